This design comes from an exercise in tuning for small area, a short achievable clock period and few clock cycles per item on the open sky130 flow, not from production work.
Function was checked by simulation only, so behaviour that the tests miss may differ from the original.
Runs are listed by start time; runs that overlapped did not see each other's results, and the first one shown may already differ from the original design.
The series may have gaps, and a smaller design here may also do less where the tests do not look.
Power figures rest on the tool's default switching activity, not on a simulated workload.

===== design/flow/run.sh =====
#!/bin/bash
# synth_recipe.tcl (not shown) runs the flow's synth.tcl, then flattens the netlist and writes it again
# the make line also repeats each setting of config.mk as NAME=value (left out here)
make -C /OpenROAD-flow-scripts/flow DESIGN_CONFIG=/design/flow/config.mk WORK_HOME=/design/flow/orfs CLKGATE_MAP_FILE= SYNTH_SCRIPT=/design/flow/synth_recipe.tcl finish

===== design/flow/config.mk =====
export PLATFORM = sky130hd
export DESIGN_NAME = ladder_filter
export DESIGN_NICKNAME = ladder_filter
export VERILOG_FILES = /design/flow/design.v
export SDC_FILE = /design/flow/constraint.sdc
export NUM_CORES = 4
export LEC_CHECK = 0
export CAP_MARGIN = 30
export CORE_MARGIN = 2
export CORE_UTILIZATION = 40
export SLEW_MARGIN = 30

===== design/flow/constraint.sdc =====
create_clock -name core_clock -period 20.0 [get_ports {clk}]
set_input_delay 4.0000 -clock core_clock [delete_from_list [all_inputs] [get_ports {clk}]]
set_output_delay 4.0000 -clock core_clock [all_outputs]
set_load 0.01 [all_outputs]

===== design/flow/design.v =====
module ladder_filter (
    input  wire        clk,
    input  wire        rst,         
    input  wire        cfg_we,
    input  wire [1:0]  cfg_addr,
    input  wire [31:0] cfg_data,
    input  wire        in_valid,
    output wire        in_ready,
    input  wire [31:0] in_x,
    input  wire [31:0] in_env,
    input  wire [31:0] in_fm,
    output reg         out_valid,
    output reg  [31:0] out_y
);
    localparam signed [31:0] ONE      = 32'sd65536;
    localparam signed [31:0] C_M095   = -32'sd62259;      
    localparam signed [31:0] FC_MIN   = 32'sd327680;      
    localparam signed [31:0] FC_MAX   = 32'sd1300561920;  
    localparam signed [31:0] C_FXK    = 32'sd68866;       
    localparam signed [31:0] C_N0     = 32'sd30;          
    localparam signed [31:0] C_N1     = 32'sd405813;      
    localparam signed [31:0] C_D1     = 32'sd809917;      
    localparam signed [31:0] C_D2     = 32'sd289383;      
    localparam signed [31:0] C_K6     = 32'sd471773984;   
    localparam signed [31:0] C_K5     = 32'sd382585517;   
    localparam signed [31:0] C_K4     = 32'sd31226140;    
    localparam signed [31:0] C_K3     = 32'sd40301764;    
    localparam signed [31:0] C_K2     = 32'sd14016267;    
    localparam signed [31:0] C_K1     = 32'sd1114033;     
    localparam signed [31:0] C_INV17  = 32'sd3855;        
    localparam signed [31:0] C_4_27   = 32'sd9709;        
    localparam signed [31:0] C_HPA    = 32'sd1386;        
    localparam signed [31:0] SAT_LIM  = 32'sd98304;       
    localparam signed [31:0] CUT_RST  = 32'sd52428800;    
    localparam [4:0] S_IDLE = 5'd0,  S_E    = 5'd1,  S_LO   = 5'd2,  S_FM1  = 5'd3,
                     S_FM2  = 5'd4,  S_FC   = 5'd5,  S_FX   = 5'd6,  S_NUM  = 5'd7,
                     S_DEN1 = 5'd8,  S_DEN2 = 5'd9,  S_DEN3 = 5'd10, S_DIV  = 5'd11,
                     S_K1   = 5'd12, S_K2   = 5'd13, S_K3   = 5'd14, S_K4   = 5'd15,
                     S_K5   = 5'd16, S_G1   = 5'd17, S_G2   = 5'd18, S_G3   = 5'd19,
                     S_K    = 5'd20, S_SQ   = 5'd21, S_CU   = 5'd22, S_SAT  = 5'd23,
                     S_V    = 5'd24, S_HP   = 5'd25, S_Y1   = 5'd26, S_Y2   = 5'd27,
                     S_Y3   = 5'd28, S_Y4   = 5'd29, S_OUT  = 5'd30;
    reg [4:0] state;
    reg signed [31:0] cutoff, rs, envmod, fmamt;
    reg signed [31:0] y1, y2, y3, y4, hp;
    reg signed [31:0] x, env, fm;
    reg signed [31:0] e, off, fc, fx, num, den, t, hk, k0, g, k, sat, v, y0;
    reg        [16:0] b0;
    reg        [33:0] rem;
    reg        [4:0]  cnt;
    assign in_ready = (state == S_IDLE);
    reg  signed [31:0] ma, mb;
    wire signed [63:0] mprod = ma * mb;
    wire signed [31:0] mres  = mprod[47:16];
    wire signed [31:0] b0s = {15'd0, b0};
    always @(*) begin
        ma = 32'sd0;
        mb = 32'sd0;
        case (state)
            S_E:    begin ma = envmod;       mb = env;          end
            S_LO:   begin ma = cutoff;       mb = C_M095;       end
            S_FM1:  begin ma = fmamt;        mb = fm;           end
            S_FM2:  begin ma = t;            mb = cutoff;       end
            S_FX:   begin ma = fc;           mb = C_FXK;        end
            S_NUM:  begin ma = C_N1;         mb = fx;           end
            S_DEN1: begin ma = C_D1;         mb = fx;           end
            S_DEN2: begin ma = C_D2;         mb = fx;           end
            S_DEN3: begin ma = t;            mb = fx;           end
            S_K1:   begin ma = fx + C_K6;    mb = fx;           end
            S_K2:   begin ma = hk;           mb = fx;           end
            S_K3:   begin ma = hk;           mb = fx;           end
            S_K4:   begin ma = hk;           mb = fx;           end
            S_K5:   begin ma = hk;           mb = fx;           end
            S_G1:   begin ma = k0;           mb = C_INV17;      end
            S_G2:   begin ma = t;            mb = rs;           end
            S_G3:   begin ma = g;            mb = ONE + rs;     end
            S_K:    begin ma = k0;           mb = rs;           end
            S_SQ:   begin ma = y4;           mb = y4;           end
            S_CU:   begin ma = t;            mb = y4;           end
            S_SAT:  begin ma = C_4_27;       mb = t;            end
            S_V:    begin ma = k;            mb = sat;          end
            S_HP:   begin ma = C_HPA;        mb = v - hp;       end
            S_Y1:   begin ma = b0s;          mb = y0 - y1 + y2;         end
            S_Y2:   begin ma = b0s;          mb = y1 - (y2 <<< 1) + y3; end
            S_Y3:   begin ma = b0s;          mb = y2 - (y3 <<< 1) + y4; end
            S_Y4:   begin ma = b0s;          mb = y3 - (y4 <<< 1);      end
            S_OUT:  begin ma = g;            mb = y4;           end
            default: ;
        endcase
    end
    function signed [31:0] smax(input signed [31:0] a, input signed [31:0] b);
        smax = (a > b) ? a : b;
    endfunction
    function signed [31:0] smin(input signed [31:0] a, input signed [31:0] b);
        smin = (a < b) ? a : b;
    endfunction
    wire [33:0] rem_try = (cnt == 5'd16) ? rem : {rem[32:0], 1'b0};
    wire [33:0] den_u   = {2'b00, den};
    wire        rem_ge  = (rem_try >= den_u);
    wire signed [31:0] fc_sum = cutoff + off;
    wire signed [31:0] hp_in  = v - hp;
    always @(posedge clk) begin
        if (rst) begin
            state     <= S_IDLE;
            out_valid <= 1'b0;
            out_y     <= 32'd0;
            cutoff    <= CUT_RST;
            rs        <= 32'sd0;
            envmod    <= 32'sd0;
            fmamt     <= 32'sd0;
            y1        <= 32'sd0;
            y2        <= 32'sd0;
            y3        <= 32'sd0;
            y4        <= 32'sd0;
            hp        <= 32'sd0;
        end else begin
            out_valid <= 1'b0;
            if (cfg_we) begin
                case (cfg_addr)
                    2'd0: cutoff <= cfg_data;
                    2'd1: rs     <= cfg_data;
                    2'd2: envmod <= cfg_data;
                    2'd3: fmamt  <= cfg_data;
                endcase
            end
            case (state)
                S_IDLE: if (in_valid) begin
                    x     <= in_x;
                    env   <= in_env;
                    fm    <= in_fm;
                    state <= S_E;
                end
                S_E:  begin e <= mres; state <= S_LO; end
                S_LO: begin
                    off   <= smin(smax(e, mres), cutoff <<< 2);
                    state <= (fmamt != 32'sd0) ? S_FM1 : S_FC;
                end
                S_FM1: begin t <= mres; state <= S_FM2; end
                S_FM2: begin off <= off + (mres >>> 1); state <= S_FC; end
                S_FC: begin fc <= smin(smax(fc_sum, FC_MIN), FC_MAX); state <= S_FX; end
                S_FX:   begin fx  <= mres >>> 16;   state <= S_NUM;  end
                S_NUM:  begin num <= C_N0 + mres;   state <= S_DEN1; end
                S_DEN1: begin den <= ONE + mres;    state <= S_DEN2; end
                S_DEN2: begin t   <= mres;          state <= S_DEN3; end
                S_DEN3: begin
                    den   <= den + mres;
                    rem   <= {2'b00, num};
                    b0    <= 17'd0;
                    cnt   <= 5'd16;
                    state <= S_DIV;
                end
                S_DIV: begin
                    rem   <= rem_ge ? (rem_try - den_u) : rem_try;
                    b0    <= {b0[15:0], rem_ge};
                    cnt   <= cnt - 5'd1;
                    if (cnt == 5'd0)
                        state <= S_K1;
                end
                S_K1: begin hk <= mres - C_K5; state <= S_K2; end
                S_K2: begin hk <= mres - C_K4; state <= S_K3; end
                S_K3: begin hk <= mres + C_K3; state <= S_K4; end
                S_K4: begin hk <= mres + C_K2; state <= S_K5; end
                S_K5: begin k0 <= mres + C_K1; state <= S_G1; end
                S_G1: begin t  <= mres - ONE;  state <= S_G2; end
                S_G2: begin g  <= mres + ONE;  state <= S_G3; end
                S_G3: begin g  <= mres;        state <= S_K;  end
                S_K:  begin k  <= mres;        state <= S_SQ; end
                S_SQ: begin t <= mres; state <= S_CU; end
                S_CU: begin t <= mres; state <= S_SAT; end
                S_SAT: begin
                    if (y4 >= SAT_LIM)
                        sat <= ONE;
                    else if (y4 <= -SAT_LIM)
                        sat <= -ONE;
                    else
                        sat <= y4 - mres;
                    state <= S_V;
                end
                S_V:  begin v <= mres; state <= S_HP; end
                S_HP: begin
                    hp    <= hp + mres;
                    y0    <= x - hp_in;
                    state <= S_Y1;
                end
                S_Y1: begin y1 <= y1 + (mres <<< 1); state <= S_Y2; end
                S_Y2: begin y2 <= y2 + mres;         state <= S_Y3; end
                S_Y3: begin y3 <= y3 + mres;         state <= S_Y4; end
                S_Y4: begin y4 <= y4 + mres;         state <= S_OUT; end
                S_OUT: begin
                    out_y     <= mres <<< 1;
                    out_valid <= 1'b1;
                    state     <= S_IDLE;
                end
                default: state <= S_IDLE;
            endcase
        end
    end
endmodule

==> impl_metrics.csv, run 1 <==
group,metric,value,unit
hold_path,hold_start,"envmod[22]",
timing,min_period_over_period,0.967,
global_routing,grt_pass1_wl,601,mm
setup_path,critPathKind,"flip-flop to flip-flop",
timing,finalSetupTns,0,ns
placement,gp_congestion,1.02,
global_routing,grt_max_degree,115,
clock_tree,cts_resized,0,
pwr,total_power,0.0137,W
synth,synth_area_leaders,"fa_1 19%, edfxtp_1 18%, ha_1 9.8%",
cells_and_area,largest_reg_flops,34,
drt,drt_iter0_markers,10525,
timing,tightest_slew,1.14,ns
synth,synth-async-reset-ratio,0,
clock_tree,cts_buffers,101,
synth,synth_common_cells,"1587 x nand2_1, 1542 x inv_1, 942 x fa_1, 846 x nor2_1, 820 x a21oi_1",
pwr,ir_drop,0.170,mV
cells_and_area,final_cells,14488,
die,fp.dieW,496,um
die,dieArea,0.246,mm^2
synth,synth_edf_count,584,
clock_tree,cts_max_level,3,
drt,post-route-drc-count,0,
synth,ys.flop_type,"edfxtp_1",
drt,routed_via_density,5.91,
synth,yosysMostFrequentCell,"nand2_1",
setup_path,critPathMaxFanout,40,
clock_tree,cts_post_setup_buffers_inserted,0,
timing,setup_violations,0,
hold_path,min_path_cells,2,
clock_tree,cts_buffer_depth,3,
timing,rsz0062_at_grt,"false",
setup_path,end_kind,"flip-flop",
synth,synthCells,11112,
die,fp.dieH,496,um
synth,synth_top_area_cell,"fa_1",
setup_path,worst-r2r-cell-count,65,
placement,dp.cells,14287,
cells_and_area,area_delta_synth_final,10.9,%
synth,synth_compound_area_frac,0.150,
global_routing,grtUsageTotal,0.338,
drt,routed_wl,421,mm
synth,ys_types,113,
hold_path,holdPathEnd,"envmod[22]",
timing,fmax,51.7,MHz
synth,syn_area,0.0969,mm^2
die,num_io_pins,168,
setup_path,rr_endpoint,"off[30]",
global_routing,antenna_found_initial,27,
clock_tree,hold_buffers,0,
setup_path,critical_path_arrival,19.84,ns
synth,synthAdderAreaFrac,0.292,
timing,slew_headroom,0.234,
setup_path,r2r_slack,0.65,ns
timing,finalHoldViolations,0,
clock_tree,cts_root_buffer,"clkbuf_16",
synth,synthSimpleGateAreaFrac,0.160,
drt,dr_total_vias,85600,
placement,portBuffers,166,
clock_tree,cts_tree,"done",
synth,synth.mux.area_fraction,0.0126,
global_routing,gr-total-overflow,0,
drt,postRouteAntennaNets,0,
synth,avgSynthCellArea,8.72,um^2
pwr,power_density,128,mW/mm^2
synth,netlist.area_leader.share,0.195,
placement,placed_cell_area,0.104,mm^2
synth,ys_seq_area_frac,0.248,
setup_path,crit_start,"state[3]",
setup_path,required,20.49,ns
drt,wl_per_cell,29.1,um
setup_path,worstReg2RegStart,"state[3]",
placement,hpwlAfterDp,335,mm
status,status,"complete, no violations",
die,fp-row-count,180,
timing,drv_slew,0,
drt,dr.pass1.iters,7,
setup_path,cp-start-kind,"flip-flop",
synth,ys_warn_count,1,
cells_and_area,fin_nets,13041,
die,coreArea,0.241,mm^2
cells_and_area,top_register,"rem",
job,cap_violations,0,
timing,period_needed,19.35,ns
die,initial_core_util,0.403,
hold_path,min_path_type,"flip-flop to flip-flop",
synth,synth_comb_area_leader,"adder cells",
setup_path,critPathMaxStageDelay,0.89,ns
synth,ys_seq_elements,908,
cells_and_area,drive_gt1_frac,0.0645,
synth,synthXorXnorAreaFrac,0.0577,
setup_path,slowest_stage,"a221oi_1",
timing,whs,0.456,ns
pwr,p_leak,45.2,nW
clock_tree,cts.reportedPaths.clkPinSlew,0.06,ns
clock_tree,clock_latency,0.80,ns
timing,skew,0.0765,ns
global_routing,grt_pass1_vias,84324,
clock_tree,cts.sinks,908,
cells_and_area,finalInstanceArea,0.107,mm^2
[critical path, delay by kind of cell, from the launching register on]
family / cells / cell delay, ns
AO/OA/AOI/OAI: 29 / 7.81
adder cells (fa/ha/maj): 12 / 5.34
AND/OR/NAND/NOR: 12 / 2.71
buffers and inverters: 8 / 1.62
flip-flops: 1 / 0.70
XOR/XNOR: 2 / 0.38
multiplexers: 2 / 0.37
[through the flow]
step / setup slack, ns / util
after floorplan: 3.18 / -
after global placement: 1.07 / 0.431
after detailed placement: 1.05 / 0.431
after CTS: 0.974 / 0.446
after global routing: 0.0795 / 0.446
final: 0.650 / 0.446
[layout by cell type, fill, tap and decap left out, types with 165 or more instances in the layout]
master,count
o21ai_0,383
fa_1,942
xnor2_1,469
edfxtp_1,584
inv_1,1542
clkdlybuf4s50_1,165
nand2_1,1581
ha_1,756
nand3_1,178
nor2_1,827
a21oi_1,818
dfxtp_1,321
buf_4,300
[kinds of logic (layout without fill, tap and decap cells)]
| kind of cell | count (synthesis) | in the layout |
|---|---|---|
| simple gates | 3474 | 3474 |
| compound gates | 2247 | 2247 |
| buf+inv | 2043 | 2227 |
| fa+ha+maj | 1699 | 1699 |
| flops | 908 | 908 |
| xor+xnor | 622 | 622 |
| mux | 118 | 118 |
| other cells | 1 | 8 |
[report_power, final]
| part | switching, W | internal [W] | total (W) |
|---|---|---|---|
| logic | 0.00603 | 0.00316 | 0.00919 |
| clock network | 0.000892 | 0.00116 | 0.00205 |
| registers | 0.0000713 | 0.00243 | 0.00250 |
| total | 0.00699 | 0.00674 | 0.0137 |
[cell type report]
type	count	area [um^2]
flip-flops and latches	908	24000
clock buffers	137	2810
clock inverters	54	703
fillers	23395	133000
well taps	3185	3990
inverters	1555	5840
multi-input cells	8162	65900
diodes	6	15.0
repair buffers	481	4190
[how the worst max path moves through the flow]
stage / slack, ns / depth (start not counted) / end
6_report: 0.65 / 65 / off[30]
5_1_grt: 0.08 / 72 / off[30]
4_1_cts: 0.97 / 65 / off[30]
3_5_place_dp: 1.05 / 67 / off[30]
3_3_place_gp: 1.07 / 69 / off[29]
2_1_floorplan: 3.18 / 78 / off[25]
[layer usage]
metal	track usage	share of wire	vias to the layer above
li1	-	-	37508
met1	0.445	0.41	42542
met2	0.521	0.44	4522
met3	0.0675	0.092	1004
met4	0.181	0.065	24
met5	0.00676	0.00092	-
Testbench counts, summed over its fixed seeds: cycles 116,488, samples 2,560.
==> inputs of run 2 (changes only) <==
==> design/flow/design.v (replaced) <==
module ladder_filter (
    input  wire        clk,
    input  wire        rst,         
    input  wire        cfg_we,
    input  wire [1:0]  cfg_addr,
    input  wire [31:0] cfg_data,
    input  wire        in_valid,
    output wire        in_ready,
    input  wire [31:0] in_x,
    input  wire [31:0] in_env,
    input  wire [31:0] in_fm,
    output reg         out_valid,
    output wire [31:0] out_y
);
    localparam signed [31:0] ONE      = 32'sd65536;
    localparam signed [31:0] C_M095   = -32'sd62259;      
    localparam signed [31:0] FC_MIN   = 32'sd327680;      
    localparam signed [31:0] FC_MAX   = 32'sd1300561920;  
    localparam signed [31:0] C_FXK    = 32'sd68866;
    localparam signed [31:0] C_N0     = 32'sd30;
    localparam signed [31:0] C_N1     = 32'sd405813;
    localparam signed [31:0] C_D1     = 32'sd809917;
    localparam signed [31:0] C_D2     = 32'sd289383;
    localparam signed [31:0] C_K6     = 32'sd471773984;
    localparam signed [31:0] C_K5     = 32'sd382585517;
    localparam signed [31:0] C_K4     = 32'sd31226140;
    localparam signed [31:0] C_K3     = 32'sd40301764;
    localparam signed [31:0] C_K2     = 32'sd14016267;
    localparam signed [31:0] C_K1     = 32'sd1114033;
    localparam signed [19:0] C_INV17  = 20'sd3855;
    localparam signed [19:0] C_4_27   = 20'sd9709;
    localparam signed [19:0] C_HPA    = 20'sd1386;
    localparam signed [31:0] SAT_LIM  = 32'sd98304;       
    localparam signed [31:0] CUT_RST  = 32'sd52428800;    
    reg [3:0] phase;       
    reg       v_cur;       
    reg       v_prev;      
    wire busy   = v_cur | (v_prev & (phase <= 4'd3));
    wire last   = (phase == 4'd13);
    assign in_ready = ~busy | last;
    wire accept = in_valid & in_ready;
    reg signed [31:0] cutoff, rs, rs1, envmod, fmamt;
    reg signed [31:0] y1, y2, y3, y4, hp;
    reg signed [31:0] A, B, X, D, LO, G;
    reg        [14:0] fx;
    reg        [17:0] fxk;     
    reg        [19:0] nd;      
    reg        [18:0] den;
    reg        [15:0] b0;
    assign out_y = G;
    wire [3:0] wop = busy ? phase : 4'd13;
    reg  signed [31:0] wa, wb;
    always @(*) begin
        case (wop)
            4'd0:  begin wa = A;  wb = envmod; end                     
            4'd1:  begin wa = B;  wb = fmamt;  end                     
            4'd2:  begin wa = B;  wb = cutoff; end                     
            4'd3:  begin wa = G;  wb = y4;     end                     
            4'd4:  begin wa = A;  wb = C_FXK;  end                     
            4'd5:  begin wa = {C_K6[31:18], fxk}; wb = {17'd0, fx}; end  
            4'd10: begin wa = A;  wb = rs;     end                     
            4'd11: begin wa = D;  wb = B;      end                     
            4'd12: begin wa = A;  wb = rs1;    end                     
            4'd13: begin wa = C_M095; wb = cutoff; end                 
            default: begin wa = A; wb = {17'd0, fx}; end               
        endcase
    end
    wire signed [63:0] wprod = wa * wb;
    wire signed [31:0] mw    = wprod[47:16];
    reg signed [31:0] na;
    reg signed [19:0] nb;
    always @(*) begin
        case (phase)
            4'd3:  begin na = y4;   nb = y4[19:0];     end             
            4'd4:  begin na = D;    nb = y4[19:0];     end             
            4'd5:  begin na = C_D2; nb = {5'd0, fx};   end             
            4'd6:  begin na = C_D1; nb = {5'd0, fx};   end             
            4'd7:  begin na = {12'd0, nd}; nb = {5'd0, fx}; end        
            4'd8:  begin na = C_N1; nb = {5'd0, fx};   end             
            4'd9:  begin na = B;    nb = C_4_27;       end             
            4'd10: begin na = A;    nb = C_INV17;      end             
            4'd11: begin na = rs;   nb = A[19:0];      end             
            4'd12: begin na = B;    nb = C_HPA;        end             
            default: begin na = D;  nb = {4'd0, b0};   end             
        endcase
    end
    wire signed [51:0] nprod = na * nb;
    wire signed [31:0] mn    = nprod[47:16];
    function signed [31:0] smax(input signed [31:0] a, input signed [31:0] b);
        smax = (a > b) ? a : b;
    endfunction
    function signed [31:0] smin(input signed [31:0] a, input signed [31:0] b);
        smin = (a < b) ? a : b;
    endfunction
    wire signed [31:0] fmterm = (fmamt != 32'sd0) ? (B >>> 1) : 32'sd0;
    wire signed [31:0] fc_sum = cutoff + A + fmterm;
    wire signed [31:0] off_v  = smin(smax(A, LO), cutoff <<< 2);
    wire signed [31:0] fc_v   = smin(smax(fc_sum, FC_MIN), FC_MAX);
    wire signed [31:0] sat_v  = (y4 >= SAT_LIM)  ? ONE :
                                (y4 <= -SAT_LIM) ? -ONE : (y4 - mn);
    wire signed [31:0] c1 = X + hp - y1 + y2;
    wire signed [31:0] c2 = y1 - (y2 <<< 1) + y3;
    wire signed [31:0] c3 = y2 - (y3 <<< 1) + y4;
    wire signed [31:0] c4 = y3 - (y4 <<< 1);
    wire [14:0] fx_n = mw[30:16];
    reg [19:0] r0, r1, r2, r3, r4;
    reg [3:0]  qb;
    always @(*) begin
        r0 = nd;
        r1 = {r0[18:0], 1'b0}; qb[3] = (r1 >= {1'b0, den}); if (qb[3]) r1 = r1 - {1'b0, den};
        r2 = {r1[18:0], 1'b0}; qb[2] = (r2 >= {1'b0, den}); if (qb[2]) r2 = r2 - {1'b0, den};
        r3 = {r2[18:0], 1'b0}; qb[1] = (r3 >= {1'b0, den}); if (qb[1]) r3 = r3 - {1'b0, den};
        r4 = {r3[18:0], 1'b0}; qb[0] = (r4 >= {1'b0, den}); if (qb[0]) r4 = r4 - {1'b0, den};
    end
    always @(posedge clk) begin
        if (rst) begin
            phase     <= 4'd0;
            v_cur     <= 1'b0;
            v_prev    <= 1'b0;
            out_valid <= 1'b0;
            cutoff    <= CUT_RST;
            rs        <= 32'sd0;
            rs1       <= ONE;
            envmod    <= 32'sd0;
            fmamt     <= 32'sd0;
            y1        <= 32'sd0;
            y2        <= 32'sd0;
            y3        <= 32'sd0;
            y4        <= 32'sd0;
            hp        <= 32'sd0;
        end else begin
            out_valid <= 1'b0;
            if (cfg_we) begin
                case (cfg_addr)
                    2'd0: cutoff <= cfg_data;
                    2'd1: begin rs <= cfg_data; rs1 <= cfg_data + ONE; end
                    2'd2: envmod <= cfg_data;
                    2'd3: fmamt  <= cfg_data;
                endcase
            end
            if (accept) begin
                phase  <= 4'd0;
                v_cur  <= 1'b1;
                v_prev <= last & v_cur;
            end else begin
                phase  <= last ? 4'd0 : phase + 4'd1;
                if (last) begin
                    v_prev <= v_cur;
                    v_cur  <= 1'b0;
                end
            end
            case (wop)
                4'd0:  A <= mw;
                4'd1:  B <= mw;
                4'd2:  B <= mw;
                4'd3:  begin G <= mw <<< 1; out_valid <= v_prev; end
                4'd4:  begin fx <= fx_n; fxk <= {3'd0, fx_n} + C_K6[17:0]; end
                4'd5:  A <= mw - C_K5;
                4'd6:  A <= mw - C_K4;
                4'd7:  A <= mw + C_K3;
                4'd8:  A <= mw + C_K2;
                4'd9:  A <= mw + C_K1;
                4'd10: D <= mw;
                4'd11: begin B <= mw - hp; D <= c1 - mw; end
                4'd12: G <= mw;
                4'd13: LO <= mw;
                default: ;
            endcase
            case (phase)
                4'd0: begin
                    if (v_prev) y2 <= y2 + mn;
                    D <= mn + c3;
                end
                4'd1: begin
                    if (v_prev) y3 <= y3 + mn;
                    D <= mn + c4;
                end
                4'd2: begin
                    if (v_prev) y4 <= y4 + mn;
                    A <= off_v;
                end
                4'd3: begin D <= mn; A <= fc_v; end
                4'd4:  B <= mn;
                4'd5:  nd <= mn[19:0];
                4'd6:  den <= mn[18:0] + 19'd65536;
                4'd7:  den <= den + mn[18:0];
                4'd8:  nd <= mn[19:0] + 20'd30;
                4'd9:  begin B <= sat_v; nd <= r4; b0 <= {b0[11:0], qb}; end
                4'd10: begin A <= mn - ONE; nd <= r4; b0 <= {b0[11:0], qb}; end
                4'd11: begin A <= mn + ONE; nd <= r4; b0 <= {b0[11:0], qb}; end
                4'd12: begin
                    if (v_cur) hp <= hp + mn;
                    nd <= r4; b0 <= {b0[11:0], qb};
                end
                4'd13: begin
                    if (v_cur) y1 <= y1 + (mn <<< 1);
                    D <= (mn <<< 1) + c2;
                end
                default: ;
            endcase
            if (accept) begin
                A <= in_env;
                B <= in_fm;
                X <= in_x;
            end
        end
    end
endmodule
==> impl_metrics.csv, run 2 <==
group,metric,value,unit
status,status,"complete, no violations",
timing,period_needed,16.88,ns
global_routing,gr-total-overflow,0,
synth,avgSynthCellArea,8.44,um^2
synth,netlist.area_leader.share,0.315,
setup_path,critPathMaxFanout,31,
die,initial_core_util,0.401,
synth,synth-async-reset-ratio,0,
placement,dp_slack,3.62,ns
synth,ys_seq_area_frac,0.132,
cells_and_area,layout_commonest_cell,"inv_1",
cells_and_area,fin_nets,15671,
clock_tree,clock_latency,0.76,ns
clock_tree,cts_buffers,78,
drt,dr.pass1.iters,7,
cells_and_area,drive_gt1_frac,0.0552,
synth,ys_warn_count,1,
clock_tree,cts_buffer_depth,3,
setup_path,required,20.47,ns
cells_and_area,area_delta_synth_final,8.95,%
setup_path,cp-start-kind,"flip-flop",
drt,routed_via_density,5.89,
timing,drv_slew,0,
hold_path,min_path_type,"flip-flop to flip-flop",
clock_tree,cts_tree,"done",
synth,synth_edf_count,274,
clock_tree,cts_post_setup_buffers_inserted,0,
timing,postLayoutSetupSlackWorst,3.12,ns
die,num_io_pins,168,
drt,drt_iter0_markers,11464,
global_routing,grt_pass1_wl,686,mm
clock_tree,cts_max_level,3,
synth,yosysMostFrequentCell,"inv_1",
die,dieArea,0.278,mm^2
synth,synthCells,12969,
timing,finalHoldViolations,0,
setup_path,end_kind,"flip-flop",
global_routing,antenna_found_initial,40,
placement,gp_congestion,1.07,
placement,portBuffers,167,
global_routing,grt_pass1_vias,96367,
timing,slew_headroom,0.269,
drt,wl_per_cell,28.8,um
clock_tree,cts.reportedPaths.clkPinSlew,0.07,ns
clock_tree,cts_root_buffer,"clkbuf_16",
setup_path,slowest_stage,"or2_2",
setup_path,critPathKind,"flip-flop to flip-flop",
global_routing,grt_max_degree,86,
drt,dr_total_vias,97817,
die,fp-row-count,192,
timing,min_period_over_period,0.844,
die,fp.dieH,527,um
setup_path,cp_common_cell,"fa_1",
synth,ys_types,114,
clock_tree,cts_resized,0,
timing,setup_violations,0,
drt,post-route-drc-count,0,
setup_path,path_buf_inv,10,
synth,synth_top_area_cell,"fa_1",
timing,rsz0062_at_grt,"false",
timing,skew,0.0534,ns
synth,synth_common_cells,"2103 x inv_1, 1787 x nand2_1, 1721 x fa_1, 1208 x nor2_1, 866 x ha_1",
cells_and_area,finalInstanceArea,0.119,mm^2
clock_tree,cts.sinks,584,
timing,tightest_slew,1.09,ns
timing,finalSetupTns,0,ns
clock_tree,hold_buffers,0,
global_routing,grtUsageTotal,0.340,
synth,synth_area_leaders,"fa_1 31%, ha_1 9.9%, edfxtp_1 7.5%",
setup_path,crit_family,"adder cells",
setup_path,critPathMaxStageDelay,0.73,ns
timing,fmax,59.2,MHz
synth,syn_area,0.109,mm^2
timing,whs,0.452,ns
drt,routed_wl,478,mm
drt,postRouteAntennaNets,0,
placement,placed_cell_area,0.117,mm^2
placement,hpwlAfterDp,384,mm
cells_and_area,layout_common_cells,"2103 x inv_1, 1782 x nand2_1, 1721 x fa_1, 1195 x nor2_1, 866 x ha_1",
die,fp.dieW,527,um
synth,ys_seq_elements,584,
synth,ys.flop_type,"dfxtp_1",
setup_path,critical_path_arrival,17.35,ns
job,cap_violations,0,
die,coreArea,0.273,mm^2
## run 2: cell types whose count changed in the layout (fill, tap and decap cells not counted), moves of 41 or more
cell | before | now
fa_1 | 942 | 1721
inv_1 | 1542 | 2103
nor2_1 | 827 | 1195
edfxtp_1 | 584 | 274
nand2_1 | 1581 | 1782
ha_1 | 756 | 866
xnor2_1 | 469 | 397
a211oi_1 | 46 | 102
nand4_1 | 96 | 48
a21o_1 | 146 | 187
a221o_1 | 12 | 53
## run 2: cell families (layout without fill, tap and decap cells)
kind of cell / after synthesis / in the layout / share of synthesized area
flops: 584 / 584 / 0.132
compound gates: 2476 / 2476 / 0.149
xor+xnor: 583 / 583 / 0.0470
mux: 123 / 123 / 0.0118
buf+inv: 2703 / 2747 / 0.0931
simple gates: 3912 / 3912 / 0.153
other cells: 1 / 15 / 0.0000343
fa+ha+maj: 2587 / 2587 / 0.414
## run 2: cell type report
type                    instances  area (um^2)
fillers                     27145       154000
multi-input cells            9682        85600
flip-flops and latches        584        14400
inverters                    2112         7930
well taps                    3589         4490
repair buffers                492         4130
clock buffers                 101         2130
clock inverters                42          541
diodes                         14         35.0
## run 2: routing by layer
metal,global-route usage,up-vias,wire length [um]
met4,0.208,34,36100
met5,0,-,193
met1,0.442,49010,186000
li1,-,42218,-
met2,0.508,5304,202000
met3,0.0851,1251,53300
## run 2: path summary, 6_finish.rpt
| check | from | to | depth (start not counted) | slack [ns] |
|---|---|---|---|---|
| worst max-delay path | phase[2] | D[31] | 55 | 3.12 |
| worst min-delay path | envmod[29] | envmod[29] | 2 | 0.45 |
| worst min register to register | envmod[29] | envmod[29] | 2 | 0.45 |
| worst max register to register | phase[2] | D[31] | 55 | 3.12 |
## run 2: metrics by stage
step                       util  cells
final                     0.437  16616
after global routing      0.437  16602
after CTS                 0.437  16599
after detailed placement  0.427  16456
after global placement    0.427  16454
after floorplan               -  12969
## run 2: worst min-delay path: cells and delay by family, from the launching register on
kind	cells	cell delay, ns
flip-flops	1	0.30
AND/OR/NAND/NOR	1	0.05
AO/OA/AOI/OAI	1	0.05
Testbench counts for the RTL of run 2, summed over its fixed seeds: cycles 35,888, samples 2,560.
Power of run 2 is not shown: default switching activity piles up to over one toggle a cycle in this logic, so the estimate is an artifact.
==> inputs of run 3 (changes only) <==
==> design/flow/design.v (replaced) <==
module ladder_filter (
    input  wire        clk,
    input  wire        rst,         
    input  wire        cfg_we,
    input  wire [1:0]  cfg_addr,
    input  wire [31:0] cfg_data,
    input  wire        in_valid,
    output wire        in_ready,
    input  wire [31:0] in_x,
    input  wire [31:0] in_env,
    input  wire [31:0] in_fm,
    output reg         out_valid,
    output wire [31:0] out_y
);
    localparam signed [31:0] ONE      = 32'sd65536;
    localparam signed [31:0] C_M095   = -32'sd62259;      
    localparam signed [31:0] FC_MIN   = 32'sd327680;      
    localparam signed [31:0] FC_MAX   = 32'sd1300561920;  
    localparam signed [31:0] C_FXK    = 32'sd68866;
    localparam signed [31:0] C_N0     = 32'sd30;
    localparam signed [31:0] C_N1     = 32'sd405813;
    localparam signed [31:0] C_D1     = 32'sd809917;
    localparam signed [31:0] C_D2     = 32'sd289383;
    localparam signed [31:0] C_K6     = 32'sd471773984;
    localparam signed [31:0] C_K5     = 32'sd382585517;
    localparam signed [31:0] C_K4     = 32'sd31226140;
    localparam signed [31:0] C_K3     = 32'sd40301764;
    localparam signed [31:0] C_K2     = 32'sd14016267;
    localparam signed [31:0] C_K1     = 32'sd1114033;
    localparam signed [31:0] C_INV17  = 32'sd3855;
    localparam signed [31:0] C_4_27   = 32'sd9709;
    localparam signed [31:0] C_HPA    = 32'sd1386;
    localparam signed [31:0] SAT_LIM  = 32'sd98304;       
    localparam signed [31:0] CUT_RST  = 32'sd52428800;    
    localparam signed [31:0] M_K5     = -C_K5;
    localparam signed [31:0] M_K4     = -C_K4;
    localparam signed [31:0] M_ONE    = -ONE;
    localparam signed [19:0] M_4_27   = -20'sd9709;
    reg [13:0] ph;         
    reg        v_cur;      
    reg        v_prev;     
    wire busy = v_cur | (v_prev & ~ph[13]);
    assign in_ready = ~busy | ph[13];
    wire accept = in_valid & in_ready;
    reg signed [31:0] cutoff, rs, rs1, envmod, fmamt;
    reg signed [31:0] y1, y2, y3, y4, hp;
    reg signed [31:0] A, B, X, F1, F2, G, LO;
    reg        [14:0] fx;
    reg        [19:0] nd;      
    reg        [18:0] den;
    reg        [14:0] b0;
    assign out_y = G;
    wire [13:0] ph_n     = (rst | accept) ? 14'd1 : {ph[12:0], ph[13]};
    wire        v_cur_n  = ~rst & (accept | (~ph[13] & v_cur));
    wire        v_prev_n = ~rst & (accept ? (ph[13] & v_cur) : (ph[13] ? v_cur : v_prev));
    wire        busy_n   = v_cur_n | (v_prev_n & ~ph_n[13]);
    wire [13:0] ws_n     = ph_n & {14{busy_n}};
    reg  [13:0] ws;        
    reg         wlo;       
    reg g_wa_a, g_wa_b, g_wa_g, g_wa_f1, g_wb_fx, g_wb_y4;
    reg g_na_f1, g_na_a, g_nb_b0, g_nb_fx, g_nadd_y4;
    always @(posedge clk) begin
        ws        <= ws_n;
        wlo       <= ~busy_n;
        g_wa_a    <= ws_n[0] | ws_n[7] | ws_n[11];
        g_wa_b    <= ws_n[1] | ws_n[2];
        g_wa_g    <= ws_n[3] | ws_n[12];
        g_wa_f1   <= ws_n[4] | ws_n[10] | ws_n[13];
        g_wb_fx   <= ws_n[5] | ws_n[6] | ws_n[7] | ws_n[8];
        g_wb_y4   <= ws_n[9] | ws_n[10] | ws_n[12];
        g_na_f1   <= ph_n[0] | ph_n[2] | ph_n[6] | ph_n[11];
        g_na_a    <= ph_n[4] | ph_n[8] | ph_n[9] | ph_n[10] | ph_n[13];
        g_nb_b0   <= ph_n[0] | ph_n[2] | ph_n[6];
        g_nb_fx   <= ph_n[5] | ph_n[7] | ph_n[8] | ph_n[9] | ph_n[10];
        g_nadd_y4 <= ph_n[6] | ph_n[11];
    end
    wire [31:0] wa =
          ({32{g_wa_a}}   & A)
        | ({32{g_wa_b}}   & B)
        | ({32{g_wa_g}}   & G)
        | ({32{g_wa_f1}}  & F1)
        | ({32{ws[9]}}    & y4)
        | ({32{wlo}}      & cutoff)
        | ({32{ws[5]}}    & C_D2)
        | ({32{ws[6]}}    & C_D1)
        | ({32{ws[8]}}    & C_N1);
    wire [31:0] wb =
          ({32{ws[0]}}                   & envmod)
        | ({32{ws[1]}}                   & fmamt)
        | ({32{ws[2]}}                   & cutoff)
        | ({32{ws[3]}}                   & rs1)
        | ({32{ws[4]}}                   & {17'd0, b0})
        | ({32{g_wb_fx}}                & {17'd0, fx})
        | ({32{g_wb_y4}}                & y4)
        | ({32{ws[11]}}                  & rs)
        | ({32{ws[13]}}                  & C_HPA)
        | ({32{wlo}}                     & C_M095);
    wire [31:0] wadd =
          ({32{ws[4]}}  & y3)
        | ({32{ws[6]}}  & ONE)
        | ({32{ws[7]}}  & M_K4)
        | ({32{ws[8]}}  & C_N0)
        | ({32{ws[13]}} & hp);
    wire signed [31:0] mw;
    ladder_bmac #(.WB(32)) u_w (.a(wa), .b(wb), .addrow({wadd, 16'd0}), .cin(1'b0), .r(mw));
    wire [17:0] fxk = {3'd0, fx} + C_K6[17:0];    
    wire [31:0] na =
          ({32{g_na_f1}}                         & F1)
        | ({32{ph[1]}}                          & rs)
        | ({32{g_na_a}}                          & A)
        | ({32{ph[5]}}                          & {C_K6[31:18], fxk})
        | ({32{ph[7]}}                          & {12'd0, nd})
        | ({32{ph[12]}}                         & F2);
    wire [19:0] nb =
          ({20{g_nb_b0}}                         & {5'd0, b0})
        | ({20{ph[1]}}                          & G[19:0])
        | ({20{ph[4]}}                          & C_FXK[19:0])
        | ({20{g_nb_fx}}                         & {5'd0, fx})
        | ({20{ph[11]}}                         & M_4_27)
        | ({20{ph[12]}}                         & F1[19:0])
        | ({20{ph[13]}}                         & C_INV17[19:0]);
    wire [31:0] nadd =
          ({32{ph[1]}}  & ONE)
        | ({32{ph[2]}}  & y2)
        | ({32{ph[5]}}  & M_K5)
        | ({32{g_nadd_y4}} & y4)
        | ({32{ph[7]}}  & {13'd0, den})
        | ({32{ph[8]}}  & C_K3)
        | ({32{ph[9]}}  & C_K2)
        | ({32{ph[10]}} & C_K1)
        | ({32{ph[12]}} & ~hp)
        | ({32{ph[13]}} & M_ONE);
    wire [15:0] nlow = {16{ph[11] | ph[12]}};
    wire signed [31:0] mn;
    ladder_bmac #(.WB(20)) u_n (.a(na), .b(nb), .addrow({nadd, nlow}), .cin(ph[12]), .r(mn));
    function signed [31:0] smax(input signed [31:0] a, input signed [31:0] b);
        smax = (a > b) ? a : b;
    endfunction
    function signed [31:0] smin(input signed [31:0] a, input signed [31:0] b);
        smin = (a < b) ? a : b;
    endfunction
    wire signed [31:0] fmterm = (fmamt != 32'sd0) ? (B >>> 1) : 32'sd0;
    wire signed [31:0] fc_sum = cutoff + A + fmterm;
    wire signed [31:0] off_v  = smin(smax(A, LO), cutoff <<< 2);
    wire signed [31:0] fc_v   = smin(smax(fc_sum, FC_MIN), FC_MAX);
    wire sat_hi = (y4 >= SAT_LIM);
    wire sat_lo = (y4 <= -SAT_LIM);
    wire signed [31:0] sat_v  = sat_hi ? ONE : sat_lo ? -ONE : mn;
    wire signed [31:0] p1_v   = X - y1 + y2 - F1;
    wire signed [31:0] y1_n   = y1 + (F1 <<< 1);
    wire signed [31:0] p2_v   = (F1 <<< 1) + y1 - (y2 <<< 1) + y3;
    wire signed [31:0] p3_v   = y2 - (y3 <<< 1) + y4;
    wire signed [31:0] p4_v   = y3 - (y4 <<< 1);
    reg [19:0] r0, r1, r2, r3;
    reg [2:0]  qb;
    always @(*) begin
        r0 = nd;
        r1 = {r0[18:0], 1'b0}; qb[2] = (r1 >= {1'b0, den}); if (qb[2]) r1 = r1 - {1'b0, den};
        r2 = {r1[18:0], 1'b0}; qb[1] = (r2 >= {1'b0, den}); if (qb[1]) r2 = r2 - {1'b0, den};
        r3 = {r2[18:0], 1'b0}; qb[0] = (r3 >= {1'b0, den}); if (qb[0]) r3 = r3 - {1'b0, den};
    end
    wire div_en = ph[9] | ph[10] | ph[11] | ph[12] | ph[13];
    always @(posedge clk) begin
        if (rst) begin
            ph        <= ph_n;
            v_cur     <= v_cur_n;
            v_prev    <= v_prev_n;
            out_valid <= 1'b0;
            cutoff    <= CUT_RST;
            rs        <= 32'sd0;
            rs1       <= ONE;
            envmod    <= 32'sd0;
            fmamt     <= 32'sd0;
            y1        <= 32'sd0;
            y2        <= 32'sd0;
            y3        <= 32'sd0;
            y4        <= 32'sd0;
            hp        <= 32'sd0;
        end else begin
            out_valid <= ws[12] & v_prev;
            if (cfg_we) begin
                case (cfg_addr)
                    2'd0: cutoff <= cfg_data;
                    2'd1: begin rs <= cfg_data; rs1 <= cfg_data + ONE; end
                    2'd2: envmod <= cfg_data;
                    2'd3: fmamt  <= cfg_data;
                endcase
            end
            ph     <= ph_n;
            v_cur  <= v_cur_n;
            v_prev <= v_prev_n;
            if (ph[1]  & v_prev) y1 <= y1_n;
            if (ph[2]  & v_prev) y2 <= mn;
            if (ws[4]  & v_prev) y3 <= mw;
            if (ph[6]  & v_prev) y4 <= mn;
            if (ws[13] & v_cur)  hp <= mw;
            if (wlo) LO <= mw;
            if (accept)               A <= in_env;
            else if (ws[0] | ws[7])   A <= mw;
            else if (ph[1])           A <= off_v;
            else if (ph[3])           A <= fc_v;
            else if (ph[5] | ph[8] | ph[9] | ph[10]) A <= mn;
            if (accept)               B <= in_fm;
            else if (ws[1] | ws[2])   B <= mw;
            if (accept) X <= in_x;
            if (ws[9] | ws[10])              F1 <= mw;
            else if (ph[0] | ph[12])         F1 <= mn;
            else if (ph[11])                 F1 <= sat_v;
            else if (ph[1])                  F1 <= p2_v;
            else if (ph[3])                  F1 <= p3_v;
            else if (ph[5])                  F1 <= p4_v;
            else if (ph[13])                 F1 <= p1_v;
            if (ws[11]) F2 <= mw;
            if (ws[3])                G <= mw;
            else if (ws[12])          G <= mw <<< 1;
            else if (ph[1] | ph[13])  G <= mn;
            if (ph[4]) fx <= mn[30:16];
            if (ws[5])                nd <= mw[19:0];
            else if (ws[8])           nd <= {mw[18:0], 1'b0};
            else if (div_en)          nd <= r3;
            if (ws[6])                den <= mw[18:0];
            else if (ph[7])           den <= mn[18:0];
            if (div_en) b0 <= {b0[11:0], qb};
        end
    end
endmodule
module ladder_bmac #(parameter WB = 32) (
    input  wire [31:0] a,
    input  wire [WB-1:0] b,
    input  wire [47:0] addrow,
    input  wire        cin,
    output wire [31:0] r
);
    localparam NR = WB / 2;
    function [47:0] kconst(input integer n);
        integer i;
        begin
            kconst = 48'd0;
            for (i = 0; i < n; i = i + 1)
                kconst = kconst - (48'd1 << (32 + 2 * i));
        end
    endfunction
    wire [WB:0] bx = {b, 1'b0};
    wire [32:0] ax = {a[31], a};
    wire [32:0] a2 = {a, 1'b0};
    wire [47:0] acc [0:NR];
    wire [47:0] negv;
    assign acc[0] = addrow + {47'd0, cin} + kconst(NR);
    genvar i;
    generate
        for (i = 0; i < NR; i = i + 1) begin : g_row
            wire one = bx[2*i] ^ bx[2*i+1];
            wire two = (bx[2*i+2] & ~bx[2*i+1] & ~bx[2*i]) | (~bx[2*i+2] & bx[2*i+1] & bx[2*i]);
            wire neg = bx[2*i+2];
            wire [32:0] pp = (({33{one}} & ax) | ({33{two}} & a2)) ^ {33{neg}};
            wire [47:0] row = {{(15){1'b0}}, ~pp[32], pp[31:0]} << (2 * i);
            assign negv[2*i]   = neg;
            assign negv[2*i+1] = 1'b0;
            assign acc[i+1] = acc[i] + row;
        end
    endgenerate
    assign negv[47:2*NR] = {(48 - 2 * NR){1'b0}};
    wire [47:0] s = acc[NR] + negv;
    assign r = s[47:16];
endmodule
==> impl_metrics.csv, run 3 <==
group,metric,value,unit
synth,synth_common_cells,"1432 x a21oi_1, 1162 x inv_1, 1157 x o21ai_0, 1114 x nand2_1, 1059 x clkbuf_1",
global_routing,gr-total-overflow,0,
clock_tree,cts_max_level,3,
synth,ys.flop_type,"dfxtp_1",
die,fp.dieH,491,um
synth,synth_edf_count,293,
timing,whs,0.456,ns
synth,avgSynthCellArea,7.72,um^2
drt,routed_wl,554,mm
timing,fmax,90.2,MHz
drt,post-route-drc-count,0,
setup_path,critical_path_arrival,11.51,ns
drt,wl_per_cell,36.9,um
setup_path,rr_endpoint,"G[29]",
cells_and_area,seq_area,0.0157,mm^2
timing,setup_violations,0,
timing,min_period_over_period,0.554,
setup_path,critPathMaxStageDelay,0.75,ns
status,status,"complete, no violations",
die,fp.dieW,491,um
die,num_io_pins,168,
timing,skew,0.0892,ns
die,dieArea,0.241,mm^2
synth,yosysMostFrequentCell,"a21oi_1",
global_routing,grt_pass1_wl,769,mm
timing,drv_slew,0,
timing,tightest_slew,1.27,ns
drt,routed_via_density,7.01,
cells_and_area,layout_common_cells,"1428 x a21oi_1, 1160 x inv_1, 1157 x o21ai_0, 1106 x nand2_1, 838 x fa_1",
die,coreArea,0.236,mm^2
global_routing,grt_pass1_vias,97314,
global_routing,grt_max_degree,135,
cells_and_area,drive_gt1_frac,0.0702,
cells_and_area,multiInputGateArea,0.0711,mm^2
synth,synthCells,12295,
setup_path,crit_end,"G[29]",
global_routing,use_met3,0.162,
setup_path,r2r_slack,8.92,ns
timing,finalSetupTns,0,ns
clock_tree,hold_buffers,0,
clock_tree,cts.sinks,639,
timing,finalHoldViolations,0,
global_routing,busiest_layer,"met2",
synth,ys_seq_area_frac,0.166,
clock_tree,cts_buffers,80,
synth,ys_seq_elements,639,
clock_tree,clock_latency,0.78,ns
placement,portBuffers,167,
placement,gp_congestion,1.05,
setup_path,end_kind,"flip-flop",
clock_tree,cts.reportedPaths.clkPinSlew,0.06,ns
cells_and_area,area_delta_synth_final,8.71,%
setup_path,critPathMaxFanout,43,
synth,ys_warn_count,3,
drt,dr.pass1.iters,14,
job,cap_violations,0,
clock_tree,cts_post_setup_buffers_inserted,0,
die,fp-row-count,178,
clock_tree,cts_root_buffer,"clkbuf_16",
clock_tree,cts_tree,"done",
setup_path,worstReg2RegStart,"ws[3]",
hold_path,min_path_type,"flip-flop to flip-flop",
setup_path,crit_start,"ws[3]",
setup_path,slowest_stage,"o21ai_1",
synth,synth_area_leaders,"fa_1 18%, edfxtp_1 9.3%, a21oi_1 7.5%",
drt,drt_iter0_markers,18963,
placement,hpwlAfterDp,417,mm
synth,synth-async-reset-ratio,0,
setup_path,critPathKind,"flip-flop to flip-flop",
global_routing,grtUsageTotal,0.442,
timing,rsz0062_at_grt,"false",
synth,netlist.area_leader.share,0.177,
setup_path,required,20.43,ns
timing,slew_headroom,0.156,
clock_tree,cts_buffer_depth,3,
cells_and_area,layout_commonest_cell,"a21oi_1",
cells_and_area,num-fill-cells,23944,
cells_and_area,fin_nets,13329,
synth,synth_top_area_cell,"fa_1",
synth,syn_area,0.0950,mm^2
setup_path,cp-start-kind,"flip-flop",
die,initial_core_util,0.403,
clock_tree,cts_resized,0,
global_routing,antenna_found_initial,55,
global_routing,gr-usage-met2,0.624,
setup_path,worst-r2r-cell-count,30,
global_routing,grt.met1_usage,0.571,
timing,period_needed,11.08,ns
drt,postRouteAntennaNets,0,
synth,ys_types,103,
drt,dr_total_vias,105457,
run 3: cell types whose count changed after synthesis, moves of 174 or more:
cell	before	now
inv_1	2103	1162
fa_1	1721	838
o21ai_0	373	1157
nand2_1	1787	1114
nor2_1	1208	582
a21oi_1	862	1432
clkbuf_1	547	1059
o22ai_1	22	503
o221ai_1	41	449
ha_1	866	559
a22oi_1	88	262
run 3: worst min-delay path by stage:
stage	to	from	cells after the start	slack, ns
2_1_floorplan	rs1[28]	rs1[28]	2	0.43
3_3_place_gp	envmod[12]	envmod[12]	2	0.44
3_5_place_dp	envmod[27]	envmod[27]	2	0.45
5_1_grt	envmod[26]	envmod[26]	2	0.48
6_report	envmod[27]	envmod[27]	2	0.46
4_1_cts	envmod[27]	envmod[27]	2	0.46
run 3: kinds of logic (layout without fill, tap and decap cells):
| family | count (synthesis) | count (layout) | synth area share |
|---|---|---|---|
| compound gates | 4778 | 4778 | 0.315 |
| flops | 639 | 639 | 0.166 |
| fa+ha+maj | 1409 | 1409 | 0.252 |
| mux | 86 | 86 | 0.00953 |
| xor+xnor | 441 | 441 | 0.0411 |
| other cells | 1 | 27 | 0.0000395 |
| simple gates | 2568 | 2568 | 0.122 |
| buf+inv | 2373 | 1942 | 0.0943 |
run 3: layer usage:
layer / part of all wire / up-vias
met5: 0.00042 / -
met4: 0.073 / 34
met3: 0.15 / 1756
met2: 0.40 / 8790
met1: 0.37 / 51602
li1: - / 43275
run 3: final cells by class:
| type | instances | area share |
|---|---|---|
| Multi-Input combinational cell | 9283 | 0.689 |
| Antenna cell | 26 | 0.000630 |
| Clock buffer | 114 | 0.0229 |
| Tap cell | 3150 | 0.0382 |
| Inverter | 1172 | 0.0426 |
| Sequential cell | 639 | 0.152 |
| Timing Repair Buffer | 622 | 0.0502 |
| Clock inverter | 34 | 0.00436 |
run 3: metrics by stage:
stage	setup slack, ns	std cells	utilization	area (um^2)
2_1_floorplan	11.71	12295	-	95000
3_3_place_gp	8.88	14842	0.424	99900
3_5_place_dp	8.94	14855	0.425	100000
4_1_cts	8.95	15003	0.437	103000
5_1_grt	8.70	15016	0.438	103000
6_report	8.92	15040	0.438	103000
run 3: worst max-delay path: cells and delay by family (launching register included):
family	cells	cell delay, ns
DFF	1	0.50
xor gates and xnor gates	1	0.39
and+or+nand+nor	8	2.66
adders and majority gates	7	3.59
AOI/OAI and AO/OA	7	2.32
buffers and inverters	7	1.20
Testbench counts for the RTL of run 3, summed over its fixed seeds: cycles 35,960, samples 2,560.
Power of run 3 is left out for the same reason.
==> inputs of run 4 (changes only) <==
==> design/flow/design.v (replaced) <==
module ladder_filter (
    input  wire        clk,
    input  wire        rst,         
    input  wire        cfg_we,
    input  wire [1:0]  cfg_addr,
    input  wire [31:0] cfg_data,
    input  wire        in_valid,
    output wire        in_ready,
    input  wire [31:0] in_x,
    input  wire [31:0] in_env,
    input  wire [31:0] in_fm,
    output reg         out_valid,
    output wire [31:0] out_y
);
    localparam signed [31:0] ONE      = 32'sd65536;
    localparam signed [31:0] C_M095   = -32'sd62259;      
    localparam signed [31:0] FC_MIN   = 32'sd327680;      
    localparam signed [31:0] FC_MAX   = 32'sd1300561920;  
    localparam signed [31:0] C_FXK    = 32'sd68866;
    localparam signed [31:0] C_N0     = 32'sd30;
    localparam signed [31:0] C_N1     = 32'sd405813;
    localparam signed [31:0] C_D1     = 32'sd809917;
    localparam signed [31:0] C_D2     = 32'sd289383;
    localparam signed [31:0] C_K6     = 32'sd471773984;
    localparam signed [31:0] C_K5     = 32'sd382585517;
    localparam signed [31:0] C_K4     = 32'sd31226140;
    localparam signed [31:0] C_K3     = 32'sd40301764;
    localparam signed [31:0] C_K2     = 32'sd14016267;
    localparam signed [31:0] C_K1     = 32'sd1114033;
    localparam signed [31:0] C_INV17  = 32'sd3855;
    localparam signed [31:0] C_4_27   = 32'sd9709;
    localparam signed [31:0] C_HPA    = 32'sd1386;
    localparam signed [31:0] SAT_LIM  = 32'sd98304;       
    localparam signed [31:0] CUT_RST  = 32'sd52428800;    
    localparam signed [31:0] M_K5     = -C_K5;
    localparam signed [31:0] M_K4     = -C_K4;
    localparam signed [31:0] M_ONE    = -ONE;
    localparam signed [19:0] M_4_27   = -20'sd9709;
    reg [13:0] ph;         
    reg        v_cur;      
    reg        v_prev;     
    wire busy = v_cur | (v_prev & ~ph[13]);
    assign in_ready = ~busy | ph[13];
    wire accept = in_valid & in_ready;
    reg signed [31:0] cutoff, rs, envmod, fmamt;
    reg signed [31:0] y1, y2, y3, y4, hp;
    reg signed [31:0] A, B, F1, F2, G, LO;
    reg        [14:0] fx;
    reg        [19:0] nd;      
    reg        [18:0] den;
    reg        [14:0] b0;
    assign out_y = G;
    wire [13:0] ph_n     = (rst | accept) ? 14'd1 : {ph[12:0], ph[13]};
    wire        v_cur_n  = ~rst & (accept | (~ph[13] & v_cur));
    wire        v_prev_n = ~rst & (accept ? (ph[13] & v_cur) : (ph[13] ? v_cur : v_prev));
    wire        busy_n   = v_cur_n | (v_prev_n & ~ph_n[13]);
    wire [13:0] ws_n     = ph_n & {14{busy_n}};
    reg  [13:0] ws;        
    reg         wlo;       
    reg g_wa_a, g_wa_b, g_wa_g, g_wa_f1;
    reg g_na_f1, g_na_a, g_nadd_y4;
    always @(posedge clk) begin
        ws        <= ws_n;
        wlo       <= ~busy_n;
        g_wa_a    <= ws_n[0] | ws_n[7] | ws_n[11];
        g_wa_b    <= ws_n[1] | ws_n[2];
        g_wa_g    <= ws_n[3] | ws_n[12];
        g_wa_f1   <= ws_n[4] | ws_n[10] | ws_n[13];
        g_na_f1   <= ph_n[0] | ph_n[2] | ph_n[6] | ph_n[11];
        g_na_a    <= ph_n[4] | ph_n[8] | ph_n[9] | ph_n[10] | ph_n[13];
        g_nadd_y4 <= ph_n[6] | ph_n[11];
    end
    reg        [17:0] fxk;     
    wire       [14:0] fx_n = mn[30:16];
    wire signed [31:0] sat_v;
    wire       [14:0] b0_n;
    wire [31:0] wb_n =
          ({32{ws_n[0]}}  & envmod)
        | ({32{ws_n[1]}}  & fmamt)
        | ({32{ws_n[2]}}  & cutoff)
        | ({32{ws_n[3]}}  & {rs[31:16] + 16'd1, rs[15:0]})
        | ({32{ws_n[4]}}  & {17'd0, b0})
        | ({32{ws_n[5]}}  & C_D2)
        | ({32{ws_n[6] | ws_n[7] | ws_n[8]}} & {17'd0, fx})
        | ({32{ws_n[9] | ws_n[10] | ws_n[12]}} & y4)
        | ({32{ws_n[11]}} & rs)
        | ({32{ws_n[13]}} & C_HPA)
        | ({32{~busy_n}}  & C_M095);
    wire [19:0] nb_n =
          ({20{ph_n[0]}}  & {5'd0, b0_n})
        | ({20{ph_n[2] | ph_n[6]}} & {5'd0, b0})
        | ({20{ph_n[1]}}  & G[19:0])
        | ({20{ph_n[4]}}  & C_FXK[19:0])
        | ({20{ph_n[5]}}  & {5'd0, fx_n})
        | ({20{ph_n[7] | ph_n[8] | ph_n[9] | ph_n[10]}} & {5'd0, fx})
        | ({20{ph_n[11]}} & M_4_27)
        | ({20{ph_n[12]}} & sat_v[19:0])
        | ({20{ph_n[13]}} & C_INV17[19:0]);
    wire [32:0] wbx = {wb_n, 1'b0};
    wire [20:0] nbx = {nb_n, 1'b0};
    reg  [15:0] w_one, w_two, w_neg;
    reg  [9:0]  n_one, n_two, n_neg;
    integer bi;
    always @(posedge clk) begin
        for (bi = 0; bi < 16; bi = bi + 1) begin
            w_one[bi] <= wbx[2*bi] ^ wbx[2*bi+1];
            w_two[bi] <= (wbx[2*bi+2] & ~wbx[2*bi+1] & ~wbx[2*bi]) | (~wbx[2*bi+2] & wbx[2*bi+1] & wbx[2*bi]);
            w_neg[bi] <= wbx[2*bi+2];
        end
        for (bi = 0; bi < 10; bi = bi + 1) begin
            n_one[bi] <= nbx[2*bi] ^ nbx[2*bi+1];
            n_two[bi] <= (nbx[2*bi+2] & ~nbx[2*bi+1] & ~nbx[2*bi]) | (~nbx[2*bi+2] & nbx[2*bi+1] & nbx[2*bi]);
            n_neg[bi] <= nbx[2*bi+2];
        end
    end
    wire [31:0] wa =
          ({32{g_wa_a}}   & A)
        | ({32{g_wa_b}}   & B)
        | ({32{g_wa_g}}   & G)
        | ({32{g_wa_f1}}  & F1)
        | ({32{ws[9]}}    & y4)
        | ({32{wlo}}      & cutoff)
        | ({32{ws[5]}}    & {17'd0, fx})
        | ({32{ws[6]}}    & C_D1)
        | ({32{ws[8]}}    & C_N1);
    wire [31:0] wadd =
          ({32{ws[4]}}  & y3)
        | ({32{ws[6]}}  & ONE)
        | ({32{ws[7]}}  & M_K4)
        | ({32{ws[8]}}  & C_N0)
        | ({32{ws[13]}} & hp);
    wire signed [31:0] mw;
    ladder_bmac #(.NR(16)) u_w (.a(wa), .one(w_one), .two(w_two), .neg(w_neg),
                                .addrow({wadd, 16'd0}), .cin(1'b0), .r(mw));
    wire [31:0] na =
          ({32{g_na_f1}}                         & F1)
        | ({32{ph[1]}}                          & rs)
        | ({32{g_na_a}}                          & A)
        | ({32{ph[5]}}                          & {C_K6[31:18], fxk})
        | ({32{ph[7]}}                          & {12'd0, nd})
        | ({32{ph[12]}}                         & F2);
    wire [31:0] nadd =
          ({32{ph[1]}}  & ONE)
        | ({32{ph[2]}}  & y2)
        | ({32{ph[5]}}  & M_K5)
        | ({32{g_nadd_y4}} & y4)
        | ({32{ph[7]}}  & {13'd0, den})
        | ({32{ph[8]}}  & C_K3)
        | ({32{ph[9]}}  & C_K2)
        | ({32{ph[10]}} & C_K1)
        | ({32{ph[12]}} & ~hp)
        | ({32{ph[13]}} & M_ONE);
    wire [15:0] nlow = {16{ph[11] | ph[12]}};
    wire signed [31:0] mn;
    ladder_bmac #(.NR(10)) u_n (.a(na), .one(n_one), .two(n_two), .neg(n_neg),
                                .addrow({nadd, nlow}), .cin(ph[12]), .r(mn));
    function signed [31:0] smax(input signed [31:0] a, input signed [31:0] b);
        smax = (a > b) ? a : b;
    endfunction
    function signed [31:0] smin(input signed [31:0] a, input signed [31:0] b);
        smin = (a < b) ? a : b;
    endfunction
    wire signed [31:0] fmterm = (fmamt != 32'sd0) ? (B >>> 1) : 32'sd0;
    wire signed [31:0] fc_sum = cutoff + A + fmterm;
    wire signed [31:0] off_v  = smin(smax(A, LO), cutoff <<< 2);
    wire signed [31:0] fc_v   = smin(smax(fc_sum, FC_MIN), FC_MAX);
    wire sat_hi = (y4 >= SAT_LIM);
    wire sat_lo = (y4 <= -SAT_LIM);
    assign sat_v = sat_hi ? ONE : sat_lo ? -ONE : mn;
    wire signed [31:0] y1_n   = y1 + (F1 <<< 1);
    wire [31:0] pa = ({32{ph[4]}} & F2) | ({32{ph[13]}} & B) | ({32{ph[1]}} & {F1[30:0], 1'b0})
                   | ({32{ph[3]}} & y2) | ({32{ph[5]}} & y3);
    wire [31:0] pb = ({32{ph[4]}} & ~y1) | ({32{ph[13]}} & ~F1) | ({32{ph[1]}} & y1)
                   | ({32{ph[3]}} & ~{y3[30:0], 1'b0}) | ({32{ph[5]}} & ~{y4[30:0], 1'b0});
    wire [31:0] pc = ({32{ph[4]}} & y2) | ({32{ph[1]}} & ~{y2[30:0], 1'b0}) | ({32{ph[3]}} & y4);
    wire [31:0] pd = {32{ph[1]}} & y3;
    wire [31:0] p_v = pa + pb + pc + pd + 32'd1;
    wire [20:0] t1 = {nd, 1'b0} - {2'b00, den};
    wire [19:0] r1 = t1[20] ? {nd[18:0], 1'b0} : t1[19:0];
    wire [20:0] t2 = {r1, 1'b0} - {2'b00, den};
    wire [19:0] r2 = t2[20] ? {r1[18:0], 1'b0} : t2[19:0];
    wire [20:0] t3 = {r2, 1'b0} - {2'b00, den};
    wire [19:0] r3 = t3[20] ? {r2[18:0], 1'b0} : t3[19:0];
    wire [2:0]  qb = {~t1[20], ~t2[20], ~t3[20]};
    wire div_en = ph[9] | ph[10] | ph[11] | ph[12] | ph[13];
    assign b0_n = div_en ? {b0[11:0], qb} : b0;
    always @(posedge clk) begin
        if (rst) begin
            ph        <= ph_n;
            v_cur     <= v_cur_n;
            v_prev    <= v_prev_n;
            out_valid <= 1'b0;
            cutoff    <= CUT_RST;
            rs        <= 32'sd0;
            envmod    <= 32'sd0;
            fmamt     <= 32'sd0;
            y1        <= 32'sd0;
            y2        <= 32'sd0;
            y3        <= 32'sd0;
            y4        <= 32'sd0;
            hp        <= 32'sd0;
        end else begin
            out_valid <= ws[12] & v_prev;
            if (cfg_we) begin
                case (cfg_addr)
                    2'd0: cutoff <= cfg_data;
                    2'd1: rs     <= cfg_data;
                    2'd2: envmod <= cfg_data;
                    2'd3: fmamt  <= cfg_data;
                endcase
            end
            ph     <= ph_n;
            v_cur  <= v_cur_n;
            v_prev <= v_prev_n;
            if (ph[1]  & v_prev) y1 <= y1_n;
            if (ph[2]  & v_prev) y2 <= mn;
            if (ws[4]  & v_prev) y3 <= mw;
            if (ph[6]  & v_prev) y4 <= mn;
            if (ws[13] & v_cur)  hp <= mw;
            if (wlo) LO <= mw;
            if (accept)               A <= in_env;
            else if (ws[0] | ws[7])   A <= mw;
            else if (ph[1])           A <= off_v;
            else if (ph[3])           A <= fc_v;
            else if (ph[5] | ph[8] | ph[9] | ph[10]) A <= mn;
            if (accept)               B <= in_fm;
            else if (ws[1] | ws[2])   B <= mw;
            else if (ph[4])           B <= p_v;
            if (ws[9] | ws[10])              F1 <= mw;
            else if (ph[0] | ph[12])         F1 <= mn;
            else if (ph[1] | ph[3] | ph[5] | ph[13]) F1 <= p_v;
            if (accept)       F2 <= in_x;
            else if (ws[11])  F2 <= mw;
            if (ws[3])                G <= mw;
            else if (ws[12])          G <= mw <<< 1;
            else if (ph[1] | ph[13])  G <= mn;
            if (ph[4]) begin fx <= fx_n; fxk <= {3'd0, fx_n} + C_K6[17:0]; end
            if (ws[5])                nd <= mw[19:0];
            else if (ws[8])           nd <= {mw[18:0], 1'b0};
            else if (div_en)          nd <= r3;
            if (ws[6])                den <= mw[18:0];
            else if (ph[7])           den <= mn[18:0];
            b0 <= b0_n;
        end
    end
endmodule
module ladder_bmac #(parameter NR = 16) (
    input  wire [31:0]   a,
    input  wire [NR-1:0] one,
    input  wire [NR-1:0] two,
    input  wire [NR-1:0] neg,
    input  wire [47:0]   addrow,
    input  wire          cin,
    output wire [31:0]   r
);
    function [47:0] kconst(input integer n);
        integer i;
        begin
            kconst = 48'd0;
            for (i = 0; i < n; i = i + 1)
                kconst = kconst - (48'd1 << (32 + 2 * i));
        end
    endfunction
    wire [32:0] ax = {a[31], a};
    wire [32:0] a2 = {a, 1'b0};
    wire [47:0] acc [0:NR];
    wire [47:0] negv;
    assign acc[0] = addrow + {47'd0, cin} + kconst(NR);
    genvar i;
    generate
        for (i = 0; i < NR; i = i + 1) begin : g_row
            wire [32:0] pp = (({33{one[i]}} & ax) | ({33{two[i]}} & a2)) ^ {33{neg[i]}};
            wire [47:0] row = {{(15){1'b0}}, ~pp[32], pp[31:0]} << (2 * i);
            assign negv[2*i]   = neg[i];
            assign negv[2*i+1] = 1'b0;
            assign acc[i+1] = acc[i] + row;
        end
    endgenerate
    assign negv[47:2*NR] = {(48 - 2 * NR){1'b0}};
    wire [47:0] s = acc[NR] + negv;
    assign r = s[47:16];
endmodule
==> design/flow/flow/run.sh (new file) <==
#!/bin/bash
# The standard layout (standard synthesis, floorplan, placement, CTS,
# routing) with one change: the resizer's setup repair aims for slack of
# SETUP_SLACK_MARGIN ns instead of 0, so it keeps sizing up the critical
# paths past the 20 ns clock. The clock and constraints are unchanged.
set -euo pipefail
bash standard.sh SETUP_SLACK_MARGIN=12 finish > standard_flow.log 2>&1
==> design/flow/standard.sh (new file) <==
#!/bin/bash
# synth_recipe.tcl (not shown) runs the flow's synth.tcl, then flattens the netlist and writes it again
# the make line also repeats each setting of config.mk as NAME=value (left out here)
make -C /OpenROAD-flow-scripts/flow DESIGN_CONFIG=/design/flow/config.mk WORK_HOME=/design/flow/orfs CLKGATE_MAP_FILE= SYNTH_SCRIPT=/design/flow/synth_recipe.tcl "${@:-finish}"
removed: design/flow/run.sh
==> impl_metrics.csv, run 4 <==
group,metric,value,unit
status,status,"complete, no violations",
cells_and_area,fin_nets,10825,
drt,wl_met3,55.9,mm
synth,synthCells,9371,
cells_and_area,layout_common_cells,"924 x nand2_1, 885 x a22oi_1, 872 x inv_1, 747 x fa_1, 608 x xnor2_1",
placement,portBuffers,167,
global_routing,grt_max_degree,74,
placement,gp_congestion,1.08,
drt,postRouteAntennaNets,0,
synth,ys_seq_area_frac,0.201,
synth,ys_types,100,
cells_and_area,area_delta_synth_final,17.6,%
synth,avgSynthCellArea,8.66,um^2
global_routing,grtUsageTotal,0.410,
global_routing,gr-total-overflow,0,
timing,min_period_over_period,0.408,
job,cap_violations,0,
clock_tree,clock_latency,0.75,ns
timing,tightest_slew,1.17,ns
setup_path,critical_path_arrival,8.62,ns
global_routing,grt_pass1_vias,77441,
synth,synth_edf_count,273,
synth,syn_area,0.0812,mm^2
timing,fmax,123,MHz
die,fp.dieH,454,um
die,dieArea,0.207,mm^2
cells_and_area,seq_area,0.0164,mm^2
clock_tree,cts_buffers,87,
cells_and_area,layout_commonest_cell,"nand2_1",
setup_path,rr_endpoint,"G[31]",
die,coreArea,0.202,mm^2
cells_and_area,drive_gt1_frac,0.149,
drt,wl_per_cell,35.9,um
setup_path,crit_start,"A[10]",
drt,dr.pass1.iters,8,
setup_path,cp-start-kind,"flip-flop",
drt,post-route-drc-count,0,
setup_path,worstReg2RegStart,"A[10]",
synth,ys_warn_count,3,
die,fp-row-count,165,
drt,drt-met1-wl,158,mm
synth,ys_seq_elements,677,
timing,drv_slew,0,
die,num_io_pins,168,
timing,finalHoldViolations,0,
placement,hpwlAfterDp,316,mm
drt,routed_via_density,6.60,
setup_path,worst-r2r-cell-count,32,
drt,routed.top_layer,"met5",
drt,dr_total_vias,80684,
clock_tree,cts_buffer_depth,3,
clock_tree,cts_tree,"done",
synth,synth_top_area_cell,"fa_1",
hold_path,hold_start,"envmod[25]",
drt,routed_wl,438,mm
synth,synth_common_cells,"964 x a22oi_1, 950 x nand2_1, 905 x inv_1, 763 x fa_1, 673 x clkbuf_1",
setup_path,required,20.46,ns
setup_path,slowest_stage,"a222oi_1",
timing,slew_headroom,0.215,
timing,setup_violations,0,
clock_tree,cts_root_buffer,"clkbuf_16",
timing,period_needed,8.16,ns
clock_tree,cts.reportedPaths.clkPinSlew,0.06,ns
hold_path,min_path_cells,2,
timing,rsz0062_at_grt,"true",
cells_and_area,multiInputGateArea,0.0616,mm^2
drt,drt_iter0_markers,11814,
synth,ys.flop_type,"dfxtp_1",
setup_path,end_kind,"flip-flop",
cells_and_area,num-fill-cells,19349,
die,initial_core_util,0.402,
drt,met2_length,184,mm
hold_path,min_path_type,"flip-flop to flip-flop",
setup_path,r2r_slack,11.84,ns
synth,synth_area_leaders,"fa_1 19%, edfxtp_1 10%, dfxtp_1 10%",
setup_path,critPathMaxStageDelay,0.63,ns
die,fp.dieW,454,um
synth,yosysMostFrequentCell,"a22oi_1",
setup_path,crit_end,"G[31]",
timing,finalSetupTns,0,ns
global_routing,antenna_found_initial,34,
clock_tree,cts_max_level,3,
synth,netlist.area_leader.share,0.188,
global_routing,grt_pass1_wl,603,mm
synth,synth-async-reset-ratio,0,
setup_path,critPathKind,"flip-flop to flip-flop",
clock_tree,cts.sinks,677,
timing,skew,0.0572,ns
setup_path,critPathMaxFanout,6,
## run 4: cell type report
class	instances	area share
multi-input combinational	7005	0.646
sequential	677	0.171
timing repair buffer	773	0.0798
inverter	917	0.0366
tap	2672	0.0350
clock buffer	128	0.0273
clock inverter	35	0.00381
antenna	16	0.000419
timing repair inverter	1	0.0000655
## run 4: critical path: cells and delay by family, from the launching register on
kind / cells / cell delay, ns
xor gates and xnor gates: 2 / 0.23
DFF: 1 / 0.51
and+or+nand+nor: 3 / 0.37
AOI/OAI and AO/OA: 12 / 2.19
buffers and inverters: 8 / 1.22
adders and majority gates: 7 / 3.31
## run 4: metrics by stage
stage / util / hold WS [ns] / std cells / setup WS (ns) / instance area [um^2]
floorplan: - / 0.436 / 9371 / 12.04 / 81200
global placement: 0.428 / 0.443 / 11778 / 10.24 / 86300
detailed placement: 0.428 / 0.449 / 11786 / 10.10 / 86500
CTS: 0.457 / 0.458 / 12082 / 11.90 / 92400
global route: 0.473 / 0.470 / 12212 / 11.71 / 95500
finish: 0.473 / 0.455 / 12224 / 11.84 / 95500
## run 4: how the worst min path moves through the flow
stage,endpoint,slack (ns)
global route,envmod[23],0.47
detailed placement,envmod[25],0.45
global placement,envmod[23],0.44
floorplan,envmod[17],0.44
CTS,envmod[19],0.46
finish,envmod[25],0.45
## run 4: timing repair
| item | in CTS | in global routing |
|---|---|---|
| resized for setup | 311 | 414 |
| setup buffers | 123 | 115 |
| hold buffers | 0 | 0 |
| pin swaps | 65 | 149 |
| endpoints found under the setup margin | 353 | 227 |
| gates cloned | 10 | 11 |
## run 4: logic make-up (layout without fill, tap and decap cells)
group | after synthesis | in the layout | synth area share
AOI/OAI and AO/OA | 2713 | 2713 | 0.228
and+or+nand+nor | 1885 | 1886 | 0.102
buffers and inverters | 1690 | 1854 | 0.0786
adders and majority gates | 1229 | 1229 | 0.260
xor gates and xnor gates | 1051 | 1051 | 0.114
DFF | 677 | 677 | 0.201
muxes | 125 | 125 | 0.0167
other | 1 | 17 | 0.0000462
## run 4: metal layers
metal,vias to the layer above,global-route usage
met5,-,0.00583
li1,32864,-
met1,40116,0.502
met3,1645,0.133
met4,16,0.294
met2,6043,0.604
Testbench counts for the RTL of run 4, summed over its fixed seeds: cycles 35,960, samples 2,560.
Power of run 4 is left out for the same reason.
==> inputs of run 5 (changes only) <==
--- a/design/flow/design.v
+++ b/design/flow/design.v
@@ -57,20 +57,12 @@
     wire [13:0] ws_n     = ph_n & {14{busy_n}};
     reg  [13:0] ws;        
     reg         wlo;       
-    reg g_wa_a, g_wa_b, g_wa_g, g_wa_f1;
-    reg g_na_f1, g_na_a, g_nadd_y4;
+    reg g_nadd_y4;
     always @(posedge clk) begin
         ws        <= ws_n;
         wlo       <= ~busy_n;
-        g_wa_a    <= ws_n[0] | ws_n[7] | ws_n[11];
-        g_wa_b    <= ws_n[1] | ws_n[2];
-        g_wa_g    <= ws_n[3] | ws_n[12];
-        g_wa_f1   <= ws_n[4] | ws_n[10] | ws_n[13];
-        g_na_f1   <= ph_n[0] | ph_n[2] | ph_n[6] | ph_n[11];
-        g_na_a    <= ph_n[4] | ph_n[8] | ph_n[9] | ph_n[10] | ph_n[13];
         g_nadd_y4 <= ph_n[6] | ph_n[11];
     end
-    reg        [17:0] fxk;     
     wire       [14:0] fx_n = mn[30:16];
     wire signed [31:0] sat_v;
     wire       [14:0] b0_n;
@@ -113,16 +105,7 @@
             n_neg[bi] <= nbx[2*bi+2];
         end
     end
-    wire [31:0] wa =
-          ({32{g_wa_a}}   & A)
-        | ({32{g_wa_b}}   & B)
-        | ({32{g_wa_g}}   & G)
-        | ({32{g_wa_f1}}  & F1)
-        | ({32{ws[9]}}    & y4)
-        | ({32{wlo}}      & cutoff)
-        | ({32{ws[5]}}    & {17'd0, fx})
-        | ({32{ws[6]}}    & C_D1)
-        | ({32{ws[8]}}    & C_N1);
+    reg  [31:0] wa, na;
     wire [31:0] wadd =
           ({32{ws[4]}}  & y3)
         | ({32{ws[6]}}  & ONE)
@@ -132,13 +115,6 @@
     wire signed [31:0] mw;
     ladder_bmac #(.NR(16)) u_w (.a(wa), .one(w_one), .two(w_two), .neg(w_neg),
                                 .addrow({wadd, 16'd0}), .cin(1'b0), .r(mw));
-    wire [31:0] na =
-          ({32{g_na_f1}}                         & F1)
-        | ({32{ph[1]}}                          & rs)
-        | ({32{g_na_a}}                          & A)
-        | ({32{ph[5]}}                          & {C_K6[31:18], fxk})
-        | ({32{ph[7]}}                          & {12'd0, nd})
-        | ({32{ph[12]}}                         & F2);
     wire [31:0] nadd =
           ({32{ph[1]}}  & ONE)
         | ({32{ph[2]}}  & y2)
@@ -175,15 +151,50 @@
     wire [31:0] pc = ({32{ph[4]}} & y2) | ({32{ph[1]}} & ~{y2[30:0], 1'b0}) | ({32{ph[3]}} & y4);
     wire [31:0] pd = {32{ph[1]}} & y3;
     wire [31:0] p_v = pa + pb + pc + pd + 32'd1;
-    wire [20:0] t1 = {nd, 1'b0} - {2'b00, den};
-    wire [19:0] r1 = t1[20] ? {nd[18:0], 1'b0} : t1[19:0];
-    wire [20:0] t2 = {r1, 1'b0} - {2'b00, den};
-    wire [19:0] r2 = t2[20] ? {r1[18:0], 1'b0} : t2[19:0];
-    wire [20:0] t3 = {r2, 1'b0} - {2'b00, den};
-    wire [19:0] r3 = t3[20] ? {r2[18:0], 1'b0} : t3[19:0];
-    wire [2:0]  qb = {~t1[20], ~t2[20], ~t3[20]};
+    wire [22:0] r8  = {nd, 3'b000};
+    wire [22:0] dd1 = {4'd0, den};
+    wire [22:0] dd2 = {3'd0, den, 1'b0};
+    wire [22:0] dd4 = {2'd0, den, 2'b00};
+    wire [22:0] dd3 = dd1 + dd2;
+    wire [22:0] dd5 = dd1 + dd4;
+    wire [22:0] dd6 = {dd3[21:0], 1'b0};
+    wire [22:0] dd7 = {1'b0, den, 3'b000} - dd1;
+    wire [23:0] c1 = {1'b0, r8} - {1'b0, dd1};
+    wire [23:0] c2 = {1'b0, r8} - {1'b0, dd2};
+    wire [23:0] c3 = {1'b0, r8} - {1'b0, dd3};
+    wire [23:0] c4 = {1'b0, r8} - {1'b0, dd4};
+    wire [23:0] c5 = {1'b0, r8} - {1'b0, dd5};
+    wire [23:0] c6 = {1'b0, r8} - {1'b0, dd6};
+    wire [23:0] c7 = {1'b0, r8} - {1'b0, dd7};
+    wire ge1 = ~c1[23], ge2 = ~c2[23], ge3 = ~c3[23], ge4 = ~c4[23];
+    wire ge5 = ~c5[23], ge6 = ~c6[23], ge7 = ~c7[23];
+    wire [2:0]  qb = {ge4, ge6 | (ge2 & ~ge4), ge7 | (ge5 & ~ge6) | (ge3 & ~ge4) | (ge1 & ~ge2)};
+    wire [19:0] r3 = ge7 ? c7[19:0] : ge6 ? c6[19:0] : ge5 ? c5[19:0] : ge4 ? c4[19:0] :
+                     ge3 ? c3[19:0] : ge2 ? c2[19:0] : ge1 ? c1[19:0] : r8[19:0];
     wire div_en = ph[9] | ph[10] | ph[11] | ph[12] | ph[13];
     assign b0_n = div_en ? {b0[11:0], qb} : b0;
+    always @(posedge clk) begin
+        wa <= ({32{ws_n[0]}}  & in_env)
+            | ({32{ws_n[1]}}  & B)
+            | ({32{ws_n[2] | ws_n[10]}} & mw)
+            | ({32{ws_n[3] | ws_n[12]}} & G)
+            | ({32{ws_n[4]}}  & p_v)
+            | ({32{ws_n[5]}}  & {17'd0, fx_n})
+            | ({32{ws_n[6]}}  & C_D1)
+            | ({32{ws_n[7]}}  & A)
+            | ({32{ws_n[8]}}  & C_N1)
+            | ({32{ws_n[9]}}  & y4)
+            | ({32{ws_n[11] | ws_n[13]}} & mn)
+            | ({32{~busy_n}}  & (rst ? CUT_RST : (cfg_we & (cfg_addr == 2'd0)) ? cfg_data : cutoff));
+        na <= ({32{ph_n[0] | ph_n[2] | ph_n[6]}} & p_v)
+            | ({32{ph_n[1]}}  & rs)
+            | ({32{ph_n[4]}}  & fc_v)
+            | ({32{ph_n[5]}}  & {C_K6[31:18], {3'd0, fx_n} + C_K6[17:0]})
+            | ({32{ph_n[7]}}  & {12'd0, nd})
+            | ({32{ph_n[8] | ph_n[11] | ph_n[12]}} & mw)
+            | ({32{ph_n[9] | ph_n[10]}} & mn)
+            | ({32{ph_n[13]}} & A);
+    end
     always @(posedge clk) begin
         if (rst) begin
             ph        <= ph_n;
@@ -218,23 +229,18 @@
             if (ph[6]  & v_prev) y4 <= mn;
             if (ws[13] & v_cur)  hp <= mw;
             if (wlo) LO <= mw;
-            if (accept)               A <= in_env;
-            else if (ws[0] | ws[7])   A <= mw;
+            if (ws[0])                A <= mw;
             else if (ph[1])           A <= off_v;
-            else if (ph[3])           A <= fc_v;
-            else if (ph[5] | ph[8] | ph[9] | ph[10]) A <= mn;
+            else if (ph[5] | ph[10])  A <= mn;
             if (accept)               B <= in_fm;
-            else if (ws[1] | ws[2])   B <= mw;
+            else if (ws[2])           B <= mw;
             else if (ph[4])           B <= p_v;
-            if (ws[9] | ws[10])              F1 <= mw;
-            else if (ph[0] | ph[12])         F1 <= mn;
-            else if (ph[1] | ph[3] | ph[5] | ph[13]) F1 <= p_v;
+            if (ph[0] | ph[12])       F1 <= mn;
             if (accept)       F2 <= in_x;
-            else if (ws[11])  F2 <= mw;
             if (ws[3])                G <= mw;
             else if (ws[12])          G <= mw <<< 1;
             else if (ph[1] | ph[13])  G <= mn;
-            if (ph[4]) begin fx <= fx_n; fxk <= {3'd0, fx_n} + C_K6[17:0]; end
+            if (ph[4]) fx <= fx_n;
             if (ws[5])                nd <= mw[19:0];
             else if (ws[8])           nd <= {mw[18:0], 1'b0};
             else if (div_en)          nd <= r3;
--- a/design/flow/flow/run.sh
+++ b/design/flow/flow/run.sh
@@ -4,4 +4,4 @@
 # SETUP_SLACK_MARGIN ns instead of 0, so it keeps sizing up the critical
 # paths past the 20 ns clock. The clock and constraints are unchanged.
 set -euo pipefail
-bash standard.sh SETUP_SLACK_MARGIN=12 finish > standard_flow.log 2>&1
+bash standard.sh SETUP_SLACK_MARGIN=12.5 finish > standard_flow.log 2>&1
==> impl_metrics.csv, run 5 <==
group,metric,value,unit
job,cap_violations,0,
synth,synth_area_leaders,"fa_1 18%, dfxtp_1 11%, edfxtp_1 9.1%",
cells_and_area,fin_nets,11464,
hold_path,min_path_type,"flip-flop to flip-flop",
global_routing,grtUsageTotal,0.419,
clock_tree,cts_root_buffer,"clkbuf_16",
drt,postRouteAntennaNets,0,
timing,postLayoutSetupSlackWorst,12.35,ns
die,initial_core_util,0.402,
timing,finalHoldViolations,0,
setup_path,crit_start,"ph[13]",
hold_path,hold_start,"envmod[4]",
synth,synth_edf_count,261,
synth,synth-async-reset-ratio,0,
global_routing,gr-total-overflow,0,
placement,gp_congestion,1.11,
setup_path,required,20.61,ns
synth,yosysMostFrequentCell,"nand2_1",
cells_and_area,utilization,0.466,
synth,ys_warn_count,3,
setup_path,critPathMaxStageDelay,0.71,ns
global_routing,antenna_found_initial,51,
setup_path,cp_cell_sequence,"nor2_1 > o21ai_0 > a221oi_1 > buf_4 > ha_1 > fa_1 > fa_1 > inv_1 > fa_1 > ha_1 > ha_1 > a21boi_4 > nor2_1 > o21ai_1 > a21o_1 > a21oi_2 > o21ai_0 > a311o_1 > xnor2_1 > buf_4 > o221ai_1 > o31ai_1",
synth,ys_seq_elements,719,
setup_path,slowest_stage,"a221oi_1",
die,fp.dieW,468,um
clock_tree,cts.sinks,719,
die,fp.dieH,468,um
global_routing,grt_pass1_vias,80616,
drt,drt_iter0_markers,15167,
setup_path,end_kind,"flip-flop",
cells_and_area,num-fill-cells,20630,
synth,synthCells,9958,
drt,routed_via_density,6.69,
timing,tightest_slew,1.16,ns
setup_path,crit_family,"compound AO/OA/AOI/OAI gates",
clock_tree,cts_tree,"done",
placement,dp.cells,12532,
die,coreArea,0.215,mm^2
die,fp-row-count,170,
global_routing,grt_pass1_wl,650,mm
synth,ys.flop_type,"dfxtp_1",
setup_path,critPathMaxFanout,9,
setup_path,worstReg2RegStart,"ph[13]",
timing,setup_violations,0,
cells_and_area,final_cells,12920,
placement,dp_slack,10.13,ns
clock_tree,clock_latency,0.77,ns
clock_tree,cts_buffer_depth,3,
cells_and_area,layout_common_cells,"941 x nand2_1, 898 x inv_1, 819 x a22oi_1, 775 x fa_1, 671 x a21oi_1",
timing,skew,0.0577,ns
cells_and_area,drive_gt1_frac,0.112,
timing,fmax,131,MHz
timing,finalSetupTns,0,ns
timing,min_period_over_period,0.383,
timing,rsz0062_at_grt,"true",
clock_tree,hold_buffers,0,
die,num_io_pins,168,
placement,portBuffers,167,
drt,dr.pass1.iters,14,
timing,period_needed,7.65,ns
synth,synth_top_area_cell,"fa_1",
synth,synth_common_cells,"947 x nand2_1, 913 x inv_1, 848 x a22oi_1, 780 x fa_1, 706 x a21oi_1",
drt,dr_total_vias,86494,
synth,netlist.area_leader.share,0.181,
setup_path,path_buf_inv,3,
drt,routed_wl,485,mm
global_routing,grt_max_degree,139,
clock_tree,cts_max_level,3,
timing,slew_headroom,0.223,
clock_tree,cts.reportedPaths.clkPinSlew,0.06,ns
drt,post-route-drc-count,0,
setup_path,cp-start-kind,"flip-flop",
die,dieArea,0.219,mm^2
cells_and_area,layout_commonest_cell,"nand2_1",
drt,wl_per_cell,37.5,um
timing,drv_slew,0,
setup_path,critical_path_arrival,8.26,ns
synth,ys_seq_area_frac,0.197,
synth,syn_area,0.0863,mm^2
placement,hpwlAfterDp,351,mm
status,status,"complete, no violations",
synth,avgSynthCellArea,8.67,um^2
clock_tree,cts_buffers,89,
synth,ys_types,92,
setup_path,critPathKind,"flip-flop to flip-flop",
cells_and_area,area_delta_synth_final,15.8,%
-- run 5: changes by cell type in the layout (fill, tap and decap cells not counted), sizes merged, moves of 54 or more --
| cell | delta |
|---|---|
| xor2 | +156 |
| a22oi | -117 |
| ha | +116 |
| o21ai | +111 |
| buf | -97 |
| xnor2 | -88 |
| o22ai | -73 |
| a21oi | +69 |
| dfxtp | +54 |
-- run 5: worst register-to-register path: stages, from the launching register on --
cell	delay, ns
dfxtp_2	0.43
nor2_1	0.42
o21ai_0	0.19
a221oi_1	0.71
buf_4	0.28
ha_1	0.25
fa_1	0.47
fa_1	0.50
inv_1	0.05
fa_1	0.48
ha_1	0.32
ha_1	0.60
a21boi_4	0.35
nor2_1	0.07
o21ai_1	0.33
a21o_1	0.19
a21oi_2	0.09
o21ai_0	0.27
a311o_1	0.24
xnor2_1	0.14
buf_4	0.32
o221ai_1	0.35
o31ai_1	0.48
-- run 5: final timing paths --
kind                to  slack [ns]  cells after the start
min          envmod[4]        0.46                      2
max reg2reg   n_two[7]       12.35                     22
max           n_two[7]       12.35                     22
min reg2reg  envmod[4]        0.46                      2
-- run 5: cell type report --
type,instances,area [um^2],area share
inverter,927,3550,0.0355
multi-input combinational,7528,64700,0.648
tap,2838,3550,0.0355
timing repair buffer,703,7830,0.0784
sequential,719,17200,0.172
clock inverter,50,551,0.00551
antenna,40,100,0.00100
clock buffer,115,2430,0.0243
-- run 5: metal layers --
| metal | routed length, um | GRT usage | share of wire | vias up |
|---|---|---|---|---|
| li1 | - | - | - | 35087 |
| met1 | 188000 | 0.568 | 0.39 | 42916 |
| met2 | 189000 | 0.575 | 0.39 | 6942 |
| met3 | 74100 | 0.157 | 0.15 | 1494 |
| met4 | 33100 | 0.216 | 0.068 | 55 |
| met5 | 627 | 0.00736 | 0.0013 | - |
-- run 5: kinds of logic after synthesis --
logic type | after synthesis | synth area share
flops | 719 | 0.197
xor+xnor | 1120 | 0.114
buf+inv | 1711 | 0.0746
fa+ha+maj | 1362 | 0.265
compound gates | 2933 | 0.233
other cells | 1 | 0.0000435
mux | 93 | 0.0114
simple gates | 2019 | 0.105
-- run 5: what timing repair did --
item / 4_1_cts / 5_1_grt
endpoints found under the setup margin: 323 / 145
resized for setup: 417 / 259
endpoints found under the hold margin: 0 / 0
pin swaps: 35 / 80
setup buffers: 59 / 84
cloned: 12 / 25
-- run 5: metrics by stage --
step | hold WS, ns | cell area [um^2]
floorplan | 0.436 | 86300
CTS | 0.455 | 97300
detailed placement | 0.447 | 91800
global placement | 0.445 | 91600
global route | 0.486 | 99800
finish | 0.455 | 99900
Testbench counts for the RTL of run 5, summed over its fixed seeds: cycles 35,960, samples 2,560.
Power of run 5 is left out for the same reason.
==> inputs of run 6 (changes only) <==
--- a/design/flow/design.v
+++ b/design/flow/design.v
@@ -151,26 +151,13 @@
     wire [31:0] pc = ({32{ph[4]}} & y2) | ({32{ph[1]}} & ~{y2[30:0], 1'b0}) | ({32{ph[3]}} & y4);
     wire [31:0] pd = {32{ph[1]}} & y3;
     wire [31:0] p_v = pa + pb + pc + pd + 32'd1;
-    wire [22:0] r8  = {nd, 3'b000};
-    wire [22:0] dd1 = {4'd0, den};
-    wire [22:0] dd2 = {3'd0, den, 1'b0};
-    wire [22:0] dd4 = {2'd0, den, 2'b00};
-    wire [22:0] dd3 = dd1 + dd2;
-    wire [22:0] dd5 = dd1 + dd4;
-    wire [22:0] dd6 = {dd3[21:0], 1'b0};
-    wire [22:0] dd7 = {1'b0, den, 3'b000} - dd1;
-    wire [23:0] c1 = {1'b0, r8} - {1'b0, dd1};
-    wire [23:0] c2 = {1'b0, r8} - {1'b0, dd2};
-    wire [23:0] c3 = {1'b0, r8} - {1'b0, dd3};
-    wire [23:0] c4 = {1'b0, r8} - {1'b0, dd4};
-    wire [23:0] c5 = {1'b0, r8} - {1'b0, dd5};
-    wire [23:0] c6 = {1'b0, r8} - {1'b0, dd6};
-    wire [23:0] c7 = {1'b0, r8} - {1'b0, dd7};
-    wire ge1 = ~c1[23], ge2 = ~c2[23], ge3 = ~c3[23], ge4 = ~c4[23];
-    wire ge5 = ~c5[23], ge6 = ~c6[23], ge7 = ~c7[23];
-    wire [2:0]  qb = {ge4, ge6 | (ge2 & ~ge4), ge7 | (ge5 & ~ge6) | (ge3 & ~ge4) | (ge1 & ~ge2)};
-    wire [19:0] r3 = ge7 ? c7[19:0] : ge6 ? c6[19:0] : ge5 ? c5[19:0] : ge4 ? c4[19:0] :
-                     ge3 ? c3[19:0] : ge2 ? c2[19:0] : ge1 ? c1[19:0] : r8[19:0];
+    wire [20:0] t1 = {nd, 1'b0} - {2'b00, den};
+    wire [19:0] r1 = t1[20] ? {nd[18:0], 1'b0} : t1[19:0];
+    wire [20:0] t2 = {r1, 1'b0} - {2'b00, den};
+    wire [19:0] r2 = t2[20] ? {r1[18:0], 1'b0} : t2[19:0];
+    wire [20:0] t3 = {r2, 1'b0} - {2'b00, den};
+    wire [19:0] r3 = t3[20] ? {r2[18:0], 1'b0} : t3[19:0];
+    wire [2:0]  qb = {~t1[20], ~t2[20], ~t3[20]};
     wire div_en = ph[9] | ph[10] | ph[11] | ph[12] | ph[13];
     assign b0_n = div_en ? {b0[11:0], qb} : b0;
     always @(posedge clk) begin
--- a/design/flow/flow/run.sh
+++ b/design/flow/flow/run.sh
@@ -4,4 +4,4 @@
 # SETUP_SLACK_MARGIN ns instead of 0, so it keeps sizing up the critical
 # paths past the 20 ns clock. The clock and constraints are unchanged.
 set -euo pipefail
-bash standard.sh SETUP_SLACK_MARGIN=12.5 finish > standard_flow.log 2>&1
+bash standard.sh SETUP_SLACK_MARGIN=13 finish > standard_flow.log 2>&1
==> impl_metrics.csv, run 6 <==
group,metric,value,unit
synth,synth_common_cells,"892 x inv_1, 868 x nand2_1, 858 x a22oi_1, 763 x fa_1, 649 x a21oi_1",
synth,yosysMostFrequentCell,"inv_1",
cells_and_area,multiInputGateArea,0.0635,mm^2
placement,dp.cells,11671,
global_routing,grt_pass1_wl,635,mm
setup_path,critPathMaxFanout,6,
die,fp.dieW,456,um
drt,post-route-drc-count,0,
clock_tree,cts.sinks,719,
cells_and_area,layout_commonest_cell,"inv_1",
placement,portBuffers,167,
cells_and_area,utilization,0.508,
synth,avgSynthCellArea,8.79,um^2
drt,routed_via_density,6.72,
die,fp-row-count,165,
synth,syn_area,0.0816,mm^2
setup_path,critPathMaxStageDelay,0.48,ns
synth,ys.flop_type,"dfxtp_1",
synth,ys_warn_count,3,
cells_and_area,area_delta_synth_final,26.1,%
setup_path,end_kind,"flip-flop",
cells_and_area,seq_area,0.0172,mm^2
setup_path,cp-start-kind,"flip-flop",
timing,tightest_slew,1.40,ns
synth,synth-async-reset-ratio,0,
synth,synth_edf_count,261,
global_routing,grt_max_degree,80,
setup_path,required,20.48,ns
drt,routed_wl,461,mm
global_routing,gr-total-overflow,0,
global_routing,grt_pass1_vias,79971,
timing,finalSetupTns,0,ns
synth,synthCells,9284,
global_routing,grtUsageTotal,0.428,
job,cap_violations,0,
clock_tree,cts_max_level,3,
timing,fmax,118,MHz
cells_and_area,layout_common_cells,"845 x inv_1, 817 x nand2_1, 790 x a22oi_1, 736 x fa_1, 548 x a21oi_1",
status,status,"complete, no violations",
setup_path,critPathKind,"flip-flop to flip-flop",
clock_tree,hold_buffers,0,
drt,wl_per_cell,37.2,um
placement,gp_congestion,1.12,
cells_and_area,num-fill-cells,18342,
drt,dr.pass1.iters,9,
synth,synth_top_area_cell,"fa_1",
synth,netlist.area_leader.share,0.187,
timing,period_needed,8.44,ns
die,dieArea,0.208,mm^2
timing,finalHoldViolations,0,
synth,ys_seq_area_frac,0.208,
drt,postRouteAntennaNets,0,
global_routing,antenna_found_initial,56,
timing,postLayoutSetupSlackWorst,11.56,ns
setup_path,critical_path_arrival,8.92,ns
clock_tree,cts_root_buffer,"clkbuf_16",
hold_path,min_path_type,"flip-flop to flip-flop",
timing,rsz0062_at_grt,"true",
timing,setup_violations,0,
timing,slew_headroom,0.0698,
clock_tree,cts_buffers,89,
drt,drt_iter0_markers,13677,
die,coreArea,0.203,mm^2
timing,min_period_over_period,0.422,
clock_tree,clock_latency,0.78,ns
drt,dr_total_vias,83233,
die,num_io_pins,168,
synth,ys_seq_elements,719,
timing,drv_slew,0,
clock_tree,cts_buffer_depth,3,
cells_and_area,fin_nets,10977,
cells_and_area,final_cells,12395,
placement,dp_slack,9.64,ns
timing,skew,0.0502,ns
cells_and_area,drive_gt1_frac,0.203,
setup_path,slowest_stage,"edfxtp_1",
synth,ys_types,91,
clock_tree,cts_tree,"done",
synth,synth_area_leaders,"fa_1 19%, dfxtp_1 11%, edfxtp_1 9.6%",
placement,hpwlAfterDp,318,mm
die,initial_core_util,0.403,
clock_tree,cts.reportedPaths.clkPinSlew,0.06,ns
die,fp.dieH,456,um
run 6: worst paths after layout:
path	startpoint	end	slack [ns]	depth (start not counted)
max reg2reg	nd[5]	nd[12]	11.56	41
min	envmod[31]	envmod[31]	0.46	2
max	nd[5]	nd[12]	11.56	41
min reg2reg	envmod[31]	envmod[31]	0.46	2
run 6: routing by layer:
| layer | vias up | global-route usage | part of all wire |
|---|---|---|---|
| met1 | 41190 | 0.533 | 0.36 |
| met4 | 40 | 0.305 | 0.091 |
| li1 | 33267 | - | - |
| met5 | - | 0.00299 | 0.00077 |
| met2 | 6905 | 0.600 | 0.40 |
| met3 | 1831 | 0.166 | 0.14 |
run 6: cell families after synthesis:
logic type | count (synthesis) | share of synthesized area
AND/OR/NAND/NOR | 1753 | 0.0956
AO/OA/AOI/OAI | 2722 | 0.230
adder cells (fa/ha/maj) | 1229 | 0.259
XOR/XNOR | 1036 | 0.111
multiplexers | 137 | 0.0180
other | 1 | 0.0000460
buffers and inverters | 1687 | 0.0779
flip-flops | 719 | 0.208
run 6: stage by stage:
step | hold WS, ns | area, um^2
after CTS | 0.459 | 98900
after floorplan | 0.436 | 82000
after global placement | 0.444 | 86900
after global routing | 0.473 | 103000
after detailed placement | 0.451 | 87100
final | 0.459 | 103000
run 6: final cells by class:
| class | count | area share |
|---|---|---|
| Antenna cell | 34 | 0.000827 |
| Inverter | 903 | 0.0342 |
| Timing Repair Buffer | 1023 | 0.117 |
| Clock inverter | 47 | 0.00493 |
| Multi-Input combinational cell | 6878 | 0.617 |
| Sequential cell | 719 | 0.168 |
| Clock buffer | 119 | 0.0258 |
| Tap cell | 2672 | 0.0325 |
run 6: timing repair:
action / 4_1_cts / 5_1_grt
setup endpoints to repair: 440 / 310
hold endpoints to repair: 0 / 0
resized for setup: 1039 / 553
pin swaps: 198 / 264
cloned: 42 / 7
setup buffers: 327 / 146
run 6: critical path, delay by kind of cell, from the launching register on:
kind	cells	cell delay [ns]
AOI/OAI and AO/OA	14	2.68
xor gates and xnor gates	2	0.35
adders and majority gates	3	0.64
buffers and inverters	9	1.32
DFF	1	0.48
muxes	2	0.45
and+or+nand+nor	11	2.21
Testbench counts for the RTL of run 6, summed over its fixed seeds: cycles 35,960, samples 2,560.
Power of run 6 is left out for the same reason.

afterwards: timing with drivers on the ports:
How much do the figures lean on ideal ports? The routed layouts below were timed once more, with nothing changed but the port constraints.
Step 1, drivers: a clkbuf_16 drives clk and a buf_2 each remaining input, both assumed.
Step 2 also shifts input and output timing later by t, the mid clock arrival at the registers, as if the neighbouring blocks saw the same clock.
a / b / c = no drivers / after step 1 / after step 2; a / b = the first two.
run | t, ns | slack for setup (ns) | latest minus earliest clock arrival (ns) | slew at the worst register clock pin (ns)
run 1 | 0.848 | 0.650 / 0.650 / 0.650 | 0.077 / 0.076 | 0.07 / 0.07
run 2 | 0.813 | 3.121 / 3.121 / 3.121 | 0.054 / 0.054 | 0.08 / 0.08
run 3 | 0.819 | 8.916 / 8.916 / 8.916 | 0.090 / 0.089 | 0.07 / 0.07
run 4 | 0.812 | 11.842 / 11.842 / 11.196 | 0.057 / 0.057 | 0.07 / 0.07
run 5 | 0.839 | 12.348 / 12.348 / 11.669 | 0.058 / 0.058 | 0.08 / 0.08
run 6 | 0.865 | 11.556 / 11.556 / 11.556 | 0.052 / 0.052 | 0.08 / 0.08
After both steps every run listed still meets setup and hold. For run 5, which loses most, drivers alone change the setup slack by 0.000 ns; drivers and shift together by -0.679 ns.
